From an optimization exercise on the open Yosys and OpenROAD flow, aimed at a short achievable clock period and few clock cycles; shortcuts taken in it are not production practice.
Only simulation tests tie the RTL to the original design; equivalence was not proved.
Order is by start time. A run may have started before the one above it ended, and the first run may already hold edits.
Not every run is shown, and edits may drop behaviour that the tests do not exercise.
No activity file was given, so power comes from the tool's default toggle rates.

**flow/config.mk**
```make
export PLATFORM = sky130hd
export DESIGN_NAME = gfe
export DESIGN_NICKNAME = gfe
export VERILOG_FILES = /design/flow/design.v
export SDC_FILE = /design/flow/constraint.sdc
export NUM_CORES = 4
export LEC_CHECK = 0
export CAP_MARGIN = 20
export CORE_MARGIN = 2
export CORE_UTILIZATION = 40
export SLEW_MARGIN = 20
```
**flow/run.sh**
```bash
#!/bin/bash
# synth_recipe.tcl (not shown) runs the flow's synth.tcl, then flattens the netlist and writes it again
# the make line also repeats each setting of config.mk as NAME=value (left out here)
make -C /OpenROAD-flow-scripts/flow DESIGN_CONFIG=/design/flow/config.mk WORK_HOME=/design/flow/orfs CLKGATE_MAP_FILE= SYNTH_SCRIPT=/design/flow/synth_recipe.tcl finish
```
**flow/constraint.sdc**
```tcl
create_clock -name core_clock -period 8.0 [get_ports {clk}]
set_input_delay 1.6000 -clock core_clock [delete_from_list [all_inputs] [get_ports {clk}]]
set_output_delay 1.6000 -clock core_clock [all_outputs]
set_load 0.01 [all_outputs]
```
**flow/design.v**
```verilog
module gfe #(
    parameter RXMAX = 128
) (
    input  wire        clk,
    input  wire        rst,
    input  wire        cmd_valid,
    output wire        cmd_ready,
    input  wire [23:0] cmd_word,
    output reg         rsp_valid,
    input  wire        rsp_ready,
    output reg  [3:0]  rsp_rc,
    output reg  [15:0] rsp_val,
    output reg  [2:0]  rsp_nout,
    output reg  [39:0] rsp_out
);
    localparam RXDMAX = RXMAX - 6;
    localparam LW     = $clog2(RXMAX + 1);   
    localparam IW     = $clog2(RXMAX);       
    localparam [3:0] RC_OK = 4'd0, RC_ILLEGAL = 4'd1, RC_SEQ = 4'd2,
                     RC_RANGE = 4'd3, RC_OVF = 4'd4, RC_TRAIL = 4'd5;
    localparam [7:0] OP_NOP     = 8'h00, OP_GET     = 8'h01,
                     OP_CRC_CLR = 8'h10, OP_CRC_PUT = 8'h11,
                     OP_ESC_PUT = 8'h20, OP_UNE_CLR = 8'h21,
                     OP_UNE_PUT = 8'h22, OP_UNE_END = 8'h23,
                     OP_TX_START = 8'h30, OP_TX_PUT = 8'h31,
                     OP_TX_END  = 8'h32, OP_TX_CLR  = 8'h33,
                     OP_RX_CLR  = 8'h40, OP_RX_PUT  = 8'h41,
                     OP_RX_END  = 8'h42, OP_RX_LD   = 8'h43;
    localparam [2:0] ST_FILL = 3'd0, ST_FRAME = 3'd1, ST_ACKD = 3'd2,
                     ST_EMPTY = 3'd3, ST_SHORT = 3'd4, ST_TYPE = 3'd5,
                     ST_CSUM = 3'd6, ST_OVFL = 3'd7;
    function [15:0] crc_byte;
        input [15:0] r;
        input [7:0]  d;
        integer k;
        reg   [15:0] t;
        begin
            t = r;
            for (k = 7; k >= 0; k = k - 1) begin
                if (t[15])
                    t = {t[14:0], d[k]} ^ 16'h1021;
                else
                    t = {t[14:0], d[k]};
            end
            crc_byte = t;
        end
    endfunction
    function in_escset;
        input [7:0] b;
        begin
            in_escset = (b == 8'h0D) || (b == 8'h06) || (b == 8'h1B) ||
                        (b == 8'h80) || (b == 8'h40);
        end
    endfunction
    function [15:0] esc_bytes;
        input [7:0] b;
        begin
            if (in_escset(b))
                esc_bytes = {~b, 8'h1B};
            else
                esc_bytes = {8'h00, b};
        end
    endfunction
    function [1:0] esc_len;
        input [7:0] b;
        begin
            esc_len = in_escset(b) ? 2'd2 : 2'd1;
        end
    endfunction
    reg [15:0]   crc;
    reg          unepend;
    reg          txph;
    reg [1:0]    txcnt;
    reg [15:0]   txcrc;
    reg [LW-1:0] rxlen;
    reg          rxovf;
    reg [2:0]    rxstat;
    reg [7:0]    rxtype;
    reg [7:0]    rxaddr;
    reg [7:0]    rxcmd;
    reg [LW-1:0] rxdlen;
    reg [7:0]    rxbuf  [0:RXMAX-1];
    reg [7:0]    rxdata [0:RXDMAX-1];
    reg          busy;
    reg [LW-1:0] dec_idx;     
    reg          dec_pend;    
    reg [LW-1:0] dec_mlen;    
    reg [15:0]   dec_crc;     
    reg [7:0]    dec_a;
    reg [7:0]    dec_c;
    assign cmd_ready = !busy && !rsp_valid;
    wire        accept = cmd_valid && cmd_ready;
    wire [7:0]  opc    = cmd_word[23:16];
    wire [15:0] arg    = cmd_word[15:0];
    wire [7:0]  b      = arg[7:0];
    reg legal;
    always @(*) begin
        case (opc)
            OP_NOP, OP_CRC_CLR, OP_UNE_CLR, OP_UNE_END,
            OP_TX_END, OP_TX_CLR, OP_RX_CLR, OP_RX_END:
                legal = (arg == 16'd0);
            OP_CRC_PUT, OP_ESC_PUT, OP_UNE_PUT, OP_TX_PUT, OP_RX_PUT:
                legal = (arg[15:8] == 8'd0);
            OP_GET:
                legal = (arg <= 16'd10);
            OP_TX_START:
                legal = (arg[15:8] == 8'd0) &&
                        (b == 8'h80 || b == 8'h40 || b == 8'h06);
            OP_RX_LD:
                legal = 1'b1;
            default:
                legal = 1'b0;
        endcase
    end
    reg [15:0] sr_val;
    always @(*) begin
        case (arg[3:0])
            4'd0:    sr_val = crc;
            4'd1:    sr_val = {15'd0, unepend};
            4'd2:    sr_val = {13'd0, txcnt, txph};
            4'd3:    sr_val = txcrc;
            4'd4:    sr_val = {{(16-LW){1'b0}}, rxlen};
            4'd5:    sr_val = {15'd0, rxovf};
            4'd6:    sr_val = {13'd0, rxstat};
            4'd7:    sr_val = {8'd0, rxtype};
            4'd8:    sr_val = {8'd0, rxaddr};
            4'd9:    sr_val = {8'd0, rxcmd};
            4'd10:   sr_val = {{(16-LW){1'b0}}, rxdlen};
            default: sr_val = 16'd0;
        endcase
    end
    wire [15:0] txcrc_end = crc_byte(crc_byte(txcrc, 8'h00), 8'h00);
    wire [15:0] esc_hi    = esc_bytes(txcrc_end[15:8]);
    wire [15:0] esc_lo    = esc_bytes(txcrc_end[7:0]);
    wire [1:0]  len_hi    = esc_len(txcrc_end[15:8]);
    wire [1:0]  len_lo    = esc_len(txcrc_end[7:0]);
    reg  [39:0] txend_out;
    always @(*) begin
        case ({len_hi, len_lo})
            4'b0101: txend_out = {16'd0, 8'h0D, esc_lo[7:0], esc_hi[7:0]};
            4'b0110: txend_out = {8'd0, 8'h0D, esc_lo, esc_hi[7:0]};
            4'b1001: txend_out = {8'd0, 8'h0D, esc_lo[7:0], esc_hi};
            default: txend_out = {8'h0D, esc_lo, esc_hi};
        endcase
    end
    wire [7:0]  dec_raw    = rxbuf[dec_idx[IW-1:0]];
    wire        dec_inner  = (dec_idx + 1'b1) < rxlen;   
    wire        dec_emit   = dec_pend || (dec_raw != 8'h1B);
    wire [7:0]  dec_byte   = dec_pend ? ~dec_raw : dec_raw;
    wire [7:0]  raw_first  = rxbuf[0];
    wire [7:0]  raw_last   = rxbuf[rxlen[IW-1:0] - 1'b1];
    wire [LW-1:0] dec_didx = dec_mlen - 2'd2;               
    always @(posedge clk) begin
        if (rst) begin
            crc       <= 16'd0;
            unepend   <= 1'b0;
            txph      <= 1'b0;
            txcnt     <= 2'd0;
            txcrc     <= 16'd0;
            rxlen     <= {LW{1'b0}};
            rxovf     <= 1'b0;
            rxstat    <= ST_FILL;
            rxtype    <= 8'd0;
            rxaddr    <= 8'd0;
            rxcmd     <= 8'd0;
            rxdlen    <= {LW{1'b0}};
            busy      <= 1'b0;
            dec_idx   <= {LW{1'b0}};
            dec_pend  <= 1'b0;
            dec_mlen  <= {LW{1'b0}};
            dec_crc   <= 16'd0;
            dec_a     <= 8'd0;
            dec_c     <= 8'd0;
            rsp_valid <= 1'b0;
            rsp_rc    <= RC_OK;
            rsp_val   <= 16'd0;
            rsp_nout  <= 3'd0;
            rsp_out   <= 40'd0;
        end else begin
            if (rsp_valid && rsp_ready)
                rsp_valid <= 1'b0;
            if (accept) begin
                rsp_valid <= 1'b1;
                rsp_rc    <= RC_OK;
                rsp_val   <= 16'd0;
                rsp_nout  <= 3'd0;
                rsp_out   <= 40'd0;
                if (!legal) begin
                    rsp_rc <= RC_ILLEGAL;
                end else begin
                    case (opc)
                        OP_NOP: ;
                        OP_GET:
                            rsp_val <= sr_val;
                        OP_CRC_CLR:
                            crc <= 16'd0;
                        OP_CRC_PUT:
                            crc <= crc_byte(crc, b);
                        OP_ESC_PUT: begin
                            rsp_nout <= {1'b0, esc_len(b)};
                            rsp_out  <= {24'd0, esc_bytes(b)};
                        end
                        OP_UNE_CLR:
                            unepend <= 1'b0;
                        OP_UNE_PUT: begin
                            if (unepend) begin
                                unepend  <= 1'b0;
                                rsp_nout <= 3'd1;
                                rsp_out  <= {32'd0, ~b};
                            end else if (b == 8'h1B) begin
                                unepend  <= 1'b1;
                            end else begin
                                rsp_nout <= 3'd1;
                                rsp_out  <= {32'd0, b};
                            end
                        end
                        OP_UNE_END: begin
                            unepend <= 1'b0;
                            if (unepend)
                                rsp_rc <= RC_TRAIL;
                        end
                        OP_TX_START: begin
                            if (txph) begin
                                rsp_rc <= RC_SEQ;
                            end else begin
                                txcnt    <= 2'd0;
                                txcrc    <= 16'd0;
                                txph     <= (b != 8'h06);
                                rsp_nout <= 3'd1;
                                rsp_out  <= {32'd0, b};
                            end
                        end
                        OP_TX_PUT: begin
                            if (!txph) begin
                                rsp_rc <= RC_SEQ;
                            end else begin
                                txcrc    <= crc_byte(txcrc, b);
                                if (txcnt != 2'd2)
                                    txcnt <= txcnt + 2'd1;
                                rsp_nout <= {1'b0, esc_len(b)};
                                rsp_out  <= {24'd0, esc_bytes(b)};
                            end
                        end
                        OP_TX_END: begin
                            if (!txph || txcnt != 2'd2) begin
                                rsp_rc <= RC_SEQ;
                            end else begin
                                txcrc    <= txcrc_end;
                                txph     <= 1'b0;
                                txcnt    <= 2'd0;
                                rsp_nout <= {1'b0, len_hi} + {1'b0, len_lo} + 3'd1;
                                rsp_out  <= txend_out;
                            end
                        end
                        OP_TX_CLR: begin
                            txph  <= 1'b0;
                            txcnt <= 2'd0;
                            txcrc <= 16'd0;
                        end
                        OP_RX_CLR: begin
                            rxlen  <= {LW{1'b0}};
                            rxovf  <= 1'b0;
                            rxstat <= ST_FILL;
                            rxtype <= 8'd0;
                            rxaddr <= 8'd0;
                            rxcmd  <= 8'd0;
                            rxdlen <= {LW{1'b0}};
                        end
                        OP_RX_PUT: begin
                            if (rxstat != ST_FILL) begin
                                rsp_rc <= RC_SEQ;
                            end else if (rxlen == RXMAX) begin
                                rxovf  <= 1'b1;
                                rsp_rc <= RC_OVF;
                            end else begin
                                rxbuf[rxlen[IW-1:0]] <= b;
                                rxlen <= rxlen + 1'b1;
                            end
                        end
                        OP_RX_END: begin
                            if (rxstat != ST_FILL) begin
                                rsp_rc <= RC_SEQ;
                            end else if (rxovf) begin
                                rxtype  <= raw_first;
                                rxstat  <= ST_OVFL;
                                rsp_val <= {13'd0, ST_OVFL};
                            end else if (rxlen == 0) begin
                                rxtype  <= 8'd0;
                                rxstat  <= ST_EMPTY;
                                rsp_val <= {13'd0, ST_EMPTY};
                            end else begin
                                rsp_valid <= 1'b0;
                                busy      <= 1'b1;
                                dec_idx   <= {{(LW-1){1'b0}}, 1'b1};
                                dec_pend  <= 1'b0;
                                dec_mlen  <= {LW{1'b0}};
                                dec_crc   <= 16'd0;
                                dec_a     <= 8'd0;
                                dec_c     <= 8'd0;
                            end
                        end
                        OP_RX_LD: begin
                            if (rxstat != ST_FRAME)
                                rsp_rc <= RC_SEQ;
                            else if (arg >= {{(16-LW){1'b0}}, rxdlen})
                                rsp_rc <= RC_RANGE;
                            else
                                rsp_val <= {8'd0, rxdata[arg[IW-1:0]]};
                        end
                        default: ;
                    endcase
                end
            end
            if (busy) begin
                if (dec_inner) begin
                    dec_idx <= dec_idx + 1'b1;
                    if (dec_emit) begin
                        dec_pend <= 1'b0;
                        dec_crc  <= crc_byte(dec_crc, dec_byte);
                        dec_mlen <= dec_mlen + 1'b1;
                        if (dec_mlen == 0)
                            dec_a <= dec_byte;
                        if (dec_mlen == 1)
                            dec_c <= dec_byte;
                        if (dec_mlen >= 2 && dec_didx < RXDMAX)
                            rxdata[dec_didx[IW-1:0]] <= dec_byte;
                    end else begin
                        dec_pend <= 1'b1;
                    end
                end else begin
                    busy      <= 1'b0;
                    rsp_valid <= 1'b1;
                    rsp_rc    <= RC_OK;
                    rsp_nout  <= 3'd0;
                    rsp_out   <= 40'd0;
                    rxtype    <= raw_first;
                    rxaddr    <= 8'd0;
                    rxcmd     <= 8'd0;
                    rxdlen    <= {LW{1'b0}};
                    if (dec_pend) begin
                        rxstat  <= ST_SHORT;
                        rsp_val <= {13'd0, ST_SHORT};
                    end else if (raw_first == 8'h06) begin
                        rxstat  <= ST_ACKD;
                        rsp_val <= {13'd0, ST_ACKD};
                    end else if (raw_first != 8'h00 && raw_first != 8'h80 &&
                                 raw_first != 8'h40) begin
                        rxstat  <= ST_TYPE;
                        rsp_val <= {13'd0, ST_TYPE};
                    end else if (dec_mlen < 4) begin
                        rxstat  <= ST_SHORT;
                        rsp_val <= {13'd0, ST_SHORT};
                    end else if (dec_crc != 16'd0) begin
                        rxstat  <= ST_CSUM;
                        rsp_val <= {13'd0, ST_CSUM};
                    end else if (raw_last != 8'h0D) begin
                        rxstat  <= ST_SHORT;
                        rsp_val <= {13'd0, ST_SHORT};
                    end else begin
                        rxstat  <= ST_FRAME;
                        rsp_val <= {13'd0, ST_FRAME};
                        rxaddr  <= dec_a;
                        rxcmd   <= dec_c;
                        rxdlen  <= dec_mlen - 3'd4;
                    end
                end
            end
        end
    end
endmodule
```
==> results of run 1 <==
[through the flow]
step	hold WS, ps	area, um2	std cells
2_1_floorplan	425	93000	5526
3_3_place_gp	439	98000	8526
3_5_place_dp	441	98000	8526
4_1_cts	455	105000	8915
5_1_grt	481	105000	8917
6_report	455	105000	8921
[per-layer routing]
layer / global-route usage / routed length (um) / share of wire / vias to the layer above
met3: 0.0391 / 21500 / 0.081 / 473
li1: - / - / - / 22800
met5: 0 / 27 / 0.00010 / -
met2: 0.359 / 128000 / 0.48 / 2700
met4: 0.0790 / 9790 / 0.037 / 4
met1: 0.303 / 108000 / 0.40 / 28100
[tightest hold or removal path: stages (launching register included)]
cell and delay [ps]:
dfxtp_1 320, nand2_1 50, o21ai_0 50
[layout by cell type, fill, tap and decap left out, types with 39 or more instances in the layout]
| cell type | n |
|---|---|
| a21oi_1 | 177 |
| nor4b_1 | 39 |
| a31oi_1 | 46 |
| nor4_1 | 78 |
| dfxtp_1 | 189 |
| a22oi_1 | 77 |
| buf_4 | 207 |
| clkdlybuf4s50_1 | 83 |
| xor2_1 | 46 |
| nor3_1 | 98 |
| xnor2_1 | 75 |
| clkbuf_16 | 209 |
| o22ai_1 | 64 |
| mux4_2 | 521 |
| nor2_1 | 485 |
| clkbuf_1 | 47 |
| mux2i_1 | 192 |
| clkinv_2 | 47 |
| nand4b_1 | 47 |
| edfxtp_1 | 2000 |
| o21ai_0 | 105 |
| nand3_1 | 69 |
| nand2_1 | 237 |
[synth_stat cells, drive strengths merged, types with 64 or more instances]
master / instances / area (um2)
mux2i: 192 / 1920
nand3: 73 / 385
nor2: 486 / 1820
nor3: 99 / 495
xnor2: 83 / 727
dfxtp: 194 / 3880
clkbuf: 172 / 646
nor4: 78 / 488
a22oi: 77 / 578
mux4: 523 / 11800
buf: 163 / 938
a21oi: 179 / 896
o21ai: 108 / 541
edfxtp: 2000 / 60100
nand2: 242 / 916
o22ai: 64 / 400
[area by class of cell]
class | count | area [um2] | area share
Antenna cell | 5 | 12.5 | 0.000119
Clock buffer | 260 | 5450 | 0.0519
Clock inverter | 129 | 1430 | 0.0136
Inverter | 45 | 174 | 0.00166
Multi-Input combinational cell | 2952 | 27400 | 0.261
Sequential cell | 2194 | 64000 | 0.609
Tap cell | 3026 | 3790 | 0.0361
Timing Repair Buffer | 310 | 2730 | 0.0260
[kinds of logic (layout without fill, tap and decap cells)]
| group | count (synthesis) | in the layout |
|---|---|---|
| DFF | 2194 | 2194 |
| and+or+nand+nor | 1328 | 1328 |
| muxes | 747 | 747 |
| AOI/OAI and AO/OA | 709 | 709 |
| buffers and inverters | 380 | 744 |
| xor gates and xnor gates | 137 | 137 |
| adders and majority gates | 31 | 31 |
| other | 0 | 5 |
[path summary, 6_finish.rpt]
path | start | end | cells past startpoint
worst max-delay path | cmd_word[22] | rxbuf[12][1] | 12
worst min register to register | rsp_out[7] | rsp_out[7] | 2
worst min-delay path | rsp_out[7] | rsp_out[7] | 2
worst max register to register | dec_idx[2] | rxdata[52][3] | 13
[power by group through the flow]
stage | sequential (mW) | combinational, mW | clock, mW
floorplan | 12.7 | 0.316 | 0
global route | 12.4 | 0.652 | 10.6
global placement | 12.6 | 0.627 | 0
detailed placement | 12.6 | 0.630 | 0
finish | 12.4 | 0.621 | 10.0
CTS | 12.4 | 0.630 | 10.2
[state kept, by name (all words and copies together) (netlist names), 2 cells and up]
register  flops
rxdlen        8
rxstat        3
rxtype        8
dec_mlen      8
dec_crc      16
rxbuf      1024
dec_a         8
txcnt         2
rxlen         8
txcrc        16
rsp_out      40
rsp_rc        4
rxaddr        8
rxcmd         8
dec_c         8
rsp_nout      3
crc          16
dec_idx       8
rxdata      976
rsp_val      16
==> flow_metrics.py, run 1 <==
metrics = {
    "power_and_ir_drop": {
        "power_density_mw_per_mm2": 220,
        "p_int_mw": 18.3,
        "max-vdd-ir-drop_uv": 200,
        "p_total_mw": 23.0,
        "switching_power_mw": 4.78,
        "swShare": 0.207,
        "p_leak_nw": 32.0,
        "clockPowerShare": 0.435,
        "seq_power_share": 0.538,
        "pwr-share-comb": 0.027,
    },
    "synth": {
        "synthXorXnorAreaFrac": 0.0140,
        "netlist_area_mm2": 0.0930,
        "yosysSeqAreaShare": 0.688,
        "synth_flop_cell": "edfxtp_1",
        "synthAdderAreaFrac": 0.00417,
        "synth_comb_area_leader": "multiplexers",
        "synth-compound-area-share": 0.0509,
        "yosysUniqueCellTypes": 94,
        "synthMuxAreaShare": 0.151,
        "syn_avg_cell_area_um2": 16.8,
        "synth-seq-cells": 2194,
        "async_flop_share": 0,
        "synth_cells": 5526,
        "synth-simple-area-share": 0.0730,
        "synth_edf_count": 2000,
        "synth_warnings": 1,
    },
    "floorplanning": {
        "io_pins": 93,
        "initial_core_util": 0.403,
        "dieHeight_um": 486,
        "num_rows": 176,
        "coreArea_mm2": 0.231,
        "die_x_um": 486,
        "die-area_mm2": 0.236,
    },
    "grt": {
        "grt_max_degree": 126,
        "overflow": 0,
        "track_usage": 0.222,
        "grt_pass1_wl_um": 384000,
        "grt_pass1_vias": 53700,
        "antenna_found_initial": 11,
    },
    "clock_network": {
        "cts_buffers": 208,
        "cts_setup_buffers": 0,
        "clock_latency_ps": 860,
        "path_clk_slew_ps": 60,
        "clock_sinks": 2194,
        "cts_tree": "done",
        "cts_buffer_depth": 3,
        "cts_resized": 0,
        "cts-root-buf": "clkbuf_16",
        "ctsHoldBuffers": 0,
        "htreeDepth": 4,
    },
    "drt": {
        "via_per_inst": 6.07,
        "wl_per_cell_um": 29.9,
        "drtPass1Iterations": 8,
        "wl_um": 267000,
        "num_vias": 54100,
        "drc": 0,
        "first_iter_violations": 6594,
        "ant_nets": 0,
    },
    "flow_run": {
        "drv_cap": 0,
    },
    "finish": {
        "nFillCells": 19600,
        "post-route-util": 0.455,
        "syn_to_final_growth_pct": 12.9,
        "nets": 5770,
        "final_layout_size_suffix_gt1_frac": 0.195,
    },
    "timing": {
        "rsz0062_at_grt": "false",
        "timing.setup.tns_ps": 0,
        "slew_viol_final": 0,
        "finalClockSkew_ps": 40.7,
        "period_share": 0.758,
        "setup_violations": 0,
        "fmax_ghz": 0.165,
        "post-route-min-period_ps": 6060,
        "worst_pin_slew_ps": 1150,
        "hold_violations": 0,
        "maxSlewHeadroom": 0.235,
        "fin_ws_ps": 1940,
    },
    "placed_design": {
        "gp_congestion": 0.917,
        "dpl.hpwl_um": 172000,
        "pre_cts_ws_ps": 1210,
        "io_buffers": 92,
    },
    "critical_path": {
        "slowest_delay_ps": 740,
        "worstSetupPathType": "input port to flip-flop",
        "cp_slowest_cell": "nor4_1",
        "end_kind": "flip-flop",
        "cp_max_fo": 11,
        "path_buf_inv": 3,
        "r2r_setup_slack_ps": 1960,
        "cp.arrival_ps": 6520,
        "crit_family": "simple AND/OR/NAND/NOR gates",
        "cp_data_required_time_ps": 8460,
        "crit_path_cell_trace": "clkdlybuf4s50_1 -> nor4_1 -> o2111a_1 -> a31oi_1 -> o221a_2 -> nor2_1 -> o21a_1 -> buf_4 -> and3_1 -> nand2_1 -> buf_4 -> nor2_1",
        "start_kind": "input port",
    },
    "hold_path": {
        "hold_path.class": "flip-flop to flip-flop",
    },
    "status": {
        "status": "finished clean",
    },
}
Testbench counts, summed over its fixed seeds: cycles 84,111.
==> run 2, diff against run 1 <==
==> flow/design.v (replaced) <==
module gfe #(
    parameter RXMAX = 128
) (
    input  wire        clk,
    input  wire        rst,
    input  wire        cmd_valid,
    output wire        cmd_ready,
    input  wire [23:0] cmd_word,
    output wire        rsp_valid,
    input  wire        rsp_ready,
    output wire [3:0]  rsp_rc,
    output wire [15:0] rsp_val,
    output wire [2:0]  rsp_nout,
    output wire [39:0] rsp_out
);
    localparam RXDMAX = RXMAX - 6;
    localparam LW     = $clog2(RXMAX + 1);   
    localparam IW     = $clog2(RXMAX);       
    localparam QN     = 5;                   
    localparam [3:0] RC_OK = 4'd0, RC_ILLEGAL = 4'd1, RC_SEQ = 4'd2,
                     RC_RANGE = 4'd3, RC_OVF = 4'd4, RC_TRAIL = 4'd5;
    localparam [7:0] OP_NOP     = 8'h00, OP_GET     = 8'h01,
                     OP_CRC_CLR = 8'h10, OP_CRC_PUT = 8'h11,
                     OP_ESC_PUT = 8'h20, OP_UNE_CLR = 8'h21,
                     OP_UNE_PUT = 8'h22, OP_UNE_END = 8'h23,
                     OP_TX_START = 8'h30, OP_TX_PUT = 8'h31,
                     OP_TX_END  = 8'h32, OP_TX_CLR  = 8'h33,
                     OP_RX_CLR  = 8'h40, OP_RX_PUT  = 8'h41,
                     OP_RX_END  = 8'h42, OP_RX_LD   = 8'h43;
    localparam [2:0] ST_FILL = 3'd0, ST_FRAME = 3'd1, ST_ACKD = 3'd2,
                     ST_EMPTY = 3'd3, ST_SHORT = 3'd4, ST_TYPE = 3'd5,
                     ST_CSUM = 3'd6, ST_OVFL = 3'd7;
    function [15:0] crc_byte;
        input [15:0] r;
        input [7:0]  d;
        integer k;
        reg   [15:0] t;
        begin
            t = r;
            for (k = 7; k >= 0; k = k - 1) begin
                if (t[15])
                    t = {t[14:0], d[k]} ^ 16'h1021;
                else
                    t = {t[14:0], d[k]};
            end
            crc_byte = t;
        end
    endfunction
    function in_escset;
        input [7:0] b;
        begin
            in_escset = (b == 8'h0D) || (b == 8'h06) || (b == 8'h1B) ||
                        (b == 8'h80) || (b == 8'h40);
        end
    endfunction
    localparam [15:0] G_FF = 16'h00FF;   
    reg rst_r;
    always @(posedge clk) rst_r <= rst;
    wire kill = rst | rst_r;
    reg        rdy_r;
    reg [2:0]  occ;           
    reg [QN-1:0] q_v;
    reg [62:0] q_d [0:QN-1];
    assign cmd_ready = rdy_r;
    wire accept = cmd_valid && rdy_r;
    wire take   = q_v[0] && rsp_ready;
    assign rsp_valid = q_v[0];
    assign {rsp_rc, rsp_val, rsp_nout, rsp_out} = q_d[0];
    wire [2:0] occ_next = occ + {2'd0, accept} - {2'd0, take};
    always @(posedge clk) begin
        if (rst) begin
            occ   <= 3'd0;
            rdy_r <= 1'b1;
        end else begin
            occ   <= occ_next;
            rdy_r <= (occ_next < QN);
        end
    end
    reg        a_v;
    reg [23:0] a_w;
    always @(posedge clk) begin
        a_v <= accept && !rst;
        a_w <= cmd_word;
    end
    wire [7:0]  a_opc = a_w[23:16];
    wire [15:0] a_arg = a_w[15:0];
    wire [7:0]  a_b   = a_arg[7:0];
    reg a_legal;
    always @(*) begin
        case (a_opc)
            OP_NOP, OP_CRC_CLR, OP_UNE_CLR, OP_UNE_END,
            OP_TX_END, OP_TX_CLR, OP_RX_CLR, OP_RX_END:
                a_legal = (a_arg == 16'd0);
            OP_CRC_PUT, OP_ESC_PUT, OP_UNE_PUT, OP_TX_PUT, OP_RX_PUT:
                a_legal = (a_arg[15:8] == 8'd0);
            OP_GET:
                a_legal = (a_arg <= 16'd10);
            OP_TX_START:
                a_legal = (a_arg[15:8] == 8'd0) &&
                          (a_b == 8'h80 || a_b == 8'h40 || a_b == 8'h06);
            OP_RX_LD:
                a_legal = 1'b1;
            default:
                a_legal = 1'b0;
        endcase
    end
    reg [7:0] rxdata [0:RXDMAX-1];
    reg        b_v;
    reg        b_ill, b_get, b_crc_clr, b_crc_put, b_esc_put, b_une_clr,
               b_une_put, b_une_end, b_tx_start, b_tx_put, b_tx_end,
               b_tx_clr, b_rx_clr, b_rx_put, b_rx_end, b_rx_ld;
    reg [7:0]  b_b;
    reg [3:0]  b_sel;         
    reg [15:0] b_g;           
    reg [15:0] b_h;           
    reg        b_esc;         
    reg        b_is1b, b_is06, b_is0d, b_typeok;
    reg        b_ld_hi;       
    reg [IW-1:0] b_ld_idx;
    reg [7:0]  b_ld_data;
    wire [15:0] a_g = crc_byte(16'd0, a_b);
    always @(posedge clk) begin
        b_v        <= a_v;
        b_ill      <= a_v && !a_legal;
        b_get      <= a_v && a_legal && (a_opc == OP_GET);
        b_crc_clr  <= a_v && a_legal && (a_opc == OP_CRC_CLR);
        b_crc_put  <= a_v && a_legal && (a_opc == OP_CRC_PUT);
        b_esc_put  <= a_v && a_legal && (a_opc == OP_ESC_PUT);
        b_une_clr  <= a_v && a_legal && (a_opc == OP_UNE_CLR);
        b_une_put  <= a_v && a_legal && (a_opc == OP_UNE_PUT);
        b_une_end  <= a_v && a_legal && (a_opc == OP_UNE_END);
        b_tx_start <= a_v && a_legal && (a_opc == OP_TX_START);
        b_tx_put   <= a_v && a_legal && (a_opc == OP_TX_PUT);
        b_tx_end   <= a_v && a_legal && (a_opc == OP_TX_END);
        b_tx_clr   <= a_v && a_legal && (a_opc == OP_TX_CLR);
        b_rx_clr   <= a_v && a_legal && (a_opc == OP_RX_CLR);
        b_rx_put   <= a_v && a_legal && (a_opc == OP_RX_PUT);
        b_rx_end   <= a_v && a_legal && (a_opc == OP_RX_END);
        b_rx_ld    <= a_v && a_legal && (a_opc == OP_RX_LD);
        b_b        <= a_b;
        b_sel      <= a_arg[3:0];
        b_g        <= a_g;
        b_h        <= crc_byte(crc_byte(a_g, 8'h00), 8'h00);
        b_esc      <= in_escset(a_b);
        b_is1b     <= (a_b == 8'h1B);
        b_is06     <= (a_b == 8'h06);
        b_is0d     <= (a_b == 8'h0D);
        b_typeok   <= (a_b == 8'h00) || (a_b == 8'h80) || (a_b == 8'h40);
        b_ld_hi    <= (a_arg[15:IW] != 0);
        b_ld_idx   <= a_arg[IW-1:0];
        b_ld_data  <= (a_arg[IW-1:0] < RXDMAX) ? rxdata[a_arg[IW-1:0]] : 8'd0;
    end
    reg [15:0]   crc;
    reg          unepend;
    reg          txph;
    reg [1:0]    txcnt;
    reg [15:0]   txcrc;
    reg [15:0]   txfin;       
    reg [LW-1:0] rxlen;
    reg          rxovf;
    reg [2:0]    rxstat;
    reg [7:0]    rxtype;
    reg [7:0]    rxaddr;
    reg [7:0]    rxcmd;
    reg [LW-1:0] rxdlen;
    reg [7:0]    raw0;        
    reg          raw0_06, raw0_typeok;
    reg [7:0]    prev;        
    reg [15:0]   prev_g;      
    reg          prev_1b, prev_0d;
    reg          pend;        
    reg [LW-1:0] mlen;        
    reg [15:0]   dcrc;        
    reg [7:0]    dec_a, dec_c;
    reg          w_en;
    reg [IW-1:0] w_idx;
    reg [7:0]    w_data;
    wire rx_fill     = (rxstat == ST_FILL);
    wire rx_frame    = (rxstat == ST_FRAME);
    wire rx_empty    = (rxlen == 0);
    wire tx_start_ok = b_tx_start && !txph;
    wire tx_put_ok   = b_tx_put && txph;
    wire tx_end_ok   = b_tx_end && txph && txcnt[1];
    wire rx_put_ok   = b_rx_put && rx_fill && !rxlen[LW-1];
    wire rx_put_ovf  = b_rx_put && rx_fill && rxlen[LW-1];
    wire rx_end_ok   = b_rx_end && rx_fill;
    wire ld_range    = b_ld_hi || ({1'b0, b_ld_idx} >= rxdlen);
    wire ld_ok       = b_rx_ld && rx_frame && !ld_range;
    wire seq = (b_tx_start && txph) || (b_tx_put && !txph) ||
               (b_tx_end && !(txph && txcnt[1])) ||
               ((b_rx_put || b_rx_end) && !rx_fill) ||
               (b_rx_ld && !rx_frame);
    reg [3:0] e_rc;
    always @(*) begin
        if (b_ill)
            e_rc = RC_ILLEGAL;
        else if (seq)
            e_rc = RC_SEQ;
        else if (b_rx_ld && ld_range)
            e_rc = RC_RANGE;
        else if (rx_put_ovf)
            e_rc = RC_OVF;
        else if (b_une_end && unepend)
            e_rc = RC_TRAIL;
        else
            e_rc = RC_OK;
    end
    reg [2:0] dec_st;
    always @(*) begin
        if (rxovf)                   dec_st = ST_OVFL;
        else if (rx_empty)           dec_st = ST_EMPTY;
        else if (pend)               dec_st = ST_SHORT;
        else if (raw0_06)            dec_st = ST_ACKD;
        else if (!raw0_typeok)       dec_st = ST_TYPE;
        else if (mlen < 4)           dec_st = ST_SHORT;
        else if (dcrc != 16'd0)      dec_st = ST_CSUM;
        else if (!prev_0d)           dec_st = ST_SHORT;
        else                         dec_st = ST_FRAME;
    end
    reg [15:0] sr_val;
    always @(*) begin
        case (b_sel)
            4'd0:    sr_val = crc;
            4'd1:    sr_val = {15'd0, unepend};
            4'd2:    sr_val = {13'd0, txcnt, txph};
            4'd3:    sr_val = txcrc;
            4'd4:    sr_val = {{(16-LW){1'b0}}, rxlen};
            4'd5:    sr_val = {15'd0, rxovf};
            4'd6:    sr_val = {13'd0, rxstat};
            4'd7:    sr_val = {8'd0, rxtype};
            4'd8:    sr_val = {8'd0, rxaddr};
            4'd9:    sr_val = {8'd0, rxcmd};
            default: sr_val = {{(16-LW){1'b0}}, rxdlen};
        endcase
    end
    reg [15:0] e_val;
    always @(*) begin
        if (b_get)
            e_val = sr_val;
        else if (rx_end_ok)
            e_val = {13'd0, dec_st};
        else if (ld_ok)
            e_val = {8'd0, b_ld_data};
        else
            e_val = 16'd0;
    end
    wire [7:0] fin_hi = txfin[15:8];
    wire [7:0] fin_lo = txfin[7:0];
    wire       fe_hi  = in_escset(fin_hi);
    wire       fe_lo  = in_escset(fin_lo);
    wire [7:0] lo_b0  = fe_lo ? 8'h1B : fin_lo;
    wire [7:0] lo_b1  = fe_lo ? ~fin_lo : 8'h0D;
    wire [39:0] txend_out = fe_hi ? {8'h0D, lo_b1, lo_b0, ~fin_hi, 8'h1B}
                                  : {8'h0D, 8'h0D, lo_b1, lo_b0, fin_hi};
    reg [2:0]  e_nout;
    reg [39:0] e_out;
    always @(*) begin
        e_nout = 3'd0;
        e_out  = {32'd0, b_b};
        if (b_esc_put || tx_put_ok) begin
            e_nout = b_esc ? 3'd2 : 3'd1;
            e_out  = b_esc ? {24'd0, ~b_b, 8'h1B} : {32'd0, b_b};
        end else if (b_une_put) begin
            e_nout = (unepend || !b_is1b) ? 3'd1 : 3'd0;
            e_out  = {32'd0, unepend ? ~b_b : b_b};
        end else if (tx_start_ok) begin
            e_nout = 3'd1;
        end else if (tx_end_ok) begin
            e_nout = 3'd3 + {2'd0, fe_hi} + {2'd0, fe_lo};
            e_out  = txend_out;
        end
    end
    wire         int_go   = rx_put_ok && (rxlen[LW-1:1] != 0);
    wire         int_emit = int_go && (pend || !prev_1b);
    wire [7:0]   int_byte = pend ? ~prev : prev;
    reg        e_v;
    reg [62:0] e_d;
    always @(posedge clk) begin
        e_v <= b_v && !kill;
        e_d <= {e_rc, e_val, e_nout, e_out};
    end
    always @(posedge clk) begin
        if (rst_r) begin
            crc     <= 16'd0;
            unepend <= 1'b0;
            txph    <= 1'b0;
            txcnt   <= 2'd0;
            txcrc   <= 16'd0;
            txfin   <= 16'd0;
            rxlen   <= {LW{1'b0}};
            rxovf   <= 1'b0;
            rxstat  <= ST_FILL;
            rxtype  <= 8'd0;
            rxaddr  <= 8'd0;
            rxcmd   <= 8'd0;
            rxdlen  <= {LW{1'b0}};
            pend    <= 1'b0;
            mlen    <= {LW{1'b0}};
            dcrc    <= 16'd0;
            w_en    <= 1'b0;
        end else begin
            if (b_crc_clr)
                crc <= 16'd0;
            else if (b_crc_put)
                crc <= crc_byte(crc, 8'h00) ^ b_g;
            if (b_une_clr || b_une_end)
                unepend <= 1'b0;
            else if (b_une_put)
                unepend <= !unepend && b_is1b;
            if (b_tx_clr) begin
                txph  <= 1'b0;
                txcnt <= 2'd0;
                txcrc <= 16'd0;
                txfin <= 16'd0;
            end else if (tx_start_ok) begin
                txph  <= !b_is06;
                txcnt <= 2'd0;
                txcrc <= 16'd0;
                txfin <= 16'd0;
            end else if (tx_put_ok) begin
                if (!txcnt[1])
                    txcnt <= txcnt + 2'd1;
                txcrc <= crc_byte(txcrc, 8'h00) ^ b_g;
                txfin <= crc_byte(txfin, 8'h00) ^ b_h;
            end else if (tx_end_ok) begin
                txph  <= 1'b0;
                txcnt <= 2'd0;
                txcrc <= txfin;
                txfin <= crc_byte(crc_byte(txfin, 8'h00), 8'h00);
            end
            w_en <= 1'b0;
            if (b_rx_clr) begin
                rxlen  <= {LW{1'b0}};
                rxovf  <= 1'b0;
                rxstat <= ST_FILL;
                rxtype <= 8'd0;
                rxaddr <= 8'd0;
                rxcmd  <= 8'd0;
                rxdlen <= {LW{1'b0}};
                pend   <= 1'b0;
                mlen   <= {LW{1'b0}};
                dcrc   <= 16'd0;
            end else if (rx_put_ovf) begin
                rxovf <= 1'b1;
            end else if (rx_put_ok) begin
                rxlen <= rxlen + 1'b1;
                if (int_go) begin
                    if (pend)
                        pend <= 1'b0;
                    else if (prev_1b)
                        pend <= 1'b1;
                end
                if (int_emit) begin
                    dcrc <= crc_byte(dcrc, 8'h00) ^ prev_g ^ (pend ? G_FF : 16'd0);
                    mlen <= mlen + 1'b1;
                    w_en <= (mlen >= 2) && (mlen < RXDMAX + 2);
                end
            end else if (rx_end_ok) begin
                rxstat <= dec_st;
                rxtype <= rx_empty ? 8'd0 : raw0;
                if (!rxovf && !rx_empty && !pend && !raw0_06 && raw0_typeok &&
                    !(mlen < 4) && dcrc == 16'd0 && prev_0d) begin
                    rxaddr <= dec_a;
                    rxcmd  <= dec_c;
                    rxdlen <= mlen - 3'd4;
                end
            end
        end
    end
    always @(posedge clk) begin
        if (rx_put_ok) begin
            if (rx_empty) begin
                raw0        <= b_b;
                raw0_06     <= b_is06;
                raw0_typeok <= b_typeok;
            end
            prev    <= b_b;
            prev_g  <= b_g;
            prev_1b <= b_is1b;
            prev_0d <= b_is0d;
        end
        if (int_emit) begin
            if (mlen == 0) dec_a <= int_byte;
            if (mlen == 1) dec_c <= int_byte;
        end
        w_idx  <= mlen[IW-1:0] - 2'd2;
        w_data <= int_byte;
        if (w_en)
            rxdata[w_idx] <= w_data;
    end
    integer i;
    always @(posedge clk) begin
        if (rst) begin
            q_v <= {QN{1'b0}};
        end else begin
            for (i = 0; i < QN; i = i + 1) begin
                if (take) begin
                    if (i < QN - 1 && q_v[(i + 1) % QN]) begin
                        q_v[i] <= 1'b1;
                        q_d[i] <= q_d[(i + 1) % QN];
                    end else if (q_v[i] && e_v) begin
                        q_v[i] <= 1'b1;
                        q_d[i] <= e_d;
                    end else begin
                        q_v[i] <= 1'b0;
                    end
                end else begin
                    if (!q_v[i] && e_v && (i == 0 || q_v[(i + QN - 1) % QN])) begin
                        q_v[i] <= 1'b1;
                        q_d[i] <= e_d;
                    end
                end
            end
        end
    end
endmodule
==> run 2 against run 1 <==
Compared with the run above: still clean; die area is 33% lower; clock power decreased by 26%; power fell by 28%; core utilization increased by 0.15 points; sequential power fell by 29%; highest routed layer unchanged.
==> flow_metrics.py, run 2 <==
metrics = {
    "finish": {
        "nFillCells": 13200,
        "final_cells": 6080,
        "nets": 3946,
        "most-common-layout-cells": "1287 x edfxtp_1, 317 x nor2_1, 263 x dfxtp_1, 243 x mux2_2, 215 x mux4_2",
        "seq_area_mm2": 0.0442,
        "syn_to_final_growth_pct": 13.2,
        "largest_register_ffs": 976,
        "multi_input_area_mm2": 0.0170,
        "post-route-util": 0.457,
        "final_common_cell": "edfxtp_1",
        "final_layout_size_suffix_gt1_frac": 0.199,
    },
    "critical_path": {
        "end_kind": "flip-flop",
        "cp_max_fo": 56,
        "worstSetupPathType": "input port to flip-flop",
        "cp.arrival_ps": 4400,
        "cp_data_required_time_ps": 8380,
        "start_kind": "input port",
    },
    "placed_design": {
        "gp_congestion": 0.837,
        "io_buffers": 86,
        "dpl.cell_count": 5776,
        "pre_cts_ws_ps": 3110,
        "dpl.hpwl_um": 92400,
    },
    "timing": {
        "timing.setup.tns_ps": 0,
        "slew_viol_final": 0,
        "hold_violations": 0,
        "setup_violations": 0,
        "period_share": 0.503,
        "fin_ws_ps": 3970,
        "post-route-min-period_ps": 4030,
        "maxSlewHeadroom": 0.247,
        "rsz0062_at_grt": "false",
        "fmax_ghz": 0.248,
        "worst_pin_slew_ps": 1130,
        "finalClockSkew_ps": 48.9,
    },
    "synth": {
        "synth-simple-area-share": 0.0568,
        "synthXorXnorAreaFrac": 0.0260,
        "synth-seq-cells": 1562,
        "yosysUniqueCellTypes": 75,
        "synthAdderAreaFrac": 0.00454,
        "synth_warnings": 2,
        "synth_flop_cell": "edfxtp_1",
        "syn_avg_cell_area_um2": 16.3,
        "synth_cells": 3817,
        "yosysSeqAreaShare": 0.708,
        "synth_largest_type_area_fraction": 0.620,
        "synth_comb_area_leader": "multiplexers",
        "async_flop_share": 0,
        "synth_area_leaders": "edfxtp_1 62%, dfxtp_1 8.8%, mux4_2 7.8%",
        "synth_largest_area_cell": "edfxtp_1",
        "netlist_area_mm2": 0.0623,
        "synth_edf_count": 1287,
        "synthMuxAreaShare": 0.139,
        "synth-compound-area-share": 0.0447,
        "yosysMostFrequentCell": "edfxtp_1",
        "ys_top_cells_by_count": "1287 x edfxtp_1, 319 x nor2_1, 275 x dfxtp_1",
    },
    "drt": {
        "drc": 0,
        "wl_um": 150000,
        "first_iter_violations": 3605,
        "ant_nets": 0,
        "via_per_inst": 5.53,
        "drtPass1Iterations": 6,
        "wl_per_cell_um": 24.7,
        "num_vias": 33600,
    },
    "floorplanning": {
        "io_pins": 93,
        "die_x_um": 399,
        "dieHeight_um": 399,
        "die-area_mm2": 0.159,
        "coreArea_mm2": 0.154,
        "initial_core_util": 0.404,
        "num_rows": 144,
    },
    "grt": {
        "use_met2": 0.286,
        "met3_usage": 0.0390,
        "grt_pass1_vias": 32900,
        "antenna_found_initial": 4,
        "overflow": 0,
        "grt_max_degree": 98,
        "track_usage": 0.188,
        "grt_pass1_wl_um": 222000,
        "grt-busiest-layer": "met2",
        "met1_usage": 0.275,
    },
    "clock_network": {
        "cts_buffers": 162,
        "ctsHoldBuffers": 0,
        "path_clk_slew_ps": 60,
        "cts_buffer_depth": 3,
        "cts_resized": 0,
        "htreeDepth": 4,
        "cts_tree": "done",
        "clock_latency_ps": 800,
        "cts-root-buf": "clkbuf_16",
        "clock_sinks": 1562,
        "cts_setup_buffers": 0,
    },
    "status": {
        "status": "finished clean",
    },
    "power_and_ir_drop": {
        "max-vdd-ir-drop_uv": 225,
        "p_leak_nw": 23.2,
        "switching_power_mw": 3.57,
        "p_int_mw": 13.1,
        "power_density_mw_per_mm2": 236,
        "swShare": 0.214,
        "pwr-share-comb": 0.032,
        "clockPowerShare": 0.442,
        "seq_power_share": 0.525,
    },
    "hold_path": {
        "hold_path.class": "flip-flop to flip-flop",
    },
    "flow_run": {
        "drv_cap": 0,
    },
}
[run 2: layer usage]
| metal | vias to the layer above | routed length, um |
|---|---|---|
| met5 | - | 12 |
| met4 | 2 | 3370 |
| met3 | 221 | 10900 |
| met2 | 1232 | 68500 |
| met1 | 17300 | 67500 |
| li1 | 14900 | - |
[run 2: kinds of logic after synthesis]
family	count (synthesis)
simple gates	787
xor+xnor	184
compound gates	418
buf+inv	277
flops	1562
mux	566
fa+ha+maj	22
other cells	1
[run 2: metrics by stage]
stage	hold slack, ps	area, um2	total power [mW]
floorplan	326	62400	9.27
global placement	377	65200	9.47
detailed placement	383	65300	9.47
CTS	334	70500	16.8
global route	364	70500	17.2
finish	341	70500	16.7
[run 2: final timing paths]
kind                  start      endpoint  slack, ps  cells after the start
hold reg to reg   b_une_clr       unepend        340                      1
hold / removal    b_une_clr       unepend        340                      1
setup reg to reg     a_w[2]  b_ld_data[3]       4230                      8
setup / recovery  rsp_ready    q_d[3][58]       3970                      9
[run 2: power by group through the flow]
stage                     sequential [mW]  combinational [mW]  clock [mW]
after floorplan                      8.91               0.364           0
final                                8.76               0.541        7.38
after global placement               8.93               0.535           0
after detailed placement             8.93               0.536           0
after global routing                 8.76               0.570        7.84
after CTS                            8.76               0.539        7.51
[run 2: area by class of cell]
cell class | count | share of cell area
Clock buffer | 231 | 0.0646
Clock inverter | 72 | 0.00992
Multi-Input combinational cell | 1983 | 0.241
Timing Repair Buffer | 151 | 0.0199
Antenna cell | 1 | 0.0000355
Tap cell | 2044 | 0.0363
Inverter | 36 | 0.00192
Sequential cell | 1562 | 0.627
[run 2: critical path, stage by stage]
cell	delay, ps
clkdlybuf4s50_1	540
nand2_1	150
inv_1	220
nand2_2	390
buf_4	440
nand2_1	110
nand2_1	90
a21oi_4	150
buf_4	660
Testbench counts for the RTL of run 2, summed over its fixed seeds: cycles 35,470.
==> run 3, diff against run 2 <==
--- a/flow/config.mk
+++ b/flow/config.mk
@@ -7,2 +7,3 @@
 export LEC_CHECK = 0
+export ABC_CLOCK_PERIOD_IN_PS = 2500
 export CAP_MARGIN = 20
@@ -10,2 +11,3 @@
 export CORE_UTILIZATION = 40
+export SETUP_SLACK_MARGIN = 5
 export SLEW_MARGIN = 20
==> run 3 against run 2 <==
Compared with the run above: still clean; critical path depth down 7; wire length up 4.4%; power increased by 0.75%; design area rose by 0.96%; flip-flop and latch count is the same; non-clock buffer count increased by 30; worst setup slack better by 940 ps; clock skew increased by 29 ps; sequential power about the same; via count up 1.4%; global-route usage increased by 0.48 points; largest cell class unchanged; largest power group unchanged.
==> flow_metrics.py, run 3 <==
metrics = {
    "grt": {
        "grt_pass1_wl_um": 227000,
        "antenna_found_initial": 1,
        "grt_max_degree": 108,
        "track_usage": 0.193,
        "grt_pass1_vias": 33200,
        "overflow": 0,
    },
    "critical_path": {
        "cp_data_required_time_ps": 6400,
        "rr_worst_depth": 7,
        "start_kind": "flip-flop",
        "crit_path_cell_trace": "buf_6 -> buf_6",
        "end_kind": "output port",
        "slowest_delay_ps": 420,
        "cp_max_fo": 3,
        "cp.arrival_ps": 1490,
        "cp_slowest_cell": "edfxtp_1",
        "r2r_setup_slack_ps": 5000,
        "r2r-end": "b_ld_data[3]",
        "rr_startpoint": "a_w[1]",
        "critPathMostFrequentCell": "buf_6",
        "worstSetupPathType": "flip-flop to output port",
    },
    "finish": {
        "post-route-util": 0.461,
        "final_cell_area_mm2": 0.0712,
        "final_layout_size_suffix_gt1_frac": 0.234,
        "nets": 3979,
        "syn_to_final_growth_pct": 14.2,
        "most-common-layout-cells": "1287 x edfxtp_1, 287 x nor2_1, 262 x dfxtp_1, 243 x mux2_2, 215 x mux4_2",
        "largest_register_ffs": 976,
        "final_common_cell": "edfxtp_1",
    },
    "clock_network": {
        "htreeDepth": 4,
        "cts_buffer_depth": 3,
        "cts-root-buf": "clkbuf_16",
        "path_clk_slew_ps": 60,
        "ctsHoldBuffers": 0,
        "cts_tree": "done",
        "cts_buffers": 162,
        "clock_latency_ps": 830,
        "clock_sinks": 1562,
    },
    "synth": {
        "ys_top_cells_by_count": "1287 x edfxtp_1, 319 x nor2_1, 275 x dfxtp_1",
        "synth_largest_area_cell": "edfxtp_1",
        "async_flop_share": 0,
        "synth_area_leaders": "edfxtp_1 62%, dfxtp_1 8.8%, mux4_2 7.8%",
        "yosysSeqAreaShare": 0.708,
        "syn_avg_cell_area_um2": 16.3,
        "synth_edf_count": 1287,
        "yosysUniqueCellTypes": 75,
        "yosysMostFrequentCell": "edfxtp_1",
        "synth-seq-cells": 1562,
        "synth_flop_cell": "edfxtp_1",
        "synth_warnings": 2,
        "synth_cells": 3817,
        "synth_largest_type_area_fraction": 0.620,
        "netlist_area_mm2": 0.0623,
    },
    "placed_design": {
        "place_area_mm2": 0.0652,
        "gp_congestion": 0.834,
        "io_buffers": 86,
        "dpl.hpwl_um": 92500,
    },
    "hold_path": {
        "min_to": "unepend",
        "min-delay-start": "b_une_clr",
        "hold_path.class": "flip-flop to flip-flop",
        "hold_path_depth": 1,
    },
    "timing": {
        "slew_viol_final": 0,
        "maxSlewHeadroom": 0.183,
        "fmax_ghz": 0.323,
        "setup_violations": 0,
        "hold_violations": 0,
        "rsz0062_at_grt": "true",
        "finalClockSkew_ps": 77.6,
        "post-route-min-period_ps": 3090,
        "worst_pin_slew_ps": 1220,
        "period_share": 0.386,
        "timing.setup.tns_ps": 0,
    },
    "power_and_ir_drop": {
        "power_density_mw_per_mm2": 236,
        "max-vdd-ir-drop_uv": 231,
        "p_leak_nw": 23.6,
    },
    "flow_run": {
        "drv_cap": 0,
    },
    "drt": {
        "ant_nets": 0,
        "num_vias": 34100,
        "drtPass1Iterations": 6,
        "first_iter_violations": 3730,
        "wl_um": 157000,
        "drc": 0,
        "wl_per_cell_um": 25.7,
        "via_per_inst": 5.57,
    },
    "floorplanning": {
        "io_pins": 93,
        "die_x_um": 399,
        "initial_core_util": 0.404,
        "die-area_mm2": 0.159,
        "num_rows": 144,
        "dieHeight_um": 399,
        "coreArea_mm2": 0.154,
    },
    "status": {
        "status": "finished clean",
    },
}
run 3: area by class of cell:
| type | count | area (um2) |
|---|---|---|
| diodes | 1 | 2.50 |
| clock buffers | 215 | 4430 |
| clock inverters | 87 | 915 |
| repair buffers | 181 | 1750 |
| multi-input cells | 1986 | 17200 |
| flip-flops and latches | 1562 | 44200 |
| inverters | 36 | 139 |
| well taps | 2044 | 2560 |
| fillers | 13200 | 83200 |
run 3: how the worst max path moves through the flow:
stage | cells after the start | slack (ps) | to | startpoint
final | 2 | 4910 | rsp_out[34] | q_d[0][35]
after global routing | 2 | 4840 | rsp_out[34] | q_d[0][35]
after CTS | 7 | 4680 | b_ld_data[3] | a_w[1]
after detailed placement | 9 | 3160 | q_d[3][49] | rsp_ready
after global placement | 9 | 3150 | q_d[3][44] | rsp_ready
after floorplan | 3 | 4290 | q_d[1][0] | rsp_ready
run 3: timing repair:
action / in CTS / in global routing
gates resized for setup: 284 / 56
pin swaps: 4 / 3
setup endpoints to repair: 378 / 439
setup buffers: 13 / 12
gates cloned: 5 / 7
run 3: critical path, delay by kind of cell, from the launching register on:
family                 cells  cell delay (ps)
buffers and inverters      2              250
flip-flops                 1              420
run 3: per-stage QoR:
step / power (mW) / setup WS (ps) / hold slack [ps] / cells
4_1_cts: 16.9 / 4680 / 389 / 6092
2_1_floorplan: 9.28 / 4290 / 326 / 3822
3_3_place_gp: 9.47 / 3150 / 379 / 5772
6_report: 16.8 / 4910 / 390 / 6112
3_5_place_dp: 9.47 / 3160 / 378 / 5772
5_1_grt: 17.3 / 4840 / 400 / 6111
run 3: power by group:
part	internal (mW)	leakage [nW]	switching [mW]
Combinational	0.244	7.01	0.338
Clock	4.19	2.59	3.28
Sequential	8.71	14.0	0.0462
run 3: cell families (layout without fill, tap and decap cells):
family          count (synthesis)  count (layout)  synth area share
compound gates                418             420            0.0447
xor+xnor                      184             184            0.0260
fa+ha+maj                      22              22           0.00454
buf+inv                       277             519            0.0207
flops                        1562            1562             0.708
mux                           566             566             0.139
other cells                     1               7         0.0000602
simple gates                  787             788            0.0568
run 3: metal layers:
metal / routed length (um) / part of all wire / GRT usage / up-vias
li1: - / - / - / 14900
met1: 70200 / 0.45 / 0.281 / 17600
met2: 70800 / 0.45 / 0.289 / 1284
met3: 11700 / 0.075 / 0.0409 / 240
met4: 4100 / 0.026 / 0.0605 / 2
met5: 62 / 0.00040 / 0 / -
==> run 4, diff against run 3 <==
--- a/flow/design.v
+++ b/flow/design.v
@@ -61,9 +61,9 @@
     reg [2:0]  occ;           
-    reg [QN-1:0] q_v;
-    reg [62:0] q_d [0:QN-1];
+    reg        h_v;           
+    reg [62:0] h_d;
     assign cmd_ready = rdy_r;
     wire accept = cmd_valid && rdy_r;
-    wire take   = q_v[0] && rsp_ready;
-    assign rsp_valid = q_v[0];
-    assign {rsp_rc, rsp_val, rsp_nout, rsp_out} = q_d[0];
+    wire take   = h_v && rsp_ready;
+    assign rsp_valid = h_v;
+    assign {rsp_rc, rsp_val, rsp_nout, rsp_out} = h_d;
     wire [2:0] occ_next = occ + {2'd0, accept} - {2'd0, take};
@@ -119,3 +119,3 @@
     reg [IW-1:0] b_ld_idx;
-    reg [7:0]  b_ld_data;
+    reg [7:0]  b_ldg [0:7];   
     wire [15:0] a_g = crc_byte(16'd0, a_b);
@@ -150,4 +150,8 @@
         b_ld_idx   <= a_arg[IW-1:0];
-        b_ld_data  <= (a_arg[IW-1:0] < RXDMAX) ? rxdata[a_arg[IW-1:0]] : 8'd0;
     end
+    integer g;
+    always @(posedge clk)
+        for (g = 0; g < 8; g = g + 1)
+            b_ldg[g] <= (g * 16 + a_arg[3:0] < RXDMAX) ?
+                        rxdata[g * 16 + a_arg[3:0]] : 8'd0;
     reg [15:0]   crc;
@@ -173,2 +177,4 @@
     reg [15:0]   dcrc;        
+    reg          dcrc_z;      
+    reg          mlen_ge4;    
     reg [7:0]    dec_a, dec_c;
@@ -214,4 +220,4 @@
         else if (!raw0_typeok)       dec_st = ST_TYPE;
-        else if (mlen < 4)           dec_st = ST_SHORT;
-        else if (dcrc != 16'd0)      dec_st = ST_CSUM;
+        else if (!mlen_ge4)          dec_st = ST_SHORT;
+        else if (!dcrc_z)            dec_st = ST_CSUM;
         else if (!prev_0d)           dec_st = ST_SHORT;
@@ -242,3 +248,3 @@
         else if (ld_ok)
-            e_val = {8'd0, b_ld_data};
+            e_val = {8'd0, b_ldg[b_ld_idx[IW-1:4]]};
         else
@@ -275,2 +281,3 @@
     wire [7:0]   int_byte = pend ? ~prev : prev;
+    wire [15:0]  dcrc_next = crc_byte(dcrc, 8'h00) ^ prev_g ^ (pend ? G_FF : 16'd0);
     reg        e_v;
@@ -299,2 +306,4 @@
             dcrc    <= 16'd0;
+            dcrc_z  <= 1'b1;
+            mlen_ge4 <= 1'b0;
             w_en    <= 1'b0;
@@ -342,2 +351,4 @@
                 dcrc   <= 16'd0;
+                dcrc_z <= 1'b1;
+                mlen_ge4 <= 1'b0;
             end else if (rx_put_ovf) begin
@@ -353,4 +364,7 @@
                 if (int_emit) begin
-                    dcrc <= crc_byte(dcrc, 8'h00) ^ prev_g ^ (pend ? G_FF : 16'd0);
+                    dcrc <= dcrc_next;
+                    dcrc_z <= (dcrc_next == 16'd0);
                     mlen <= mlen + 1'b1;
+                    if (mlen == 3)
+                        mlen_ge4 <= 1'b1;
                     w_en <= (mlen >= 2) && (mlen < RXDMAX + 2);
@@ -361,3 +375,3 @@
                 if (!rxovf && !rx_empty && !pend && !raw0_06 && raw0_typeok &&
-                    !(mlen < 4) && dcrc == 16'd0 && prev_0d) begin
+                    mlen_ge4 && dcrc_z && prev_0d) begin
                     rxaddr <= dec_a;
@@ -390,25 +404,37 @@
     end
+    reg [62:0]   f_d [0:QN-1];
+    reg [QN-1:0] f_wp, f_rp;      
+    reg [2:0]    f_n;             
+    wire [QN-1:0] f_rp1 = {f_rp[QN-2:0], f_rp[QN-1]};
+    reg  [62:0]   f_old, f_old1;
     integer i;
+    always @(*) begin
+        f_old  = 63'd0;
+        f_old1 = 63'd0;
+        for (i = 0; i < QN; i = i + 1) begin
+            f_old  = f_old  | ({63{f_rp[i]}}  & f_d[i]);
+            f_old1 = f_old1 | ({63{f_rp1[i]}} & f_d[i]);
+        end
+    end
+    wire [62:0] h_take = (f_n == 3'd1) ? e_d : f_old1;
+    wire [62:0] h_keep = (f_n == 3'd0) ? e_d : f_old;
+    always @(posedge clk) begin
+        h_d <= take ? h_take : h_keep;
+        for (i = 0; i < QN; i = i + 1)
+            if (e_v && f_wp[i])
+                f_d[i] <= e_d;
+    end
     always @(posedge clk) begin
         if (rst) begin
-            q_v <= {QN{1'b0}};
+            h_v  <= 1'b0;
+            f_n  <= 3'd0;
+            f_wp <= {{(QN-1){1'b0}}, 1'b1};
+            f_rp <= {{(QN-1){1'b0}}, 1'b1};
         end else begin
-            for (i = 0; i < QN; i = i + 1) begin
-                if (take) begin
-                    if (i < QN - 1 && q_v[(i + 1) % QN]) begin
-                        q_v[i] <= 1'b1;
-                        q_d[i] <= q_d[(i + 1) % QN];
-                    end else if (q_v[i] && e_v) begin
-                        q_v[i] <= 1'b1;
-                        q_d[i] <= e_d;
-                    end else begin
-                        q_v[i] <= 1'b0;
-                    end
-                end else begin
-                    if (!q_v[i] && e_v && (i == 0 || q_v[(i + QN - 1) % QN])) begin
-                        q_v[i] <= 1'b1;
-                        q_d[i] <= e_d;
-                    end
-                end
-            end
+            h_v  <= (f_n + {2'd0, e_v} - {2'd0, take}) != 3'd0;
+            f_n  <= f_n + {2'd0, e_v} - {2'd0, take};
+            if (e_v)
+                f_wp <= {f_wp[QN-2:0], f_wp[QN-1]};
+            if (take)
+                f_rp <= f_rp1;
         end
==> run 4 against run 3 <==
Compared with the run above: design area rose by 4.7%; wire length is 4.1% higher; die area increased by 4.9%; largest power group unchanged; combinational power up 140%.
==> flow_metrics.py, run 4 <==
metrics = {
    "hold_path": {
        "hold_path.class": "flip-flop to flip-flop",
        "hold_path_depth": 1,
    },
    "placed_design": {
        "dpl.cell_count": 5972,
        "gp_congestion": 0.822,
        "dpl.hpwl_um": 94400,
        "place_area_mm2": 0.0685,
        "io_buffers": 86,
    },
    "floorplanning": {
        "dieHeight_um": 408,
        "num_rows": 148,
        "die_x_um": 408,
        "initial_core_util": 0.402,
        "io_pins": 93,
        "coreArea_mm2": 0.163,
        "die-area_mm2": 0.167,
    },
    "synth": {
        "netlist_area_mm2": 0.0654,
        "synth_largest_type_area_fraction": 0.591,
        "synth_warnings": 3,
        "async_flop_share": 0,
        "synth_edf_count": 1287,
        "syn_avg_cell_area_um2": 16.6,
        "synth_flop_cell": "edfxtp_1",
        "yosysSeqAreaShare": 0.712,
        "synth_largest_area_cell": "edfxtp_1",
        "yosysUniqueCellTypes": 86,
        "synth-simple-area-share": 0.0476,
        "synth_cells": 3930,
        "synth_area_leaders": "edfxtp_1 59%, dfxtp_1 12%, mux4_2 10%",
        "synthAdderAreaFrac": 0.00501,
        "synth-compound-area-share": 0.0773,
        "synth_comb_area_leader": "multiplexers",
        "yosysMostFrequentCell": "edfxtp_1",
        "synthXorXnorAreaFrac": 0.0264,
        "synth-seq-cells": 1684,
        "ys_top_cells_by_count": "1287 x edfxtp_1, 397 x dfxtp_1, 308 x nor2_1",
        "synthMuxAreaShare": 0.111,
    },
    "timing": {
        "hold_violations": 0,
        "fin_hold_ws_ps": 389,
        "slew_viol_final": 0,
        "finalClockSkew_ps": 55.5,
        "post-route-min-period_ps": 2940,
        "worst_pin_slew_ps": 1100,
        "timing.setup.tns_ps": 0,
        "period_share": 0.368,
        "rsz0062_at_grt": "false",
        "fmax_ghz": 0.340,
        "setup_violations": 0,
        "maxSlewHeadroom": 0.264,
    },
    "critical_path": {
        "rr_worst_depth": 9,
        "cp_slowest_cell": "dfxtp_1",
        "slowest_delay_ps": 370,
        "crit_path_cell_trace": "buf_2",
        "cp_max_fo": 1,
        "end_kind": "output port",
        "crit_family": "flip-flops",
        "cp.arrival_ps": 1340,
        "worstSetupPathType": "flip-flop to output port",
        "cp_data_required_time_ps": 6400,
        "start_kind": "flip-flop",
        "path_buf_inv": 1,
        "crit_cells": 1,
    },
    "power_and_ir_drop": {
        "seq_power_share": 0.503,
        "p_int_mw": 14.8,
        "switching_power_mw": 4.44,
        "clockPowerShare": 0.424,
        "swShare": 0.231,
        "power_density_mw_per_mm2": 258,
        "pwr-share-comb": 0.073,
        "p_leak_nw": 24.1,
        "max-vdd-ir-drop_uv": 238,
    },
    "status": {
        "status": "finished clean",
    },
    "finish": {
        "nets": 4035,
        "post-route-util": 0.459,
        "most-common-layout-cells": "1287 x edfxtp_1, 354 x dfxtp_1, 302 x mux4_2, 278 x nor2_1, 183 x a21oi_1",
        "largest_register_ffs": 976,
        "final_layout_size_suffix_gt1_frac": 0.201,
        "nFillCells": 14000,
        "n_antenna_cell": 0,
        "syn_to_final_growth_pct": 14.0,
        "final_cell_area_mm2": 0.0746,
        "final_common_cell": "edfxtp_1",
        "final_cells": 6308,
    },
    "clock_network": {
        "cts_tree": "done",
        "cts_buffer_depth": 3,
        "cts_buffers": 173,
        "htreeDepth": 4,
        "path_clk_slew_ps": 60,
        "clock_sinks": 1684,
        "clock_latency_ps": 810,
        "cts-root-buf": "clkbuf_16",
    },
    "grt": {
        "grt_pass1_vias": 35700,
        "grt_max_degree": 105,
        "track_usage": 0.191,
        "antenna_found_initial": 3,
        "grt_pass1_wl_um": 240000,
        "overflow": 0,
    },
    "drt": {
        "num_vias": 36300,
        "drc": 0,
        "drtPass1Iterations": 10,
        "wl_um": 163000,
        "ant_nets": 0,
        "wl_per_cell_um": 25.9,
        "via_per_inst": 5.75,
        "first_iter_violations": 4024,
    },
    "flow_run": {
        "drv_cap": 0,
    },
}
## run 4: power groups by stage
| stage | logic (mW) | clock network [mW] | registers (mW) |
|---|---|---|---|
| after floorplan | 0.865 | 0 | 9.79 |
| after CTS | 1.41 | 8.28 | 9.67 |
| after detailed placement | 1.47 | 0 | 9.85 |
| after global routing | 1.50 | 8.60 | 9.68 |
| final | 1.40 | 8.14 | 9.67 |
| after global placement | 1.45 | 0 | 9.86 |
## run 4: cell families (layout without fill, tap and decap cells)
family,after synthesis,in the layout
DFF,1684,1684
AOI/OAI and AO/OA,683,683
and+or+nand+nor,678,679
muxes,348,348
buffers and inverters,320,517
xor gates and xnor gates,191,191
adders and majority gates,25,25
other,1,6
## run 4: cell type report
cell class	count	area (um2)	area share
sequential	1684	46700	0.626
multi-input combinational	1932	17800	0.238
clock buffer	237	4850	0.0651
tap	2175	2720	0.0365
timing repair buffer	148	1370	0.0184
clock inverter	89	958	0.0129
inverter	43	174	0.00233
## run 4: final timing paths
kind / endpoint / slack [ps] / start
setup / recovery: rsp_val[11] / 5060 / h_d[54]
hold / removal: unepend / 390 / b_une_clr
setup reg to reg: e_d[61] / 5110 / b_ld_idx[0]
hold reg to reg: unepend / 390 / b_une_clr
## run 4: layer usage
metal  global-route usage  share of wire
met5                    0              0
met4               0.0553          0.024
met3               0.0298          0.069
met2                0.299           0.47
met1                0.277           0.44
## run 4: stage by stage
stage / setup WS [ps] / power, mW
finish: 5060 / 19.2
global route: 5000 / 19.8
CTS: 4870 / 19.4
detailed placement: 4130 / 11.3
global placement: 4200 / 11.3
floorplan: 4880 / 10.7
## run 4: what timing repair did
action / CTS / global route
gates cloned: 2 / 1
hold buffers: 0 / 0
resized for setup: 255 / 27
endpoints found under the setup margin: 358 / 278
pin swaps: 1 / 2
setup buffers: 2 / 2
Testbench counts for the RTL of run 4, summed over its fixed seeds: cycles 35,470.
==> run 5, diff against run 4 <==
==> flow/flow/run.sh (new file) <==
#!/bin/bash
set -euo pipefail
bash standard.sh SETUP_SLACK_MARGIN=5.3 finish > standard_flow.log 2>&1
==> flow/standard.sh (new file) <==
#!/bin/bash
# synth_recipe.tcl (not shown) runs the flow's synth.tcl, then flattens the netlist and writes it again
# the make line also repeats each setting of config.mk as NAME=value (left out here)
make -C /OpenROAD-flow-scripts/flow DESIGN_CONFIG=/design/flow/config.mk WORK_HOME=/design/flow/orfs CLKGATE_MAP_FILE= SYNTH_SCRIPT=/design/flow/synth_recipe.tcl "${@:-finish}"
--- a/flow/config.mk
+++ b/flow/config.mk
@@ -11,3 +11,2 @@
 export CORE_UTILIZATION = 40
-export SETUP_SLACK_MARGIN = 5
 export SLEW_MARGIN = 20
removed: flow/run.sh
==> run 5 against run 4 <==
Compared with the run above: register-to-register slack better by 190 ps; cell count increased by 0.21%; design area increased by 1.1%; still clean; maximum frequency decreased by 1.3%; critical path depth rose by 1; highest routed layer is now met5.
==> flow_metrics.py, run 5 <==
metrics = {
    "synth": {
        "async_flop_share": 0,
        "syn_avg_cell_area_um2": 16.6,
        "synth_cells": 3930,
        "yosysUniqueCellTypes": 86,
        "netlist_area_mm2": 0.0654,
        "ys_top_cells_by_count": "1287 x edfxtp_1, 397 x dfxtp_1, 308 x nor2_1",
        "yosysSeqAreaShare": 0.712,
        "synth-seq-cells": 1684,
        "synth_flop_cell": "edfxtp_1",
        "synth_largest_type_area_fraction": 0.591,
        "synth_edf_count": 1287,
        "yosysMostFrequentCell": "edfxtp_1",
        "synth_area_leaders": "edfxtp_1 59%, dfxtp_1 12%, mux4_2 10%",
        "synth_warnings": 3,
        "synth_largest_area_cell": "edfxtp_1",
    },
    "timing": {
        "post-route-min-period_ps": 2980,
        "worst_pin_slew_ps": 1180,
        "fmax_ghz": 0.336,
        "maxSlewHeadroom": 0.216,
        "timing.setup.tns_ps": 0,
        "fin_hold_ws_ps": 408,
        "finalClockSkew_ps": 47.1,
        "hold_violations": 0,
        "slew_viol_final": 0,
        "fin_ws_ps": 5020,
        "period_share": 0.373,
        "setup_violations": 0,
        "rsz0062_at_grt": "true",
    },
    "drt": {
        "drtPass1Iterations": 10,
        "first_iter_violations": 4250,
        "num_vias": 36100,
        "wl_um": 162000,
        "via_per_inst": 5.72,
        "drc": 0,
        "wl_per_cell_um": 25.6,
        "ant_nets": 0,
    },
    "clock_network": {
        "cts_tree": "done",
        "path_clk_slew_ps": 60,
        "cts_buffer_depth": 3,
        "clock_sinks": 1684,
        "htreeDepth": 4,
        "cts_buffers": 171,
        "clock_latency_ps": 810,
        "cts-root-buf": "clkbuf_16",
    },
    "critical_path": {
        "end_kind": "output port",
        "cp.arrival_ps": 1380,
        "cp_max_fo": 3,
        "worstSetupPathType": "flip-flop to output port",
        "r2r_setup_slack_ps": 5300,
        "cp_data_required_time_ps": 6400,
        "start_kind": "flip-flop",
    },
    "power_and_ir_drop": {
        "power_density_mw_per_mm2": 259,
        "max-vdd-ir-drop_uv": 225,
        "p_leak_nw": 24.4,
    },
    "grt": {
        "grt_pass1_wl_um": 241000,
        "grt_pass1_vias": 35700,
        "grt_max_degree": 99,
        "antenna_found_initial": 5,
        "overflow": 0,
        "track_usage": 0.191,
    },
    "finish": {
        "nFillCells": 13900,
        "nets": 4053,
        "most-common-layout-cells": "1287 x edfxtp_1, 320 x dfxtp_1, 302 x mux4_2, 212 x nor2_1, 183 x a21oi_1",
        "largest_register_ffs": 976,
        "n_antenna_cell": 0,
        "final_layout_size_suffix_gt1_frac": 0.232,
        "syn_to_final_growth_pct": 15.2,
        "final_common_cell": "edfxtp_1",
        "final_cells": 6321,
    },
    "floorplanning": {
        "die-area_mm2": 0.167,
        "coreArea_mm2": 0.163,
        "dieHeight_um": 408,
        "num_rows": 148,
        "initial_core_util": 0.402,
        "io_pins": 93,
        "die_x_um": 408,
    },
    "placed_design": {
        "gp_congestion": 0.813,
        "io_buffers": 86,
        "pre_cts_ws_ps": 4140,
        "dpl.cell_count": 5983,
        "dpl.hpwl_um": 94300,
    },
    "flow_run": {
        "drv_cap": 0,
    },
    "hold_path": {
        "hold_path.class": "flip-flop to flip-flop",
    },
    "status": {
        "status": "finished clean",
    },
}
[run 5: cell types whose count changed in the layout (fill, tap and decap cells not counted), sizes merged, moves of 4 or more]
cell,before,now
buf,96,140
clkdlybuf4s15,22,0
clkinv,66,54
bufinv,13,24
clkbuf,238,231
clkinvlp,4,9
inv,49,45
[run 5: worst max-delay path, stage by stage, from the launching register on]
cell and delay, ps:
dfxtp_4 360, buf_6 110, buf_6 110
[run 5: power breakdown]
group          total, mW  switching, mW  internal, mW
Sequential          9.71          0.205          9.51
Clock               8.34           3.39          4.96
Combinational       1.48          0.816         0.665
Total               19.5           4.41          15.1
[run 5: cell type report]
type | count | area [um2] | share of cell area
inverters | 43 | 184 | 0.00244
repair buffers | 168 | 1690 | 0.0225
flip-flops and latches | 1684 | 46800 | 0.621
clock inverters | 89 | 1180 | 0.0156
clock buffers | 230 | 4740 | 0.0629
multi-input cells | 1932 | 18100 | 0.240
well taps | 2175 | 2720 | 0.0361
[run 5: worst paths after layout]
check / to / from / cells past startpoint
worst max-delay path: rsp_out[35] / h_d[35] / 2
worst min-delay path: raw0_typeok / b_typeok / 0
worst max register to register: rxdata[63][1] / w_idx[5] / 3
worst min register to register: raw0_typeok / b_typeok / 0
[run 5: repair_timing]
| item | CTS | global route |
|---|---|---|
| cloned | 2 | 0 |
| endpoints found under the hold margin | 0 | 0 |
| gates resized for setup | 449 | 103 |
| pin swaps | 4 | 5 |
| setup endpoints to repair | 842 | 825 |
| hold buffers | 0 | 0 |
| setup buffers | 11 | 6 |
[run 5: cells by family after synthesis]
logic type	synth area share
flip-flops	0.712
multiplexers	0.111
adder cells (fa/ha/maj)	0.00501
AND/OR/NAND/NOR	0.0476
XOR/XNOR	0.0264
other	0.0000573
buffers and inverters	0.0201
AO/OA/AOI/OAI	0.0773
[run 5: metrics by stage]
step / total power [mW] / instance area (um2) / util
5_1_grt: 20.2 / 75400 / 0.464
6_report: 19.5 / 75400 / 0.464
3_5_place_dp: 11.3 / 68500 / 0.421
2_1_floorplan: 10.7 / 65500 / -
3_3_place_gp: 11.3 / 68500 / 0.421
4_1_cts: 19.7 / 75000 / 0.461
[run 5: per-layer routing]
metal	wire, um	up-vias	GRT usage	share of wire
met5	13	-	0	0.000080
met4	3610	2	0.0511	0.022
met3	11400	242	0.0334	0.071
met2	76200	1425	0.304	0.47
met1	70600	18700	0.273	0.44
li1	-	15800	-	-
==> run 6, diff against run 5 <==
--- a/flow/design.v
+++ b/flow/design.v
@@ -63,5 +63,6 @@
     reg [62:0] h_d;
+    reg [2:0]  f_n;           
     assign cmd_ready = rdy_r;
-    wire accept = cmd_valid && rdy_r;
-    wire take   = h_v && rsp_ready;
+    wire accept = cmd_valid && (occ != QN);
+    wire take   = (f_n != 3'd0) && rsp_ready;
     assign rsp_valid = h_v;
@@ -264,9 +265,9 @@
         e_nout = 3'd0;
-        e_out  = {32'd0, b_b};
+        e_out  = {b_b, 24'd0, b_b};
         if (b_esc_put || tx_put_ok) begin
             e_nout = b_esc ? 3'd2 : 3'd1;
-            e_out  = b_esc ? {24'd0, ~b_b, 8'h1B} : {32'd0, b_b};
+            e_out  = b_esc ? {b_b, 16'd0, ~b_b, 8'h1B} : {b_b, 24'd0, b_b};
         end else if (b_une_put) begin
             e_nout = (unepend || !b_is1b) ? 3'd1 : 3'd0;
-            e_out  = {32'd0, unepend ? ~b_b : b_b};
+            e_out  = {b_b, 24'd0, unepend ? ~b_b : b_b};
         end else if (tx_start_ok) begin
@@ -406,3 +407,2 @@
     reg [QN-1:0] f_wp, f_rp;      
-    reg [2:0]    f_n;             
     wire [QN-1:0] f_rp1 = {f_rp[QN-2:0], f_rp[QN-1]};
==> run 6 against run 5 <==
Compared with the run above: design area is 2.5% higher; worst setup slack better by 88 ps; cell count is 3.8% higher.
==> flow_metrics.py, run 6 <==
metrics = {
    "finish": {
        "nFillCells": 14300,
        "largest_register_ffs": 976,
        "most-common-layout-cells": "1322 x edfxtp_1, 331 x dfxtp_1, 304 x mux4_2, 250 x nand2_1, 227 x nor2_1",
        "final_layout_size_suffix_gt1_frac": 0.215,
        "nets": 4262,
        "post-route-util": 0.461,
        "final_cell_area_mm2": 0.0772,
        "syn_to_final_growth_pct": 14.5,
        "final_common_cell": "edfxtp_1",
        "n_antenna_cell": 0,
    },
    "drt": {
        "wl_um": 168000,
        "ant_nets": 0,
        "num_vias": 37500,
        "drc": 0,
        "first_iter_violations": 4348,
        "wl_per_cell_um": 25.5,
        "via_per_inst": 5.72,
        "drtPass1Iterations": 8,
    },
    "power_and_ir_drop": {
        "p_leak_nw": 24.7,
        "max-vdd-ir-drop_uv": 277,
        "power_density_mw_per_mm2": 263,
    },
    "critical_path": {
        "r2r-end": "rxdata[43][2]",
        "end_kind": "output port",
        "crit_path_cell_trace": "buf_6",
        "start_kind": "flip-flop",
        "path_buf_inv": 1,
        "rr_startpoint": "w_idx[3]",
        "cp_slowest_cell": "dfxtp_4",
        "crit_family": "flip-flops",
        "cp_data_required_time_ps": 6400,
        "cp.arrival_ps": 1290,
        "rr_worst_depth": 3,
        "slowest_delay_ps": 390,
        "r2r_setup_slack_ps": 5140,
        "cp_max_fo": 1,
        "worstSetupPathType": "flip-flop to output port",
    },
    "hold_path": {
        "hold_path_depth": 1,
        "hold_path.class": "flip-flop to flip-flop",
        "min-delay-start": "b_une_clr",
        "min_to": "unepend",
    },
    "clock_network": {
        "cts_tree": "done",
        "path_clk_slew_ps": 70,
        "htreeDepth": 4,
        "cts_buffers": 172,
        "clock_sinks": 1733,
        "cts-root-buf": "clkbuf_16",
        "clock_latency_ps": 800,
        "cts_buffer_depth": 3,
    },
    "synth": {
        "synthAdderAreaFrac": 0.00486,
        "synth-simple-area-share": 0.0507,
        "synth_comb_area_leader": "multiplexers",
        "synth_largest_area_cell": "edfxtp_1",
        "synth_edf_count": 1322,
        "synth-compound-area-share": 0.0807,
        "synth_warnings": 3,
        "synth_area_leaders": "edfxtp_1 59%, dfxtp_1 12%, mux4_2 10%",
        "yosysSeqAreaShare": 0.710,
        "synth_largest_type_area_fraction": 0.588,
        "netlist_area_mm2": 0.0675,
        "ys_top_cells_by_count": "1322 x edfxtp_1, 411 x dfxtp_1, 304 x mux4_2",
        "async_flop_share": 0,
        "synth-seq-cells": 1733,
        "synthXorXnorAreaFrac": 0.0255,
        "yosysMostFrequentCell": "edfxtp_1",
        "yosysUniqueCellTypes": 86,
        "syn_avg_cell_area_um2": 16.2,
        "synth_cells": 4166,
        "synthMuxAreaShare": 0.108,
        "synth_flop_cell": "edfxtp_1",
    },
    "timing": {
        "worst_pin_slew_ps": 1200,
        "hold_violations": 0,
        "finalClockSkew_ps": 38.0,
        "fmax_ghz": 0.346,
        "rsz0062_at_grt": "true",
        "post-route-min-period_ps": 2890,
        "timing.setup.tns_ps": 0,
        "period_share": 0.362,
        "setup_violations": 0,
        "maxSlewHeadroom": 0.202,
        "slew_viol_final": 0,
    },
    "grt": {
        "track_usage": 0.192,
        "overflow": 0,
        "antenna_found_initial": 2,
        "grt_pass1_vias": 37000,
        "grt_max_degree": 102,
        "grt_pass1_wl_um": 250000,
    },
    "flow_run": {
        "drv_cap": 0,
    },
    "floorplanning": {
        "io_pins": 93,
        "dieHeight_um": 415,
        "initial_core_util": 0.403,
        "coreArea_mm2": 0.167,
        "die_x_um": 415,
        "num_rows": 150,
        "die-area_mm2": 0.172,
    },
    "placed_design": {
        "io_buffers": 91,
        "dpl.hpwl_um": 98800,
        "gp_congestion": 0.822,
        "place_area_mm2": 0.0706,
    },
    "status": {
        "status": "finished clean",
    },
}
==> run 6: metal layers <==
layer / track usage / up-vias / part of all wire / routed length, um
met4: 0.0482 / 0 / 0.021 / 3510
met3: 0.0275 / 202 / 0.058 / 9700
li1: - / 16600 / - / -
met2: 0.321 / 1364 / 0.50 / 83000
met1: 0.266 / 19400 / 0.43 / 71300
met5: 0 / - / 0 / 0
==> run 6: cell families (layout without fill, tap and decap cells) <==
kind of cell | after synthesis | after routing
DFF | 1733 | 1733
other | 1 | 1
AOI/OAI and AO/OA | 762 | 763
xor gates and xnor gates | 193 | 193
and+or+nand+nor | 770 | 771
buffers and inverters | 337 | 525
adders and majority gates | 25 | 25
muxes | 345 | 345
==> run 6: stage by stage <==
| step | power [mW] | cells | setup slack [ps] | hold slack, ps |
|---|---|---|---|---|
| floorplan | 11.2 | 4166 | 4900 | 329 |
| global placement | 12.1 | 6226 | 3530 | 381 |
| detailed placement | 12.1 | 6226 | 3440 | 387 |
| CTS | 20.5 | 6554 | 5010 | 394 |
| global route | 21.0 | 6560 | 5050 | 423 |
| finish | 20.3 | 6560 | 5110 | 379 |
==> run 6: worst max path at each step <==
stage          startpoint            end  depth (start not counted)
2_1_floorplan   rsp_ready            h_v                         11
3_3_place_gp    rsp_ready        h_d[60]                          6
3_5_place_dp    rsp_ready        h_d[38]                          6
4_1_cts          w_idx[2]  rxdata[50][5]                          3
5_1_grt            h_d[5]     rsp_out[5]                          1
6_report           h_d[5]     rsp_out[5]                          1
==> run 6: repair_timing <==
item	4_1_cts	5_1_grt
hold buffers	0	0
resized for setup	463	73
setup buffers	5	3
endpoints found under the hold margin	0	0
cloned	2	2
pin swaps	2	4
endpoints found under the setup margin	790	675
==> run 6: final cells by class <==
type	count	area [um2]	share of cell area
repair buffers	161	1630	0.0212
flip-flops and latches	1733	48100	0.623
clock buffers	243	4970	0.0644
clock inverters	78	908	0.0118
inverters	43	196	0.00254
well taps	2204	2760	0.0357
multi-input cells	2098	18700	0.242
==> run 6: power by group <==
part | internal (mW) | switching (mW) | total [mW]
clock | 4.95 | 3.40 | 8.35
combinational | 0.834 | 1.02 | 1.85
sequential | 9.84 | 0.281 | 10.1
total | 15.6 | 4.70 | 20.3
Testbench counts for the RTL of run 6, summed over its fixed seeds: cycles 35,470.
==> run 7, diff against run 6 <==
--- a/flow/config.mk
+++ b/flow/config.mk
@@ -11,2 +11,4 @@
 export CORE_UTILIZATION = 40
+export CTS_CLUSTER_DIAMETER = 140
+export CTS_CLUSTER_SIZE = 24
 export SLEW_MARGIN = 20
==> run 7 against run 6 <==
Compared with the run above: clock power decreased by 43%; design area fell by 4.4%; critical path type unchanged; count of clock-buffer cells in the layout shrank 99; largest power group unchanged; worst hold slack improved by 36 ps; power down 18%; synthesized area is the same; maximum frequency up 1.7%; core utilization down 2.1 points; flip-flop and latch count stayed put; critical endpoint is now rsp_rc[2]; still clean; worst setup slack improved by 47 ps.
==> flow_metrics.py, run 7 <==
metrics = {
    "finish": {
        "syn_to_final_growth_pct": 9.37,
        "final_layout_size_suffix_gt1_frac": 0.186,
        "nFillCells": 14600,
        "nets": 4168,
        "final_common_cell": "edfxtp_1",
        "largest_register_ffs": 976,
        "most-common-layout-cells": "1322 x edfxtp_1, 330 x dfxtp_1, 304 x mux4_2, 250 x nand2_1, 215 x nor2_1",
    },
    "floorplanning": {
        "die-area_mm2": 0.172,
        "coreArea_mm2": 0.167,
        "die_x_um": 415,
        "io_pins": 93,
        "num_rows": 150,
        "dieHeight_um": 415,
        "initial_core_util": 0.403,
    },
    "critical_path": {
        "crit_path_cell_trace": "buf_6",
        "end_kind": "output port",
        "slowest_delay_ps": 410,
        "path_buf_inv": 1,
        "crit_family": "flip-flops",
        "start_kind": "flip-flop",
        "worstSetupPathType": "flip-flop to output port",
        "cp_max_fo": 1,
        "cp_slowest_cell": "dfxtp_4",
        "cp.arrival_ps": 1250,
        "cp_data_required_time_ps": 6400,
    },
    "timing": {
        "rsz0062_at_grt": "true",
        "timing.setup.tns_ps": 0,
        "post-route-min-period_ps": 2850,
        "period_share": 0.356,
        "setup_violations": 0,
        "finalClockSkew_ps": 30.8,
        "slew_viol_final": 0,
        "maxSlewHeadroom": 0.217,
        "worst_pin_slew_ps": 1170,
        "hold_violations": 0,
        "fmax_ghz": 0.351,
    },
    "synth": {
        "yosysUniqueCellTypes": 86,
        "synth_area_leaders": "edfxtp_1 59%, dfxtp_1 12%, mux4_2 10%",
        "async_flop_share": 0,
        "synth_largest_area_cell": "edfxtp_1",
        "synth_largest_type_area_fraction": 0.588,
        "synth_edf_count": 1322,
        "netlist_area_mm2": 0.0675,
        "synth_warnings": 3,
        "yosysSeqAreaShare": 0.710,
        "synth_cells": 4166,
        "ys_top_cells_by_count": "1322 x edfxtp_1, 411 x dfxtp_1, 304 x mux4_2",
        "yosysMostFrequentCell": "edfxtp_1",
        "syn_avg_cell_area_um2": 16.2,
        "synth_flop_cell": "edfxtp_1",
        "synth-seq-cells": 1733,
    },
    "power_and_ir_drop": {
        "p_leak_nw": 23.0,
        "power_density_mw_per_mm2": 227,
        "max-vdd-ir-drop_uv": 236,
        "p_total_mw": 16.7,
    },
    "grt": {
        "grt_max_degree": 102,
        "track_usage": 0.189,
        "grt_pass1_wl_um": 246000,
        "grt_pass1_vias": 36000,
        "antenna_found_initial": 2,
        "overflow": 0,
    },
    "drt": {
        "wl_per_cell_um": 25.8,
        "wl_um": 165000,
        "num_vias": 36800,
        "drc": 0,
        "drtPass1Iterations": 8,
        "via_per_inst": 5.76,
        "ant_nets": 0,
        "first_iter_violations": 4097,
    },
    "clock_network": {
        "cts_buffer_depth": 3,
        "path_clk_slew_ps": 110,
        "htreeDepth": 3,
        "clock_latency_ps": 730,
        "cts_tree": "done",
        "clock_sinks": 1733,
        "cts-root-buf": "clkbuf_16",
        "cts_buffers": 82,
    },
    "placed_design": {
        "dpl.hpwl_um": 98800,
        "io_buffers": 91,
        "gp_congestion": 0.822,
    },
    "status": {
        "status": "finished clean",
    },
    "hold_path": {
        "hold_path.class": "flip-flop to flip-flop",
    },
    "flow_run": {
        "drv_cap": 0,
    },
}
==> run 7: path summary, 6_finish.rpt <==
path              from       endpoint  cells past startpoint  slack (ps)
min reg2reg  b_une_clr        unepend                      1         420
max            h_d[61]      rsp_rc[2]                      1        5150
max reg2reg   w_idx[4]  rxdata[81][1]                      3        5170
min          b_une_clr        unepend                      1         420
==> run 7: cell families after synthesis <==
| kind of cell | Yosys count | share of synthesized area |
|---|---|---|
| flip-flops | 1733 | 0.710 |
| XOR/XNOR | 193 | 0.0255 |
| multiplexers | 345 | 0.108 |
| AND/OR/NAND/NOR | 770 | 0.0507 |
| other | 1 | 0.0000556 |
| buffers and inverters | 337 | 0.0202 |
| adder cells (fa/ha/maj) | 25 | 0.00486 |
| AO/OA/AOI/OAI | 762 | 0.0807 |
==> run 7: layer usage <==
metal / global-route usage / vias to the layer above / wire length, um
li1: - / 16300 / -
met1: 0.264 / 19100 / 70700
met2: 0.319 / 1235 / 82100
met3: 0.0218 / 150 / 8800
met4: 0.0405 / 0 / 3330
met5: 0 / - / 0
==> run 7: area by class of cell <==
type	count	area (um2)	share of cell area
Antenna cell	1	2.50	0.0000339
Clock buffer	144	2350	0.0318
Clock inverter	6	88.8	0.00120
Inverter	43	183	0.00248
Multi-Input combinational cell	2098	18700	0.254
Sequential cell	1733	48100	0.652
Tap cell	2204	2760	0.0374
Timing Repair Buffer	157	1600	0.0216
==> run 7: where the power goes <==
group          switching (mW)  internal, mW  total (mW)
Clock                    2.75          2.03        4.78
Combinational            1.01         0.833        1.85
Sequential              0.280          9.82        10.1
Total                    4.04          12.7        16.7
==> run 7: stage by stage <==
step | setup slack [ps] | std cells | hold WS [ps] | util | cell area, um2
after floorplan | 4900 | 4166 | 329 | - | 67600
after global placement | 3530 | 6226 | 381 | 0.422 | 70600
after detailed placement | 3440 | 6226 | 387 | 0.422 | 70600
after CTS | 5010 | 6384 | 420 | 0.439 | 73500
after global routing | 5090 | 6385 | 441 | 0.441 | 73800
final | 5150 | 6386 | 415 | 0.441 | 73800
==> run 7: repair_timing <==
item / 4_1_cts / 5_1_grt
pin swaps: 3 / 1
setup endpoints to repair: 781 / 738
gates resized for setup: 462 / 90
setup buffers: 5 / 0
gates cloned: 3 / 1
hold buffers: 0 / 0
==> run 8, diff against run 7 <==
--- a/flow/design.v
+++ b/flow/design.v
@@ -181,4 +181,4 @@
     reg [7:0]    dec_a, dec_c;
-    reg          w_en;
-    reg [IW-1:0] w_idx;
+    reg [7:0]    w_row;
+    reg [15:0]   w_col;
     reg [7:0]    w_data;
@@ -283,2 +283,5 @@
     wire [15:0]  dcrc_next = crc_byte(dcrc, 8'h00) ^ prev_g ^ (pend ? G_FF : 16'd0);
+    integer gw;
+    wire [IW-1:0] w_idx = mlen[IW-1:0] - 2'd2;
+    wire          w_go  = int_emit && (mlen >= 2) && (mlen < RXDMAX + 2);
     reg        e_v;
@@ -309,3 +312,2 @@
             mlen_ge4 <= 1'b0;
-            w_en    <= 1'b0;
         end else begin
@@ -340,3 +342,2 @@
             end
-            w_en <= 1'b0;
             if (b_rx_clr) begin
@@ -370,3 +371,2 @@
                         mlen_ge4 <= 1'b1;
-                    w_en <= (mlen >= 2) && (mlen < RXDMAX + 2);
                 end
@@ -400,6 +400,8 @@
         end
-        w_idx  <= mlen[IW-1:0] - 2'd2;
+        w_row  <= w_go ? (8'd1 << w_idx[IW-1:4]) : 8'd0;
+        w_col  <= 16'd1 << w_idx[3:0];
         w_data <= int_byte;
-        if (w_en)
-            rxdata[w_idx] <= w_data;
+        for (gw = 0; gw < RXDMAX; gw = gw + 1)
+            if (w_row[gw / 16] && w_col[gw % 16])
+                rxdata[gw] <= w_data;
     end
==> flow/flow/run.sh (replaced) <==
#!/bin/bash
set -euo pipefail
bash standard.sh SETUP_SLACK_MARGIN=5.4 finish > standard_flow.log 2>&1
==> run 8 against run 7 <==
Compared with the run above: die area is 0.90% lower; cell count increased by 7.7%; non-clock buffer count rose by 47; still clean on timing, DRC and antenna; sequential share of layout area rose by 0.55 points; critical endpoint is now rsp_val[6]; first-iteration DRC count up 50%; sequential power about the same; wire length rose by 21%; synthesized area decreased by 0.90%; power is 1.3% higher; count of clock-buffer cells in the layout unchanged; register-to-register slack better by 220 ps; maximum frequency about the same.
==> flow_metrics.py, run 8 <==
metrics = {
    "critical_path": {
        "start_kind": "flip-flop",
        "crit_family": "flip-flops",
        "crit_path_cell_trace": "buf_6",
        "cp_max_fo": 1,
        "slowest_delay_ps": 370,
        "cp.arrival_ps": 1250,
        "cp_data_required_time_ps": 6400,
        "end_kind": "output port",
        "worstSetupPathType": "flip-flop to output port",
        "cp_slowest_cell": "dfxtp_4",
        "path_buf_inv": 1,
    },
    "timing": {
        "rsz0062_at_grt": "true",
        "slew_viol_final": 0,
        "maxSlewHeadroom": 0.250,
        "worst_pin_slew_ps": 1120,
        "fin_ws_ps": 5150,
        "setup_violations": 0,
        "timing.setup.tns_ps": 0,
        "hold_violations": 0,
        "fmax_ghz": 0.351,
        "finalClockSkew_ps": 94.7,
        "post-route-min-period_ps": 2850,
        "period_share": 0.356,
    },
    "clock_network": {
        "clock_sinks": 1749,
        "path_clk_slew_ps": 100,
        "clock_latency_ps": 770,
        "ctsHoldBuffers": 0,
        "cts_buffer_depth": 3,
        "cts_buffers": 83,
        "cts_tree": "done",
        "htreeDepth": 3,
        "cts-root-buf": "clkbuf_16",
    },
    "power_and_ir_drop": {
        "power_density_mw_per_mm2": 230,
        "p_leak_nw": 23.6,
        "p_total_mw": 17.0,
        "max-vdd-ir-drop_uv": 164,
    },
    "synth": {
        "synth_flop_cell": "edfxtp_1",
        "yosysMostFrequentCell": "edfxtp_1",
        "synth_largest_type_area_fraction": 0.594,
        "synth-seq-cells": 1749,
        "synth_cells": 4630,
        "yosysSeqAreaShare": 0.722,
        "syn_avg_cell_area_um2": 14.4,
        "ys_top_cells_by_count": "1322 x edfxtp_1, 427 x dfxtp_1, 372 x a22oi_1",
        "async_flop_share": 0,
        "synth_warnings": 4,
        "synth_area_leaders": "edfxtp_1 59%, dfxtp_1 13%, a22oi_1 4.2%",
        "netlist_area_mm2": 0.0669,
        "synth_largest_area_cell": "edfxtp_1",
        "yosysUniqueCellTypes": 100,
        "synth_edf_count": 1322,
    },
    "finish": {
        "final_layout_size_suffix_gt1_frac": 0.115,
        "most-common-layout-cells": "1322 x edfxtp_1, 372 x a22oi_1, 343 x dfxtp_1, 260 x nand2_1, 237 x nor2_1",
        "nFillCells": 14700,
        "syn_to_final_growth_pct": 10.2,
        "seq_area_mm2": 0.0484,
        "final_common_cell": "edfxtp_1",
        "multi_input_area_mm2": 0.0178,
        "nets": 4646,
        "final_cell_area_mm2": 0.0737,
        "final_cells": 6877,
        "largest_register_ffs": 976,
    },
    "floorplanning": {
        "io_pins": 93,
        "dieHeight_um": 413,
        "die_x_um": 413,
        "die-area_mm2": 0.170,
        "num_rows": 150,
        "coreArea_mm2": 0.167,
        "initial_core_util": 0.401,
    },
    "placed_design": {
        "io_buffers": 91,
        "dpl.hpwl_um": 121000,
        "pre_cts_ws_ps": 4320,
        "place_area_mm2": 0.0704,
        "dpl.cell_count": 6684,
        "gp_congestion": 0.881,
    },
    "grt": {
        "grt_max_degree": 91,
        "track_usage": 0.228,
        "antenna_found_initial": 13,
        "overflow": 0,
        "grt_pass1_wl_um": 286000,
        "grt_pass1_vias": 39500,
    },
    "drt": {
        "wl_per_cell_um": 29.0,
        "wl_um": 199000,
        "drc": 0,
        "drtPass1Iterations": 8,
        "via_per_inst": 6.09,
        "ant_nets": 0,
        "num_vias": 41900,
        "first_iter_violations": 6145,
    },
    "status": {
        "status": "finished clean",
    },
    "hold_path": {
        "hold_path.class": "flip-flop to flip-flop",
    },
    "flow_run": {
        "drv_cap": 0,
    },
}
## run 8: per-stage QoR
step | hold WS, ps | util
CTS | 396 | 0.440
global route | 430 | 0.442
floorplan | 326 | -
detailed placement | 386 | 0.422
global placement | 384 | 0.422
finish | 394 | 0.442
## run 8: worst paths after layout
| kind | slack [ps] | from | endpoint | cells after the start |
|---|---|---|---|---|
| worst max-delay path | 5150 | h_d[49] | rsp_val[6] | 1 |
| worst min-delay path | 390 | b_une_clr | unepend | 1 |
| worst max register to register | 5390 | a_w[0] | b_ldg[2][2] | 8 |
| worst min register to register | 390 | b_une_clr | unepend | 1 |
## run 8: power by group
| group | switching (mW) | leakage (nW) | internal (mW) |
|---|---|---|---|
| Sequential | 0.308 | 15.6 | 9.90 |
| Combinational | 1.04 | 6.78 | 0.782 |
| Clock | 2.88 | 1.18 | 2.04 |
## run 8: area by class of cell
cell class	count	area share
clock inverter	8	0.00233
tap	2204	0.0374
multi-input combinational	2509	0.242
antenna	13	0.000442
timing repair buffer	204	0.0270
inverter	46	0.00255
clock buffer	144	0.0316
sequential	1749	0.657
## run 8: metal layers
metal  part of all wire  global-route usage
met1               0.41               0.324
met4              0.026              0.0642
met2               0.47               0.362
met5            0.00012                   0
met3              0.093              0.0391
## run 8: worst reg2reg max path: stages, from the launching register on
cell,delay (ps)
dfxtp_2,330
buf_6,320
nand2b_1,110
buf_4,250
nor2_4,450
buf_6,500
a22oi_1,180
and3_1,270
nand4_1,90
## run 8: logic make-up after synthesis
logic type,after synthesis,synth area share
mux,79,0.0140
fa+ha+maj,25,0.00490
xor+xnor,200,0.0267
compound gates,1246,0.139
other cells,1,0.0000561
buf+inv,373,0.0226
simple gates,957,0.0710
flops,1749,0.722
## run 8: what timing repair did
item,CTS,global route
cloned,1,0
gates resized for setup,434,58
endpoints found under the setup margin,232,147
setup buffers,24,3
pin swaps,15,4
Testbench counts for the RTL of run 8, summed over its fixed seeds: cycles 35,470.
==> run 9, diff against run 8 <==
--- a/flow/config.mk
+++ b/flow/config.mk
@@ -10,3 +10,3 @@
 export CORE_MARGIN = 2
-export CORE_UTILIZATION = 40
+export CORE_UTILIZATION = 50
 export CTS_CLUSTER_DIAMETER = 140
==> run 9 against run 8 <==
Compared with the run above: combinational power is 4% higher; flip-flop and latch count unchanged; largest power group unchanged; critical path depth is the same; cell count down 6.2%; critical path type unchanged; core utilization grew 11 points; via count rose by 1.1%; still clean.
==> flow_metrics.py, run 9 <==
metrics = {
    "finish": {
        "syn_to_final_growth_pct": 9.48,
        "final_common_cell": "edfxtp_1",
        "nets": 4652,
        "seq_area_mm2": 0.0484,
        "final_cell_area_mm2": 0.0732,
        "largest_register_ffs": 976,
        "multi_input_area_mm2": 0.0179,
        "nFillCells": 10700,
        "final_layout_size_suffix_gt1_frac": 0.117,
        "most-common-layout-cells": "1322 x edfxtp_1, 372 x a22oi_1, 344 x dfxtp_1, 260 x nand2_1, 238 x nor2_1",
    },
    "synth": {
        "async_flop_share": 0,
        "ys_top_cells_by_count": "1322 x edfxtp_1, 427 x dfxtp_1, 372 x a22oi_1",
        "netlist_area_mm2": 0.0669,
        "syn_avg_cell_area_um2": 14.4,
        "synth-seq-cells": 1749,
        "synth_flop_cell": "edfxtp_1",
        "synth_largest_area_cell": "edfxtp_1",
        "yosysMostFrequentCell": "edfxtp_1",
        "synth_edf_count": 1322,
        "synth_cells": 4630,
        "yosysUniqueCellTypes": 100,
        "synth_warnings": 4,
        "synth_area_leaders": "edfxtp_1 59%, dfxtp_1 13%, a22oi_1 4.2%",
        "yosysSeqAreaShare": 0.722,
        "synth_largest_type_area_fraction": 0.594,
    },
    "timing": {
        "finalClockSkew_ps": 55.6,
        "slew_viol_final": 0,
        "period_share": 0.355,
        "rsz0062_at_grt": "true",
        "setup_violations": 0,
        "worst_pin_slew_ps": 1140,
        "timing.setup.tns_ps": 0,
        "post-route-min-period_ps": 2840,
        "hold_violations": 0,
        "fmax_ghz": 0.353,
        "fin_ws_ps": 5160,
        "maxSlewHeadroom": 0.241,
    },
    "clock_network": {
        "path_clk_slew_ps": 100,
        "cts-root-buf": "clkbuf_16",
        "cts_buffers": 82,
        "clock_latency_ps": 750,
        "ctsHoldBuffers": 0,
        "cts_tree": "done",
        "cts_buffer_depth": 3,
        "htreeDepth": 3,
        "clock_sinks": 1749,
    },
    "critical_path": {
        "cp_data_required_time_ps": 6400,
        "cp_slowest_cell": "dfxtp_4",
        "r2r_setup_slack_ps": 5390,
        "crit_path_cell_trace": "buf_6",
        "cp.arrival_ps": 1240,
        "path_buf_inv": 1,
        "cp_max_fo": 1,
        "worstSetupPathType": "flip-flop to output port",
        "start_kind": "flip-flop",
        "crit_family": "flip-flops",
        "end_kind": "output port",
        "slowest_delay_ps": 410,
    },
    "drt": {
        "num_vias": 42300,
        "wl_per_cell_um": 31.3,
        "ant_nets": 0,
        "wl_um": 202000,
        "first_iter_violations": 6727,
        "drtPass1Iterations": 9,
        "drc": 0,
        "via_per_inst": 6.56,
    },
    "grt": {
        "antenna_found_initial": 16,
        "overflow": 0,
        "grt_pass1_vias": 39400,
        "grt_pass1_wl_um": 288000,
        "grt_max_degree": 105,
        "track_usage": 0.290,
    },
    "flow_run": {
        "drv_cap": 0,
    },
    "placed_design": {
        "gp_congestion": 0.885,
        "dpl.hpwl_um": 122000,
        "pre_cts_ws_ps": 3800,
        "place_area_mm2": 0.0698,
        "io_buffers": 91,
    },
    "power_and_ir_drop": {
        "power_density_mw_per_mm2": 232,
        "p_leak_nw": 23.6,
        "max-vdd-ir-drop_uv": 180,
    },
    "floorplanning": {
        "io_pins": 93,
        "dieHeight_um": 370,
        "die_x_um": 370,
        "num_rows": 134,
        "initial_core_util": 0.502,
        "coreArea_mm2": 0.133,
        "die-area_mm2": 0.137,
    },
    "status": {
        "status": "finished clean",
    },
    "hold_path": {
        "hold_path.class": "flip-flop to flip-flop",
    },
}
[run 9: power by group]
part	total [mW]	leakage, nW	switching (mW)	internal, mW
sequential	10.2	15.6	0.324	9.90
combinational	1.90	6.87	1.10	0.796
clock	4.83	1.14	2.84	1.99
total	17.0	23.6	4.27	12.7
[run 9: worst paths after layout]
check,start,to,cells after the start
hold / removal,b_une_clr,unepend,1
hold reg to reg,b_une_clr,unepend,1
setup reg to reg,b_ld_idx[4],e_d[47],6
setup / recovery,h_d[46],rsp_val[3],1
[run 9: timing repair]
item | in CTS | in global routing
cloned | 2 | 1
pin swaps | 12 | 9
resized for setup | 459 | 52
endpoints found under the setup margin | 268 | 152
setup buffers | 28 | 7
[run 9: layout make-up]
type                    count  area share
flip-flops and latches   1749       0.661
multi-input cells        2510       0.244
clock buffers             146      0.0313
well taps                1768      0.0302
repair buffers            210      0.0280
inverters                  46     0.00255
clock inverters             8     0.00169
diodes                     15    0.000513
[run 9: routing by layer]
layer / track usage / share of wire / vias to the layer above
met3: 0.0574 / 0.11 / 273
met4: 0.0655 / 0.022 / 6
met2: 0.422 / 0.44 / 2334
met5: 0 / 0.00024 / -
li1: - / - / 18100
met1: 0.449 / 0.43 / 21700
[run 9: kinds of logic after synthesis]
group                      share of synthesized area
AOI/OAI and AO/OA                              0.139
other                                      0.0000561
muxes                                         0.0140
and+or+nand+nor                               0.0710
DFF                                            0.722
adders and majority gates                    0.00490
xor gates and xnor gates                      0.0267
buffers and inverters                         0.0226
[run 9: through the flow]
stage / util / total power [mW] / std cells / hold WS [ps]
after global placement: 0.524 / 12.2 / 6243 / 395
after detailed placement: 0.524 / 12.2 / 6244 / 398
after CTS: 0.547 / 16.9 / 6428 / 415
after floorplan: - / 11.3 / 4630 / 326
final: 0.550 / 17.0 / 6452 / 411
after global routing: 0.550 / 17.4 / 6437 / 442
==> run 10, diff against run 9 <==
--- a/flow/config.mk
+++ b/flow/config.mk
@@ -10,5 +10,6 @@
 export CORE_MARGIN = 2
-export CORE_UTILIZATION = 50
+export CORE_UTILIZATION = 40
 export CTS_CLUSTER_DIAMETER = 140
 export CTS_CLUSTER_SIZE = 24
+export PLACE_DENSITY = 0.8
 export SLEW_MARGIN = 20
==> run 10 against run 9 <==
Compared with the run above: non-clock buffer count down 3; first-iteration DRC count up 20%; clock power about the same; worst hold slack worse by 16 ps; die area up 25%; combinational power up 3%; core utilization down 11 points; cell count up 6.7%; via count up 3.2%; wire length down 5.2%.
==> flow_metrics.py, run 10 <==
metrics = {
    "synth": {
        "yosysUniqueCellTypes": 100,
        "synth_warnings": 4,
        "netlist_area_mm2": 0.0669,
        "yosysMostFrequentCell": "edfxtp_1",
        "async_flop_share": 0,
        "synth_flop_cell": "edfxtp_1",
        "synth_largest_type_area_fraction": 0.594,
        "synth_largest_area_cell": "edfxtp_1",
        "synth_edf_count": 1322,
        "synth_cells": 4630,
        "synth_area_leaders": "edfxtp_1 59%, dfxtp_1 13%, a22oi_1 4.2%",
        "synth-seq-cells": 1749,
        "syn_avg_cell_area_um2": 14.4,
        "yosysSeqAreaShare": 0.722,
        "ys_top_cells_by_count": "1322 x edfxtp_1, 427 x dfxtp_1, 372 x a22oi_1",
    },
    "timing": {
        "fin_ws_ps": 5180,
        "slew_viol_final": 0,
        "maxSlewHeadroom": 0.166,
        "timing.setup.tns_ps": 0,
        "rsz0062_at_grt": "true",
        "period_share": 0.353,
        "post-route-min-period_ps": 2820,
        "hold_violations": 0,
        "fmax_ghz": 0.354,
        "worst_pin_slew_ps": 1250,
        "setup_violations": 0,
        "finalClockSkew_ps": 50.6,
    },
    "drt": {
        "ant_nets": 0,
        "wl_per_cell_um": 27.8,
        "wl_um": 191000,
        "via_per_inst": 6.35,
        "drc": 0,
        "first_iter_violations": 8042,
        "drtPass1Iterations": 10,
        "num_vias": 43700,
    },
    "critical_path": {
        "start_kind": "flip-flop",
        "end_kind": "output port",
        "worstSetupPathType": "flip-flop to output port",
        "cp_max_fo": 1,
        "crit_family": "flip-flops",
        "crit_path_cell_trace": "buf_6",
        "cp_data_required_time_ps": 6400,
        "slowest_delay_ps": 380,
        "path_buf_inv": 1,
        "cp_slowest_cell": "dfxtp_2",
        "cp.arrival_ps": 1220,
    },
    "finish": {
        "multi_input_area_mm2": 0.0179,
        "nets": 4655,
        "largest_register_ffs": 976,
        "seq_area_mm2": 0.0485,
        "most-common-layout-cells": "1322 x edfxtp_1, 372 x a22oi_1, 334 x dfxtp_1, 259 x nand2_1, 237 x nor2_1",
        "syn_to_final_growth_pct": 10.6,
        "nFillCells": 14100,
        "final_cell_area_mm2": 0.0740,
        "post-route-util": 0.444,
        "final_common_cell": "edfxtp_1",
        "final_layout_size_suffix_gt1_frac": 0.119,
    },
    "floorplanning": {
        "initial_core_util": 0.401,
        "die-area_mm2": 0.170,
        "num_rows": 150,
        "coreArea_mm2": 0.167,
        "io_pins": 93,
        "die_x_um": 413,
        "dieHeight_um": 413,
    },
    "clock_network": {
        "clock_sinks": 1749,
        "htreeDepth": 3,
        "cts_buffer_depth": 3,
        "cts_buffers": 84,
        "ctsHoldBuffers": 0,
        "cts_tree": "done",
        "cts-root-buf": "clkbuf_16",
        "path_clk_slew_ps": 100,
        "clock_latency_ps": 740,
    },
    "grt": {
        "grt_pass1_vias": 40800,
        "antenna_found_initial": 12,
        "grt_pass1_wl_um": 275000,
        "track_usage": 0.215,
        "overflow": 0,
        "grt_max_degree": 111,
    },
    "flow_run": {
        "drv_cap": 0,
    },
    "placed_design": {
        "pre_cts_ws_ps": 3770,
        "gp_congestion": 0.938,
        "place_area_mm2": 0.0702,
        "dpl.hpwl_um": 111000,
        "io_buffers": 91,
    },
    "power_and_ir_drop": {
        "p_leak_nw": 23.7,
        "max-vdd-ir-drop_uv": 184,
        "power_density_mw_per_mm2": 230,
    },
    "status": {
        "status": "finished clean",
    },
    "hold_path": {
        "hold_path.class": "flip-flop to flip-flop",
    },
}
-- run 10: logic make-up after synthesis --
kind of cell,Yosys count,share of synthesized area
adders and majority gates,25,0.00490
AOI/OAI and AO/OA,1246,0.139
other,1,0.0000561
muxes,79,0.0140
and+or+nand+nor,957,0.0710
DFF,1749,0.722
buffers and inverters,373,0.0226
xor gates and xnor gates,200,0.0267
-- run 10: final cells by class --
type / count / area share
tap: 2204 / 0.0373
inverter: 46 / 0.00252
timing repair buffer: 207 / 0.0293
multi-input combinational: 2514 / 0.242
sequential: 1749 / 0.655
clock inverter: 7 / 0.00179
antenna: 14 / 0.000474
clock buffer: 146 / 0.0316
-- run 10: final timing paths --
path              cells after the start  slack, ps       from   endpoint
setup / recovery                      1       5180    h_d[61]  rsp_rc[2]
hold / removal                        1        400  b_une_clr    unepend
setup reg to reg                      7       5320     b_b[6]    e_d[45]
hold reg to reg                       1        400  b_une_clr    unepend
-- run 10: power breakdown --
group	switching [mW]	leakage, nW	internal, mW	total (mW)
Clock	2.80	1.17	2.03	4.83
Combinational	1.10	6.94	0.857	1.95
Sequential	0.330	15.6	9.91	10.2
-- run 10: per-layer routing --
layer | global-route usage | share of wire
met5 | 0 | 0.00046
met4 | 0.104 | 0.051
met3 | 0.0683 | 0.15
met2 | 0.320 | 0.44
met1 | 0.286 | 0.36
-- run 10: repair_timing --
action	in CTS	in global routing
endpoints found under the setup margin	253	177
cloned	9	3
endpoints found under the hold margin	0	0
pin swaps	16	13
setup buffers	31	10
gates resized for setup	467	62
-- run 10: through the flow --
stage	power (mW)	cells	hold WS, ps
after floorplan	11.3	4630	326
after global placement	12.1	6667	384
after detailed placement	12.1	6667	383
after CTS	16.9	6860	397
after global routing	17.4	6876	421
final	17.0	6887	395
==> run 11, diff against run 10 <==
==> flow/flow/run.sh (replaced) <==
#!/bin/bash
set -euo pipefail
bash standard.sh SETUP_SLACK_MARGIN=5.4 place > standard_place.log 2>&1
RES=orfs/results/sky130hd/gfe/base openroad -no_init -exit flow/pull_outputs.tcl > pull_outputs.log 2>&1
bash standard.sh SETUP_SLACK_MARGIN=5.4 finish > standard_flow.log 2>&1
==> flow/flow/pull_outputs.tcl (new file) <==
# Move each register that drives an output port's buffer alone next to that
# buffer, then legalize. The netlist is not changed.
read_db $::env(RES)/3_place.odb
set block [ord::get_db_block]
set moved 0
foreach bterm [$block getBTerms] {
  if {[$bterm getIoType] != "OUTPUT"} { continue }
  set net [$bterm getNet]
  if {$net == "NULL"} { continue }
  set buf ""
  foreach it [$net getITerms] { if {[$it isOutputSignal]} { set buf [$it getInst] } }
  if {$buf == ""} { continue }
  set innet ""
  foreach it [$buf getITerms] { if {[$it isInputSignal]} { set innet [$it getNet] } }
  if {$innet == "" || $innet == "NULL"} { continue }
  if {[llength [$innet getITerms]] != 2} { continue }
  set ff ""
  foreach it [$innet getITerms] { if {[$it isOutputSignal]} { set ff [$it getInst] } }
  if {$ff == ""} { continue }
  if {![string match "*dfxtp*" [[$ff getMaster] getName]]} { continue }
  set loc [$buf getLocation]
  $ff setLocation [lindex $loc 0] [lindex $loc 1]
  incr moved
}
puts "moved $moved registers"
detailed_placement
check_placement
write_db $::env(RES)/3_place.odb
--- a/flow/config.mk
+++ b/flow/config.mk
@@ -13,3 +13,2 @@
 export CTS_CLUSTER_SIZE = 24
-export PLACE_DENSITY = 0.8
 export SLEW_MARGIN = 20
==> run 11 against run 10 <==
Compared with the run above: register-to-register slack improved by 50 ps; combinational power barely moved; first-iteration DRC count fell by 17%; count of clock-buffer cells in the layout did not move; core utilization fell by 0.094 points; power rose by 0.26%; worst hold slack improved by 1.4 ps; non-clock buffer count rose by 3; sequential power barely moved; clock power rose by 3%; wire length rose by 5.3%; largest cell class unchanged; largest power group unchanged.
==> flow_metrics.py, run 11 <==
metrics = {
    "drt": {
        "wl_um": 202000,
        "drc": 0,
        "via_per_inst": 6.11,
        "num_vias": 42100,
        "drtPass1Iterations": 9,
        "wl_per_cell_um": 29.3,
        "ant_nets": 0,
        "first_iter_violations": 6664,
    },
    "clock_network": {
        "cts-root-buf": "clkbuf_16",
        "path_clk_slew_ps": 100,
        "htreeDepth": 3,
        "cts_buffer_depth": 3,
        "clock_sinks": 1749,
        "cts_buffers": 84,
        "cts_tree": "done",
        "clock_latency_ps": 770,
    },
    "synth": {
        "synth_area_leaders": "edfxtp_1 59%, dfxtp_1 13%, a22oi_1 4.2%",
        "synth_warnings": 4,
        "synth-seq-cells": 1749,
        "synth_largest_type_area_fraction": 0.594,
        "synth_largest_area_cell": "edfxtp_1",
        "synth_edf_count": 1322,
        "yosysUniqueCellTypes": 100,
        "syn_avg_cell_area_um2": 14.4,
        "netlist_area_mm2": 0.0669,
        "synth_cells": 4630,
        "yosysMostFrequentCell": "edfxtp_1",
        "async_flop_share": 0,
        "synth_flop_cell": "edfxtp_1",
        "ys_top_cells_by_count": "1322 x edfxtp_1, 427 x dfxtp_1, 372 x a22oi_1",
        "yosysSeqAreaShare": 0.722,
    },
    "timing": {
        "post-route-min-period_ps": 2790,
        "hold_violations": 0,
        "slew_viol_final": 0,
        "setup_violations": 0,
        "period_share": 0.349,
        "worst_pin_slew_ps": 1110,
        "timing.setup.tns_ps": 0,
        "maxSlewHeadroom": 0.256,
        "finalClockSkew_ps": 92.9,
        "fin_ws_ps": 5210,
        "fmax_ghz": 0.358,
        "rsz0062_at_grt": "true",
    },
    "grt": {
        "met3_usage": 0.0379,
        "overflow": 0,
        "grt-busiest-layer": "met2",
        "use_met2": 0.368,
        "antenna_found_initial": 11,
        "met1_usage": 0.326,
        "grt_max_degree": 91,
        "grt_pass1_wl_um": 288000,
        "grt_pass1_vias": 39500,
        "track_usage": 0.230,
    },
    "status": {
        "status": "finished clean",
    },
    "placed_design": {
        "gp_congestion": 0.881,
        "place_area_mm2": 0.0704,
        "dpl.hpwl_um": 121000,
        "io_buffers": 91,
        "pre_cts_ws_ps": 4320,
    },
    "critical_path": {
        "rr_startpoint": "a_w[0]",
        "cp_max_fo": 1,
        "cp_slowest_cell": "dfxtp_2",
        "crit_path_cell_trace": "buf_6",
        "path_buf_inv": 1,
        "start_kind": "flip-flop",
        "crit_family": "flip-flops",
        "end_kind": "output port",
        "cp_data_required_time_ps": 6400,
        "crit_path_start": "h_d[7]",
        "worstSetupPathType": "flip-flop to output port",
        "slowest_delay_ps": 330,
        "cp.arrival_ps": 1190,
    },
    "finish": {
        "nets": 4653,
        "final_cell_area_mm2": 0.0738,
        "largest_register_ffs": 976,
        "final_common_cell": "edfxtp_1",
        "most-common-layout-cells": "1322 x edfxtp_1, 372 x a22oi_1, 346 x dfxtp_1, 260 x nand2_1, 237 x nor2_1",
        "final_layout_size_suffix_gt1_frac": 0.117,
        "syn_to_final_growth_pct": 10.4,
    },
    "power_and_ir_drop": {
        "p_leak_nw": 23.6,
        "max-vdd-ir-drop_uv": 166,
        "swShare": 0.253,
        "p_int_mw": 12.7,
        "pwr-share-comb": 0.115,
        "clockPowerShare": 0.291,
        "switching_power_mw": 4.32,
        "power_density_mw_per_mm2": 231,
        "seq_power_share": 0.594,
    },
    "floorplanning": {
        "io_pins": 93,
        "dieHeight_um": 413,
        "num_rows": 150,
        "die_x_um": 413,
        "die-area_mm2": 0.170,
        "initial_core_util": 0.401,
        "coreArea_mm2": 0.167,
    },
    "flow_run": {
        "drv_cap": 0,
    },
    "hold_path": {
        "min-delay-start": "b_une_clr",
        "hold_path.class": "flip-flop to flip-flop",
    },
}
-- run 11: per-stage QoR --
stage	cells	hold slack [ps]	total power [mW]	util
after floorplan	4630	326	11.3	-
after global placement	6684	384	12.1	0.422
after detailed placement	6684	386	12.1	0.422
after CTS	6866	380	17.0	0.440
after global routing	6877	429	17.6	0.443
final	6889	397	17.1	0.443
-- run 11: path summary, 6_finish.rpt --
path	end	slack [ps]	cells past startpoint
worst max-delay path	rsp_out[7]	5210	1
worst min-delay path	unepend	400	1
worst max register to register	b_ldg[2][2]	5370	8
worst min register to register	unepend	400	1
-- run 11: cell families (layout without fill, tap and decap cells) --
family	after synthesis	count (layout)	share of synthesized area
buffers and inverters	373	413	0.0226
xor gates and xnor gates	200	200	0.0267
and+or+nand+nor	957	958	0.0710
muxes	79	79	0.0140
other	1	15	0.0000561
adders and majority gates	25	25	0.00490
AOI/OAI and AO/OA	1246	1246	0.139
DFF	1749	1749	0.722
-- run 11: final cells by class --
cell class	instances	area, um2
Inverter	46	188
Timing Repair Buffer	210	2050
Fill cell	14700	92900
Clock inverter	11	221
Tap cell	2204	2760
Clock buffer	146	2340
Sequential cell	1749	48400
Antenna cell	14	35.0
Multi-Input combinational cell	2509	17800
-- run 11: power groups by stage --
stage | combinational (mW) | clock (mW) | sequential, mW
final | 1.96 | 4.97 | 10.1
after global routing | 2.08 | 5.35 | 10.2
after CTS | 1.85 | 5.03 | 10.1
after detailed placement | 1.79 | 0 | 10.4
after global placement | 1.76 | 0 | 10.4
after floorplan | 1.04 | 0 | 10.2
-- run 11: layer usage --
layer,vias up,part of all wire
li1,18100,-
met1,21500,0.41
met2,2221,0.47
met3,290,0.092
met4,6,0.025
met5,-,0.00020
-- run 11: what timing repair did --
action	CTS	global route
hold buffers	0	0
resized for setup	401	87
pin swaps	15	5
setup endpoints to repair	235	116
cloned	1	1
hold endpoints to repair	0	0
setup buffers	24	8
==> run 12, diff against run 11 <==
--- a/flow/config.mk
+++ b/flow/config.mk
@@ -13,2 +13,3 @@
 export CTS_CLUSTER_SIZE = 24
+export PLACE_DENSITY = 0.8
 export SLEW_MARGIN = 20
==> run 12 against run 11 <==
Compared with the run above: still clean on timing, DRC and antenna; clock skew shrank 38 ps; register-to-register slack got worse by 40 ps; core utilization grew 0.20 points; largest cell class unchanged.
==> flow_metrics.py, run 12 <==
metrics = {
    "critical_path": {
        "cp_max_fo": 1,
        "rr_worst_depth": 7,
        "crit_cells": 1,
        "crit_path_cell_trace": "buf_6",
        "r2r_setup_slack_ps": 5330,
        "crit_family": "flip-flops",
        "path_buf_inv": 1,
        "worstSetupPathType": "flip-flop to output port",
        "cp_data_required_time_ps": 6400,
        "cp.arrival_ps": 1230,
        "cp_slowest_cell": "dfxtp_2",
        "end_kind": "output port",
        "start_kind": "flip-flop",
        "slowest_delay_ps": 360,
    },
    "finish": {
        "final_cells": 6906,
        "nets": 4667,
        "largest_register_ffs": 976,
        "final_layout_size_suffix_gt1_frac": 0.120,
        "post-route-util": 0.445,
        "most-common-layout-cells": "1322 x edfxtp_1, 372 x a22oi_1, 338 x dfxtp_1, 259 x nand2_1, 238 x nor2_1",
        "final_common_cell": "edfxtp_1",
        "syn_to_final_growth_pct": 10.9,
        "final_cell_area_mm2": 0.0741,
    },
    "power_and_ir_drop": {
        "max-vdd-ir-drop_uv": 181,
        "p_leak_nw": 23.8,
        "power_density_mw_per_mm2": 232,
    },
    "floorplanning": {
        "die-area_mm2": 0.170,
        "initial_core_util": 0.401,
        "io_pins": 93,
        "num_rows": 150,
        "coreArea_mm2": 0.167,
        "dieHeight_um": 413,
        "die_x_um": 413,
    },
    "synth": {
        "synth_edf_count": 1322,
        "synth_warnings": 4,
        "synth_largest_area_cell": "edfxtp_1",
        "synth_cells": 4630,
        "yosysMostFrequentCell": "edfxtp_1",
        "synth_largest_type_area_fraction": 0.594,
        "yosysUniqueCellTypes": 100,
        "syn_avg_cell_area_um2": 14.4,
        "synth_area_leaders": "edfxtp_1 59%, dfxtp_1 13%, a22oi_1 4.2%",
        "ys_top_cells_by_count": "1322 x edfxtp_1, 427 x dfxtp_1, 372 x a22oi_1",
        "synth_flop_cell": "edfxtp_1",
        "synth-seq-cells": 1749,
        "yosysSeqAreaShare": 0.722,
        "async_flop_share": 0,
        "netlist_area_mm2": 0.0669,
    },
    "drt": {
        "wl_um": 196000,
        "drtPass1Iterations": 10,
        "ant_nets": 0,
        "drc": 0,
        "first_iter_violations": 8605,
        "num_vias": 44100,
        "via_per_inst": 6.39,
        "wl_per_cell_um": 28.4,
    },
    "timing": {
        "setup_violations": 0,
        "period_share": 0.354,
        "hold_violations": 0,
        "slew_viol_final": 0,
        "post-route-min-period_ps": 2830,
        "timing.setup.tns_ps": 0,
        "rsz0062_at_grt": "true",
        "fmax_ghz": 0.353,
        "worst_pin_slew_ps": 1230,
        "finalClockSkew_ps": 55.1,
        "maxSlewHeadroom": 0.177,
    },
    "grt": {
        "grt_max_degree": 111,
        "antenna_found_initial": 10,
        "grt_pass1_vias": 41300,
        "grt_pass1_wl_um": 278000,
        "track_usage": 0.219,
        "overflow": 0,
    },
    "status": {
        "status": "finished clean",
    },
    "placed_design": {
        "place_area_mm2": 0.0702,
        "dpl.cell_count": 6667,
        "gp_congestion": 0.938,
        "io_buffers": 91,
        "dpl.hpwl_um": 111000,
    },
    "clock_network": {
        "htreeDepth": 3,
        "cts-root-buf": "clkbuf_16",
        "cts_buffer_depth": 3,
        "path_clk_slew_ps": 90,
        "cts_buffers": 83,
        "clock_sinks": 1749,
        "ctsHoldBuffers": 0,
        "cts_tree": "done",
        "clock_latency_ps": 770,
    },
    "flow_run": {
        "drv_cap": 0,
    },
    "hold_path": {
        "hold_path_depth": 1,
        "hold_path.class": "flip-flop to flip-flop",
    },
}
[run 12: cell count changes in the layout (fill, tap and decap cells not counted), moves of 5 or more]
cell,change
dfxtp_1,-8
buf_2,-7
dfxtp_4,+7
o21ai_1,+7
o21ai_0,-5
[run 12: per-stage QoR]
stage / hold WS [ps] / setup slack [ps] / power, mW
finish: 401 / 5170 / 17.2
floorplan: 326 / 4890 / 11.3
global route: 416 / 5150 / 17.6
CTS: 400 / 5150 / 16.9
global placement: 384 / 3820 / 12.1
detailed placement: 383 / 3770 / 12.1
[run 12: routing by layer]
layer / vias to the layer above / wire length, um / track usage
li1: 18100 / - / -
met1: 21600 / 70200 / 0.290
met2: 3739 / 85700 / 0.327
met3: 709 / 28900 / 0.0676
met4: 12 / 11500 / 0.105
met5: - / 83 / 0
[run 12: area by class of cell]
type                            instances  area [um2]
Fill cell                           13900       92500
Tap cell                             2204        2760
Multi-Input combinational cell       2514       17900
Sequential cell                      1749       48400
Clock buffer                          146        2330
Antenna cell                           18        45.0
Inverter                               46         186
Clock inverter                          9         146
Timing Repair Buffer                  220        2370
[run 12: power breakdown]
group | switching, mW | leakage (nW) | internal, mW
combinational | 1.30 | 7.03 | 0.904
clock | 2.81 | 1.17 | 2.03
sequential | 0.265 | 15.6 | 9.90
total | 4.37 | 23.8 | 12.8
[run 12: path summary, 6_finish.rpt]
path                       to  startpoint
setup / recovery  rsp_out[27]     h_d[27]
hold / removal        unepend   b_une_clr
setup reg to reg      e_d[43]      b_b[6]
hold reg to reg       unepend   b_une_clr
[run 12: logic make-up after synthesis]
group                      after synthesis  synth area share
AOI/OAI and AO/OA                     1246             0.139
other                                    1         0.0000561
muxes                                   79            0.0140
DFF                                   1749             0.722
and+or+nand+nor                        957            0.0710
xor gates and xnor gates               200            0.0267
adders and majority gates               25           0.00490
buffers and inverters                  373            0.0226
[run 12: timing repair]
action	4_1_cts	5_1_grt
setup buffers	28	23
resized for setup	441	84
pin swaps	18	12
cloned	10	5
endpoints found under the setup margin	253	154
==> run 13, diff against run 12 <==
==> flow/flow/run.sh (replaced) <==
#!/bin/bash
set -euo pipefail
bash standard.sh SETUP_SLACK_MARGIN=5.5 place > standard_place.log 2>&1
RES=orfs/results/sky130hd/gfe/base openroad -no_init -exit flow/pull_outputs.tcl > pull_outputs.log 2>&1
bash standard.sh SETUP_SLACK_MARGIN=5.5 finish > standard_flow.log 2>&1
--- a/flow/config.mk
+++ b/flow/config.mk
@@ -13,3 +13,3 @@
 export CTS_CLUSTER_SIZE = 24
-export PLACE_DENSITY = 0.8
+export PLACE_DENSITY = 0.7
 export SLEW_MARGIN = 20
==> run 13 against run 12 <==
Compared with the run above: synthesized area unchanged; via count down 2.3%; wire length shrank 0.22%; sequential share of layout area decreased by 0.16 points; still clean on timing, DRC and antenna; largest cell class unchanged; global-route usage is 0.31 points higher; register-to-register slack better by 90 ps; largest power group unchanged; critical path depth is the same; cell count shrank 0.14%; design area rose by 0.26%; critical endpoint is now rsp_out[7]; synthesized cell count stayed put; sequential power hardly changed.
==> flow_metrics.py, run 13 <==
metrics = {
    "synth": {
        "synth_flop_cell": "edfxtp_1",
        "yosysMostFrequentCell": "edfxtp_1",
        "async_flop_share": 0,
        "netlist_area_mm2": 0.0669,
        "synth-seq-cells": 1749,
        "synth_area_leaders": "edfxtp_1 59%, dfxtp_1 13%, a22oi_1 4.2%",
        "synth_largest_type_area_fraction": 0.594,
        "synth_cells": 4630,
        "syn_avg_cell_area_um2": 14.4,
        "synth_warnings": 4,
        "ys_top_cells_by_count": "1322 x edfxtp_1, 427 x dfxtp_1, 372 x a22oi_1",
        "yosysUniqueCellTypes": 100,
        "synth_edf_count": 1322,
        "yosysSeqAreaShare": 0.722,
        "synth_largest_area_cell": "edfxtp_1",
    },
    "grt": {
        "use_met2": 0.336,
        "met3_usage": 0.0567,
        "grt_max_degree": 99,
        "grt_pass1_vias": 40400,
        "met1_usage": 0.307,
        "grt_pass1_wl_um": 281000,
        "track_usage": 0.222,
        "grt-busiest-layer": "met2",
        "overflow": 0,
        "antenna_found_initial": 11,
    },
    "power_and_ir_drop": {
        "power_density_mw_per_mm2": 232,
        "p_total_mw": 17.3,
        "max-vdd-ir-drop_uv": 155,
        "p_leak_nw": 23.8,
    },
    "critical_path": {
        "slowest_delay_ps": 330,
        "r2r_setup_slack_ps": 5420,
        "rr_startpoint": "a_w[3]",
        "crit_family": "flip-flops",
        "worstSetupPathType": "flip-flop to output port",
        "endpoint": "rsp_out[7]",
        "crit_cells": 1,
        "rr_worst_depth": 7,
        "crit_path_start": "h_d[7]",
        "path_buf_inv": 1,
        "cp_slowest_cell": "dfxtp_1",
        "crit_path_cell_trace": "buf_2",
        "start_kind": "flip-flop",
        "cp.arrival_ps": 1210,
        "cp_max_fo": 1,
        "r2r-end": "b_ldg[6][6]",
        "cp_data_required_time_ps": 6400,
        "end_kind": "output port",
    },
    "clock_network": {
        "cts_buffers": 84,
        "htreeDepth": 3,
        "ctsHoldBuffers": 0,
        "cts_buffer_depth": 3,
        "clock_sinks": 1749,
        "cts-root-buf": "clkbuf_16",
        "path_clk_slew_ps": 110,
        "cts_tree": "done",
        "clock_latency_ps": 760,
    },
    "timing": {
        "post-route-min-period_ps": 2810,
        "fmax_ghz": 0.356,
        "rsz0062_at_grt": "true",
        "maxSlewHeadroom": 0.251,
        "worst_pin_slew_ps": 1120,
        "hold_violations": 0,
        "period_share": 0.351,
        "fin_hold_ws_ps": 461,
        "setup_violations": 0,
        "slew_viol_final": 0,
        "fin_ws_ps": 5190,
        "timing.setup.tns_ps": 0,
        "finalClockSkew_ps": 41.7,
    },
    "finish": {
        "final_common_cell": "edfxtp_1",
        "syn_to_final_growth_pct": 11.2,
        "most-common-layout-cells": "1322 x edfxtp_1, 371 x a22oi_1, 335 x dfxtp_1, 258 x nand2_1, 235 x nor2_1",
        "nets": 4668,
        "largest_register_ffs": 976,
        "final_layout_size_suffix_gt1_frac": 0.132,
        "post-route-util": 0.446,
    },
    "hold_path": {
        "hold_path.class": "flip-flop to flip-flop",
        "min-delay-start": "b_une_clr",
    },
    "drt": {
        "num_vias": 43100,
        "via_per_inst": 6.25,
        "first_iter_violations": 7472,
        "drtPass1Iterations": 10,
        "ant_nets": 0,
        "wl_um": 196000,
        "wl_per_cell_um": 28.4,
        "drc": 0,
    },
    "floorplanning": {
        "initial_core_util": 0.401,
        "dieHeight_um": 413,
        "die-area_mm2": 0.170,
        "num_rows": 150,
        "io_pins": 93,
        "die_x_um": 413,
        "coreArea_mm2": 0.167,
    },
    "placed_design": {
        "io_buffers": 91,
        "pre_cts_ws_ps": 4100,
        "dpl.hpwl_um": 115000,
        "gp_congestion": 0.921,
    },
    "flow_run": {
        "drv_cap": 0,
    },
    "status": {
        "status": "finished clean",
    },
}
==> run 13: cell counts after synthesis <==
Identical to the previous run, type by type.
==> run 13: worst min path at each step <==
stage          slack (ps)  depth (start not counted)          end
6_report              460                          1      unepend
5_1_grt               480                          0  b_ld_idx[1]
4_1_cts               460                          2    rxaddr[5]
3_5_place_dp          440                          0  b_ld_idx[4]
3_3_place_gp          440                          1      unepend
2_1_floorplan         330                          0       b_g[7]
==> run 13: layout make-up <==
class                           instances  area [um2]
Clock inverter                         10         173
Tap cell                             2204        2760
Sequential cell                      1749       48400
Antenna cell                            7        17.5
Multi-Input combinational cell       2512       18100
Inverter                               46         185
Clock buffer                          146        2330
Timing Repair Buffer                  222        2360
Fill cell                           14400       92300
==> run 13: report_power, final <==
group          switching [mW]  internal [mW]  leakage [nW]  total (mW)
logic                    1.26          0.949          7.03        2.21
registers               0.252           9.90          15.6        10.2
clock network            2.85           2.05          1.19        4.90
total                    4.37           12.9          23.8        17.3
==> run 13: metrics by stage <==
step           instance area [um2]  std cells
6_report                     74300       6896
5_1_grt                      74300       6889
4_1_cts                      73800       6871
3_5_place_dp                 70400       6666
3_3_place_gp                 70400       6666
2_1_floorplan                67500       4630
==> run 13: timing repair <==
action | 4_1_cts | 5_1_grt
gates cloned | 7 | 2
endpoints found under the setup margin | 270 | 141
setup buffers | 42 | 16
pin swaps | 18 | 13
gates resized for setup | 449 | 99
==> run 13: kinds of logic (layout without fill, tap and decap cells) <==
group | Yosys count | count (layout) | synth area share
DFF | 1749 | 1749 | 0.722
AOI/OAI and AO/OA | 1246 | 1246 | 0.139
and+or+nand+nor | 957 | 961 | 0.0710
buffers and inverters | 373 | 424 | 0.0226
xor gates and xnor gates | 200 | 200 | 0.0267
muxes | 79 | 79 | 0.0140
adders and majority gates | 25 | 25 | 0.00490
other | 1 | 8 | 0.0000561
==> run 13: per-layer routing <==
layer	up-vias	wire length, um
li1	18100	-
met1	21600	75900
met2	2947	87200
met3	451	24800
met4	4	7980
met5	-	24

[static timing again, ports no longer ideal]
Ports are ideal in the flow. The routed layouts listed here were re-timed in OpenROAD. Step 1: set_driving_cell puts a clkbuf_16 on clk and a buf_2 on each other input, an assumption about the parent block. Step 2 also shifts input and output timing later by t, the mid clock arrival at the registers, as if the neighbouring blocks saw the same clock. a / b / c = ideal ports / drivers / drivers and shift; a / b = the first two.
run | shift t [ns] | setup slack, ns | hold slack, ns | worst slew at a driven data input, ns | pins driven straight from the clock port
run 1 | 0.923 | 1.937 / 1.956 / 1.068 | 0.455 / 0.455 / 0.455 | 0.14 | 1
run 2 | 0.845 | 3.972 / 4.019 / 3.174 | 0.341 / 0.341 / 0.341 | 0.04 | 1
run 3 | 0.865 | 4.908 / 4.833 / 4.293 | 0.390 / 0.390 / 0.390 | 0.05 | 1
run 4 | 0.865 | 5.058 / 4.977 / 4.554 | 0.389 / 0.389 / 0.389 | 0.05 | 1
run 5 | 0.873 | 5.020 / 4.931 / 4.575 | 0.408 / 0.408 / 0.408 | 0.08 | 1
run 6 | 0.863 | 5.108 / 5.028 / 4.577 | 0.379 / 0.379 / 0.379 | 0.06 | 1
run 7 | 0.796 | 5.155 / 5.072 / 4.581 | 0.415 / 0.415 / 0.415 | 0.07 | 1
run 8 | 0.797 | 5.153 / 5.078 / 4.704 | 0.394 / 0.394 / 0.394 | 0.06 | 1
run 9 | 0.797 | 5.163 / 5.091 / 4.591 | 0.411 / 0.411 / 0.411 | 0.19 | 1
run 10 | 0.791 | 5.175 / 5.105 / 4.610 | 0.395 / 0.395 / 0.395 | 0.16 | 1
run 11 | 0.797 | 5.208 / 5.131 / 4.668 | 0.397 / 0.397 / 0.397 | 0.06 | 1
run 12 | 0.817 | 5.168 / 5.098 / 4.571 | 0.401 / 0.401 / 0.401 | 0.16 | 1
run 13 | 0.815 | 5.192 / 5.119 / 4.673 | 0.461 / 0.461 / 0.461 | 0.08 | 1
After both steps every run listed still meets setup and hold. The setup slack of run 1, which loses most, moves by +0.019 ns with the drivers and by -0.869 ns with both steps.
